This design comes from an exercise in tuning for small area, a short achievable clock period and few clock cycles on the open sky130 flow, not from production work.
In this exercise RTL edits were held to simulation tests only and were not proved equivalent to the original.
The runs stand in the order in which they began. Some may have run side by side, so a run need not build on the results above it, and the first need not be the original design.
Some runs may be left out. An edit can pass the tests and still lose a function that they never use.
Power figures rest on the tool's default switching activity, not on a simulated workload.

File: design/flow/constraint.sdc
create_clock -name core_clock -period 12.0 [get_ports {clk}]
set_input_delay 2.4000 -clock core_clock [delete_from_list [all_inputs] [get_ports {clk}]]
set_output_delay 2.4000 -clock core_clock [all_outputs]
set_load 0.01 [all_outputs]
File: design/flow/config.mk
export PLATFORM = sky130hd
export DESIGN_NAME = emu_alu
export DESIGN_NICKNAME = emu_alu
export VERILOG_FILES = /design/flow/design.v
export SDC_FILE = /design/flow/constraint.sdc
export NUM_CORES = 4
export LEC_CHECK = 0
export CAP_MARGIN = 20
export CORE_MARGIN = 2
export CORE_UTILIZATION = 40
export SLEW_MARGIN = 20
File: design/flow/run.sh
#!/bin/bash
# synth_recipe.tcl (not shown) runs the flow's synth.tcl, then flattens the netlist and writes it again
# the make line also repeats each setting of config.mk as NAME=value (left out here)
make -C /OpenROAD-flow-scripts/flow DESIGN_CONFIG=/design/flow/config.mk WORK_HOME=/design/flow/orfs CLKGATE_MAP_FILE= SYNTH_SCRIPT=/design/flow/synth_recipe.tcl finish
File: design/flow/design.v
module emu_alu (
    input  wire         clk,
    input  wire         rst,
    input  wire         in_valid,
    output wire         in_ready,
    input  wire [7:0]   variant,
    input  wire [7:0]   g,
    input  wire [7:0]   t0,
    input  wire [7:0]   t1,
    input  wire [127:0] a,
    input  wire [127:0] b,
    output wire         out_valid,
    output reg  [127:0] result,
    output reg          wr_en,
    output reg  [5:0]   wr_idx,
    output reg  [2:0]   wr_w,
    output reg          flags_we,
    output reg          flag_less,
    output reg          flag_eq,
    output reg          flag_more,
    output reg          fault_illegal,
    output reg          fault_arith
);
    localparam OP_SUM  = 8'd0;
    localparam OP_SUB  = 8'd1;
    localparam OP_CMP  = 8'd2;
    localparam OP_MUL  = 8'd3;
    localparam OP_DIV  = 8'd4;
    localparam OP_IDIV = 8'd5;
    localparam S_IDLE = 2'd0;
    localparam S_MUL  = 2'd1;
    localparam S_DIV  = 2'd2;
    localparam S_DONE = 2'd3;
    reg [1:0] state;
    assign in_ready  = (state == S_IDLE);
    assign out_valid = (state == S_DONE);
    wire       is_cmp = (variant == OP_CMP);
    wire [2:0] w      = g  % 5;
    wire [2:0] w0     = t0 % 5;
    wire [2:0] w1     = t1 % 5;
    wire legal_op  = (variant <= OP_IDIV);
    wire ids_valid = (g != 8'd255) && (t0 != 8'd255) && (is_cmp || t1 != 8'd255);
    wire widths_ok = (w == w0) && (is_cmp || w == w1);
    function [127:0] view_mask(input [2:0] wc);
        case (wc)
            3'd0:    view_mask = {128{1'b1}};
            3'd1:    view_mask = {64'd0, {64{1'b1}}};
            3'd2:    view_mask = {96'd0, {32{1'b1}}};
            3'd3:    view_mask = {112'd0, {16{1'b1}}};
            default: view_mask = {120'd0, {8{1'b1}}};
        endcase
    endfunction
    function [7:0] view_bits(input [2:0] wc);
        case (wc)
            3'd0:    view_bits = 8'd128;
            3'd1:    view_bits = 8'd64;
            3'd2:    view_bits = 8'd32;
            3'd3:    view_bits = 8'd16;
            default: view_bits = 8'd8;
        endcase
    endfunction
    function sign_bit(input [127:0] v, input [2:0] wc);
        case (wc)
            3'd0:    sign_bit = v[127];
            3'd1:    sign_bit = v[63];
            3'd2:    sign_bit = v[31];
            3'd3:    sign_bit = v[15];
            default: sign_bit = v[7];
        endcase
    endfunction
    function [127:0] left_align(input [127:0] v, input [2:0] wc);
        case (wc)
            3'd0:    left_align = v;
            3'd1:    left_align = {v[63:0], 64'd0};
            3'd2:    left_align = {v[31:0], 96'd0};
            3'd3:    left_align = {v[15:0], 112'd0};
            default: left_align = {v[7:0], 120'd0};
        endcase
    endfunction
    wire [127:0] mask = view_mask(w);
    wire [127:0] am   = a & mask;
    wire [127:0] bm   = b & mask;
    wire cmp_lt = (am < bm);
    wire cmp_eq = (am == bm);
    wire cmp_gt = (am > bm);
    wire [127:0] sum_v  = (am + bm) & mask;
    wire [127:0] diff_v = (am - bm) & mask;
    wire         neg_a  = (variant == OP_IDIV) && sign_bit(am, w);
    wire         neg_b  = (variant == OP_IDIV) && sign_bit(bm, w);
    wire [127:0] mag_a  = neg_a ? ((~am + 128'd1) & mask) : am;
    wire [127:0] mag_b  = neg_b ? ((~bm + 128'd1) & mask) : bm;
    reg [127:0] x_reg;      
    reg [127:0] y_reg;      
    reg [127:0] acc;        
    reg [7:0]   count;
    reg [127:0] res_mask;
    reg         q_neg;
    wire [128:0] rem_shift = {acc, x_reg[127]};
    wire         rem_ge    = (rem_shift >= {1'b0, y_reg});
    wire [128:0] rem_sub   = rem_shift - {1'b0, y_reg};
    wire [127:0] quot_raw  = x_reg & res_mask;
    wire [127:0] quot_fix  = q_neg ? ((~quot_raw + 128'd1) & res_mask) : quot_raw;
    always @(posedge clk) begin
        if (rst) begin
            state         <= S_IDLE;
            result        <= 128'd0;
            wr_en         <= 1'b0;
            wr_idx        <= 6'd0;
            wr_w          <= 3'd0;
            flags_we      <= 1'b0;
            flag_less     <= 1'b0;
            flag_eq       <= 1'b0;
            flag_more     <= 1'b0;
            fault_illegal <= 1'b0;
            fault_arith   <= 1'b0;
        end else begin
            case (state)
                S_IDLE: begin
                    if (in_valid) begin
                        wr_idx        <= g / 5;
                        wr_w          <= w;
                        flag_less     <= cmp_lt;
                        flag_eq       <= cmp_eq;
                        flag_more     <= cmp_gt;
                        result        <= 128'd0;
                        wr_en         <= 1'b0;
                        flags_we      <= 1'b0;
                        fault_illegal <= 1'b0;
                        fault_arith   <= 1'b0;
                        res_mask      <= mask;
                        count         <= view_bits(w);
                        q_neg         <= neg_a ^ neg_b;
                        if (!legal_op || !ids_valid || !widths_ok) begin
                            fault_illegal <= 1'b1;
                            state         <= S_DONE;
                        end else begin
                            case (variant)
                                OP_SUM: begin
                                    result   <= sum_v;
                                    wr_en    <= 1'b1;
                                    flags_we <= 1'b1;
                                    state    <= S_DONE;
                                end
                                OP_SUB: begin
                                    result   <= diff_v;
                                    wr_en    <= 1'b1;
                                    flags_we <= 1'b1;
                                    state    <= S_DONE;
                                end
                                OP_CMP: begin
                                    flags_we <= 1'b1;
                                    state    <= S_DONE;
                                end
                                OP_MUL: begin
                                    x_reg <= am;
                                    y_reg <= bm;
                                    acc   <= 128'd0;
                                    state <= S_MUL;
                                end
                                default: begin  
                                    if (bm == 128'd0) begin
                                        fault_arith <= 1'b1;
                                        state       <= S_DONE;
                                    end else begin
                                        x_reg <= left_align(mag_a, w);
                                        y_reg <= mag_b;
                                        acc   <= 128'd0;
                                        state <= S_DIV;
                                    end
                                end
                            endcase
                        end
                    end
                end
                S_MUL: begin
                    if (count == 8'd0) begin
                        result   <= acc & res_mask;
                        wr_en    <= 1'b1;
                        flags_we <= 1'b1;
                        state    <= S_DONE;
                    end else begin
                        if (y_reg[0])
                            acc <= acc + x_reg;
                        x_reg <= x_reg << 1;
                        y_reg <= y_reg >> 1;
                        count <= count - 8'd1;
                    end
                end
                S_DIV: begin
                    if (count == 8'd0) begin
                        result   <= quot_fix;
                        wr_en    <= 1'b1;
                        flags_we <= 1'b1;
                        state    <= S_DONE;
                    end else begin
                        if (rem_ge) begin
                            acc   <= rem_sub[127:0];
                            x_reg <= {x_reg[126:0], 1'b1};
                        end else begin
                            acc   <= rem_shift[127:0];
                            x_reg <= {x_reg[126:0], 1'b0};
                        end
                        count <= count - 8'd1;
                    end
                end
                default: begin  
                    state <= S_IDLE;
                end
            endcase
        end
    end
endmodule
==> results.sh, run 1 <==
export IMPL_rows=156
export IMPL_wire_per_inst_um=33.8
export IMPL_grt_pass1_wl_um=613000
export IMPL_yosys_register_bits=543
export IMPL_grtUsageTotal_pct=46.2
export IMPL_startpoint_type="primary input"
export IMPL_synth_warnings=1
export IMPL_dieArea_mm2=0.184
export IMPL_cts_buffers=76
export IMPL_grt_pass1_vias=79800
export IMPL_arrival_ps=12100
export IMPL_grt_ovfl_total=0
export IMPL_hold_viol=0
export IMPL_cpMostUsedCell="a21o_1"
export IMPL_status="timing/DRC/antenna clean"
export IMPL_drtIter0Drc=14000
export IMPL_antenna_found_initial=64
export IMPL_start_util_pct=40.2
export IMPL_crit_path_max_incr_delay_ps=490
export IMPL_holdBufCountCts=0
export IMPL_path_clk_slew_ps=60
export IMPL_regToRegStartpoint="x_reg[127]"
export IMPL_worst_hold_path_endpoint="result[2]"
export IMPL_hold_start="result[2]"
export IMPL_fin_nets=11600
export IMPL_p_total_w=0.0193
export IMPL_irDropWorstVdd_uv=226
export IMPL_synth_top_cell_area_share_pct=16.5
export IMPL_regToRegSetupSlack_ps=3540
export IMPL_detail_route_vias_per_cell=6.64
export IMPL_synthesis_nets=10800
export IMPL_period_minus_slack_ps=11490
export IMPL_ant_nets=0
export IMPL_critPathCaptureType="register"
export IMPL_setup_violations_final=0
export IMPL_synthesis_area_mm2=0.0724
export IMPL_synth_edf_count=397
export IMPL_hpwl_um=369000
export IMPL_layoutNonFillerInstCount=13200
export IMPL_finalMaxSlewViolations=0
export IMPL_routed_wl_um=447000
export IMPL_die_y_um=429
export IMPL_clock_path_buffers=3
export IMPL_die_w_um=429
export IMPL_pin_count=437
export IMPL_maxCapViolCount=0
export IMPL_synthToLayoutAreaGrowth_pct=21.2
export IMPL_clock_skew_ps=64.4
export IMPL_timing_final_crit_share_pct=95.7
export IMPL_synth_avg_cell_area_um2=7.27
export IMPL_dr_pass1_iters=10
export IMPL_h_tree_depth=3
export IMPL_min_path_type="reg -> reg"
export IMPL_worstPathMaxFanout=38
export IMPL_slowest_stage="o211ai_1"
export IMPL_whs_path_depth=2
export IMPL_slew_headroom_pct=11.3
export IMPL_r2r_cells=25
export IMPL_worst_pin_slew_ps=1320
export IMPL_insertion_delay_ps=780
export IMPL_drc=0
export IMPL_grt_max_degree=113
export IMPL_leakage_nw=37.1
export IMPL_tns_ps=0
export IMPL_crit_required_ps=12620
export IMPL_power_density_mw_per_mm2=220
export IMPL_dp_cells=13100
export IMPL_gp_congestion=1.14
export IMPL_seq_area_frac_synth_pct=20.5
export IMPL_root_buffer="clkbuf_16"
export IMPL_vias=87800
export IMPL_cts_tree="built"
export IMPL_drive_gt1_share_pct=11.3
export IMPL_rsz0062_at_grt="false"
export IMPL_io_buffer_count=436
export IMPL_r2r_end="acc[34]"
export IMPL_yosys_top_cells_area="edfxtp_1, ha_1, a21oi_1, o21ai_0, nor2_1"
export IMPL_netlist_instances=9947
export IMPL_critical_path_class="in -> reg"
export IMPL_async_reset_ff_share_pct=0
export IMPL_cts_sinks=543
export IMPL_synth_top_cell_by_area="edfxtp_1"
export IMPL_synth_ff_type="edfxtp_1"
export IMPL_synth_cell_types=108
export IMPL_coreArea_mm2=0.180
export IMPL_fmax_ghz=0.0871
critical path, delay by kind of cell:
family / cells / cell delay [ps]
compound gates: 23 / 5240
simple gates: 10 / 1870
buf+inv: 9 / 1580
fa+ha+maj: 4 / 900
xor+xnor: 1 / 110
power by group:
group | internal, W | leakage, nW | switching (W)
combinational | 0.00467 | 30.9 | 0.00873
clock | 0.00141 | 1.27 | 0.00108
sequential | 0.00270 | 4.92 | 0.000675
total | 0.00878 | 37.1 | 0.0105
layer usage:
| layer | global-route usage [%] | vias to the layer above | part of all wire [%] |
|---|---|---|---|
| li1 | - | 38400 | - |
| met1 | 63.1 | 42200 | 40 |
| met2 | 61.8 | 6282 | 38 |
| met3 | 17.5 | 943 | 15 |
| met4 | 24.5 | 16 | 6.2 |
| met5 | 0 | - | 0.023 |
what timing repair did:
| action | in CTS | in global routing |
|---|---|---|
| setup buffers | 0 | 1 |
| gates resized for setup | 0 | 15 |
| endpoints found under the setup margin | 0 | 17 |
how the worst max path moves through the flow:
| stage | end | startpoint | slack, ps |
|---|---|---|---|
| 2_1_floorplan | acc[0] | t0[6] | -170 |
| 3_3_place_gp | result[126] | g[5] | -510 |
| 3_5_place_dp | result[126] | g[5] | -590 |
| 4_1_cts | result[126] | g[5] | 200 |
| 5_1_grt | result[116] | g[5] | 30 |
| 6_report | result[112] | g[5] | 510 |
placed cells by master, fill, tap and decap left out, drive strengths merged, types with 47 or more instances in the layout:
cell type,instances
o21bai,162
o22ai,135
a22oi,148
or3,106
xor2,317
nand4,115
nand2,900
o211ai,50
or4,55
nand2b,100
a22o,141
nor3,231
nor2b,73
dfxtp,146
nand3,178
mux2i,47
a31oi,113
and2,139
inv,535
a21oi,1020
and3,105
clkbuf,91
a211oi,141
buf,880
o21ai,814
clkdlybuf4s50,435
o31ai,121
a21o,331
ha,535
edfxtp,397
nor2,989
xnor2,407
o21a,81
o41ai,48
nor4,98
layout make-up:
| cell class | instances | area [µm²] |
|---|---|---|
| Multi-Input combinational cell | 8291 | 54000 |
| Antenna cell | 33 | 82.6 |
| Clock inverter | 47 | 627 |
| Clock buffer | 91 | 2010 |
| Sequential cell | 543 | 14800 |
| Inverter | 536 | 2020 |
| Timing Repair Buffer | 1315 | 11200 |
| Tap cell | 2370 | 2970 |
| Fill cell | 18200 | 92500 |
per-stage QoR:
stage	util, %	setup WS [ps]	hold slack [ps]	cell area, µm²
finish	48.7	513	467	87700
global route	48.6	34.7	479	87600
CTS	48.6	197	466	87500
detailed placement	47.1	-590	457	84900
global placement	47.1	-509	446	84800
floorplan	-	-168	466	72900
cell usage after synthesis, types with 105 or more instances:
cell type and n:
o31ai_1 119, or3_1 106, clkbuf_1 518, nor3_1 230, a21oi_1 1019, nand3_1 178, xor2_1 317, o21bai_1 162
a22o_1 141, a31oi_1 113, a21o_1 331, a22oi_1 148, nand4_1 115, and3_1 105, edfxtp_1 397, dfxtp_1 146
nor2_1 988, inv_1 527, ha_1 535, and2_1 136, a211oi_1 136, xnor2_1 406, nand2_1 898, o22ai_1 135
o21ai_0 808
cells by family (layout without fill, tap and decap cells):
| group | count (synthesis) | in the layout | synth area share [%] |
|---|---|---|---|
| compound gates | 3745 | 3745 | 33.5 |
| xor+xnor | 726 | 726 | 8.84 |
| fa+ha+maj | 542 | 542 | 9.40 |
| buf+inv | 1113 | 1989 | 5.83 |
| flops | 543 | 543 | 20.5 |
| mux | 57 | 57 | 0.828 |
| other cells | 0 | 33 | 0 |
| simple gates | 3221 | 3221 | 21.1 |
Testbench counts, summed over its fixed seeds: cycles 140,050.
==> run 2: changes to the inputs <==
==> design/flow/design.v (replaced) <==
module emu_alu (
    input  wire         clk,
    input  wire         rst,
    input  wire         in_valid,
    output wire         in_ready,
    input  wire [7:0]   variant,
    input  wire [7:0]   g,
    input  wire [7:0]   t0,
    input  wire [7:0]   t1,
    input  wire [127:0] a,
    input  wire [127:0] b,
    output wire         out_valid,
    output wire [127:0] result,
    output reg          wr_en,
    output reg  [5:0]   wr_idx,
    output reg  [2:0]   wr_w,
    output reg          flags_we,
    output reg          flag_less,
    output reg          flag_eq,
    output reg          flag_more,
    output reg          fault_illegal,
    output reg          fault_arith
);
    localparam ST_FIRST = 3'd0;    
    localparam ST_SUM2  = 3'd1;    
    localparam ST_MUL   = 3'd2;    
    localparam ST_NEGA  = 3'd3;    
    localparam ST_NEGB  = 3'd4;    
    localparam ST_MAG   = 3'd5;    
    localparam ST_P1    = 3'd6;    
    localparam ST_P2    = 3'd7;    
    reg         rdy_r;
    reg         val_r;
    reg         outv_r;
    reg [2:0]   st;
    reg [127:0] A;
    reg [129:0] B;
    reg [127:0] ACC;
    reg         c_r;           
    reg [7:0]   cnt;           
    reg         qneg;          
    reg         fix_r;         
    reg [2:0]   op_r;          
    reg         bad_r;         
    reg [7:0]   g_r;
    reg [2:0]   w_r, w0_r, w1_r;
    reg         ff_r;          
    reg         ff1_r;         
    assign in_ready  = rdy_r;
    assign out_valid = outv_r;
    assign result    = ACC;
    wire e8  = (w_r != 3'd4);
    wire e16 = (w_r == 3'd0) || (w_r == 3'd1) || (w_r == 3'd2);
    wire e32 = (w_r == 3'd0) || (w_r == 3'd1);
    wire e64 = (w_r == 3'd0);
    wire [127:0] m = {{64{e64}}, {32{e32}}, {16{e16}}, {8{e8}}, 8'hff};
    wire [127:0] Am = A & m;
    wire [127:0] Bm = B[127:0] & m;
    reg sgn_a, sgn_b;
    always @(*) begin
        case (w_r)
            3'd0:    begin sgn_a = A[127]; sgn_b = B[127]; end
            3'd1:    begin sgn_a = A[63];  sgn_b = B[63];  end
            3'd2:    begin sgn_a = A[31];  sgn_b = B[31];  end
            3'd3:    begin sgn_a = A[15];  sgn_b = B[15];  end
            default: begin sgn_a = A[7];   sgn_b = B[7];   end
        endcase
    end
    wire is_sum  = (op_r == 3'd0);
    wire is_sub  = (op_r == 3'd1);
    wire is_cmp  = (op_r == 3'd2);
    wire is_mul  = (op_r == 3'd3);
    wire is_div  = (op_r == 3'd4);
    wire is_idiv = (op_r == 3'd5);
    wire illegal = bad_r || ff_r || (!is_cmp && ff1_r) ||
                   (w_r != w0_r) || (!is_cmp && w_r != w1_r);
    wire b_zero  = (Bm == 128'd0);
    wire [2:0] bd = {A[1], A[0], c_r};
    wire bd_one = (bd == 3'b001) || (bd == 3'b010) || (bd == 3'b101) || (bd == 3'b110);
    wire bd_two = (bd == 3'b011) || (bd == 3'b100);
    wire bd_neg = A[1] && !(A[0] && c_r);
    reg         s1_a, s1_acc;
    reg         s2_bm, s2_b, s2_b1, s2_bsr;
    reg         inv, cin;
    always @(*) begin
        s1_a = 1'b0; s1_acc = 1'b0;
        s2_bm = 1'b0; s2_b = 1'b0; s2_b1 = 1'b0; s2_bsr = 1'b0;
        inv = 1'b0; cin = 1'b0;
        case (st)
            ST_SUM2: begin s1_a = 1'b1; s2_bm = 1'b1; end
            ST_MUL: begin
                s1_acc = 1'b1; s2_b = bd_one; s2_b1 = bd_two;
                inv = bd_neg; cin = bd_neg;
            end
            ST_NEGA: begin s1_a = 1'b1; inv = 1'b1; end             
            ST_NEGB: begin s2_bm = 1'b1; inv = 1'b1; cin = 1'b1; end  
            ST_P1:   begin s1_a = 1'b1; s2_b = 1'b1; inv = 1'b1; cin = 1'b1; end
            ST_P2: begin
                if (fix_r) begin s1_acc = 1'b1; cin = 1'b1; end      
                else begin s1_a = 1'b1; s2_bsr = 1'b1; inv = 1'b1; cin = 1'b1; end
            end
            default: begin s1_a = 1'b1; s2_bm = 1'b1; inv = 1'b1; cin = 1'b1; end  
        endcase
    end
    wire [129:0] op1 = {2'b00, (Am & {128{s1_a}}) | (ACC & {128{s1_acc}})};
    wire [129:0] op2 = ({2'b00, Bm} & {130{s2_bm}}) | (B & {130{s2_b}}) |
                       ({B[128:0], 1'b0} & {130{s2_b1}}) | ({1'b0, B[129:1]} & {130{s2_bsr}});
    wire [130:0] sum = {1'b0, op1} + {1'b0, op2 ^ {130{inv}}} + {130'd0, cin};
    wire         cy  = sum[130];                  
    wire         zr  = (sum[129:0] == 130'd0);
    wire [127:0] sum_m = sum[127:0] & m;
    wire mul_rest1 = |(Am[127:1]);                 
    wire mul_rest3 = |(Am[127:3]);                 
    reg done;         
    reg nrdy;         
    reg [2:0] nst;
    reg o_ill, o_ar, o_we, o_fwe;
    always @(*) begin
        done = 1'b0; nrdy = 1'b0; nst = st;
        o_ill = 1'b0; o_ar = 1'b0; o_we = 1'b0; o_fwe = 1'b0;
        case (st)
            ST_FIRST: begin
                if (illegal) begin
                    done = 1'b1; o_ill = 1'b1;
                end else if (is_sub || is_cmp) begin
                    done = 1'b1; o_we = is_sub; o_fwe = 1'b1;
                end else if (is_sum) begin
                    nst = ST_SUM2; nrdy = 1'b1;
                end else if (is_mul) begin
                    nst = ST_MUL; nrdy = !mul_rest1;
                end else if (b_zero) begin
                    done = 1'b1; o_ar = 1'b1;
                end else if (is_idiv && sgn_a) begin
                    nst = ST_NEGA;
                end else if (is_idiv && sgn_b) begin
                    nst = ST_NEGB;
                end else if (!cy) begin           
                    done = 1'b1; o_we = 1'b1; o_fwe = 1'b1;
                end else begin
                    nst = ST_P1;
                end
            end
            ST_SUM2: begin
                done = 1'b1; o_we = 1'b1; o_fwe = 1'b1;
            end
            ST_MUL: begin
                if (!mul_rest1) begin
                    done = 1'b1; o_we = 1'b1; o_fwe = 1'b1;
                end
                nrdy = !mul_rest3;
            end
            ST_NEGA: nst = sgn_b ? ST_NEGB : ST_MAG;
            ST_NEGB: nst = ST_MAG;
            ST_MAG: begin
                if (!cy) begin
                    done = 1'b1; o_we = 1'b1; o_fwe = 1'b1;
                end else begin
                    nst = ST_P1;
                end
            end
            ST_P1: begin
                if (!cy) nst = ST_P2;
            end
            default: begin  
                if (fix_r || (cnt == 8'd1 && !qneg)) begin
                    done = 1'b1; o_we = 1'b1; o_fwe = 1'b1;
                end
                nrdy = !fix_r && ((cnt == 8'd2 && !qneg) || (cnt == 8'd1 && qneg));
            end
        endcase
    end
    wire       in_bad  = (variant > 8'd5);
    wire       in_fast = in_bad || (variant == 8'd1) || (variant == 8'd2);
    wire [2:0] in_w  = g  % 5;
    wire [2:0] in_w0 = t0 % 5;
    wire [2:0] in_w1 = t1 % 5;
    wire take = rdy_r;    
    always @(posedge clk) begin
        if (rst) begin
            rdy_r  <= 1'b1;
            val_r  <= 1'b0;
            outv_r <= 1'b0;
            st     <= ST_FIRST;
        end else begin
            outv_r <= val_r && done;
            if (take) begin
                val_r <= in_valid;
                st    <= ST_FIRST;
                rdy_r <= in_valid ? in_fast : 1'b1;
            end else if (val_r && done) begin
                val_r <= 1'b0;
                st    <= ST_FIRST;
                rdy_r <= 1'b1;
            end else begin
                st    <= nst;
                rdy_r <= nrdy;
            end
        end
    end
    always @(posedge clk) begin
        if (take) begin
            op_r  <= variant[2:0];
            bad_r <= in_bad;
            g_r   <= g;
            w_r   <= in_w;
            w0_r  <= in_w0;
            w1_r  <= in_w1;
            ff_r  <= (g == 8'd255) || (t0 == 8'd255);
            ff1_r <= (t1 == 8'd255);
        end
    end
    always @(posedge clk) begin
        if (val_r && st == ST_FIRST) begin
            flag_less <= !cy;
            flag_eq   <= zr;
            flag_more <= cy && !zr;
        end
        if (val_r && done) begin
            wr_en         <= o_we;
            flags_we      <= o_fwe;
            fault_illegal <= o_ill;
            fault_arith   <= o_ar;
            wr_idx        <= g_r / 5;
            wr_w          <= w_r;
        end
    end
    always @(posedge clk) begin
        if (take)
            A <= a;
        else if (st == ST_MUL)
            A <= Am >> 2;
        else if (st == ST_NEGA)
            A <= ~sum[127:0];
        else if (st == ST_P2 && !fix_r && cy)
            A <= sum[127:0];
        if (take)
            B <= {2'b00, b};
        else if (st == ST_MUL || st == ST_P1 && cy)
            B <= {B[127:0], 2'b00};
        else if ((st == ST_FIRST || st == ST_MAG) && nst == ST_P1)
            B <= {Bm, 2'b00};
        else if (st == ST_NEGB)
            B <= {2'b00, sum_m};
        else if (st == ST_P2)
            B <= {1'b0, B[129:1]};
        case (st)
            ST_FIRST: begin
                if (is_mul)
                    ACC <= 128'd0;
                else if (is_div || is_idiv)
                    ACC <= 128'd0;
                else
                    ACC <= sum_m;
            end
            ST_SUM2, ST_MUL: ACC <= sum_m;
            ST_MAG:  ACC <= (qneg && cy) ? m : 128'd0;
            ST_P2: begin
                if (fix_r)
                    ACC <= sum_m;
                else
                    ACC <= {ACC[126:0], cy ^ qneg} & m;
            end
            default: ;
        endcase
        if (st == ST_FIRST) begin
            c_r   <= 1'b0;
            cnt   <= 8'd2;
            qneg  <= is_idiv && (sgn_a ^ sgn_b);
            fix_r <= 1'b0;
        end else if (st == ST_MUL) begin
            c_r <= A[1];
        end else if (st == ST_MAG) begin
            cnt <= 8'd2;
        end else if (st == ST_P1) begin
            if (cy) cnt <= cnt + 8'd2;
        end else if (st == ST_P2) begin
            cnt <= cnt - 8'd1;
            if (cnt == 8'd1) fix_r <= 1'b1;
        end
    end
endmodule
==> run 2 against run 1 <==
Effect of this change: setup slack gained 2000 ps; via count shrank 48%; final area shrank 44%; critical path type is now reg -> reg; sequential cell count shrank 101; synthesized cell count shrank 48%; still clean; critical endpoint is now ACC[76]; critical path depth shrank 21; synthesized area shrank 42%; non-clock buffer count shrank 794; die area shrank 42%; largest cell class unchanged; first-iteration DRC count shrank 52%; combinational power shrank 38%; largest power group unchanged.
==> results.sh, run 2 <==
export IMPL_worstPathMaxFanout=54
export IMPL_antenna_found_initial=10
export IMPL_min_path_type="reg -> reg"
export IMPL_crit_path_max_incr_delay_ps=930
export IMPL_routed_wl_um=197000
export IMPL_drtIter0Drc=6771
export IMPL_final_cell_mix="nand2_1, o21ai_0, clkdlybuf4s50_1, a21oi_1, edfxtp_1"
export IMPL_multiInputGateArea_mm2=0.0266
export IMPL_async_reset_ff_share_pct=0
export IMPL_fin_nets=5830
export IMPL_start_util_pct=40.3
export IMPL_gp_congestion=1.05
export IMPL_largest_reg_flops=130
export IMPL_fillers=10300
export IMPL_hpwl_um=149000
export IMPL_dieArea_mm2=0.107
export IMPL_yosys_top_cells_area="edfxtp_1, nand2_1, o21ai_0, a21oi_1, xnor2_1"
export IMPL_grt_ovfl_total=0
export IMPL_regArea_mm2=0.0131
export IMPL_holdBufCountCts=0
export IMPL_die_y_um=327
export IMPL_h_tree_depth=2
export IMPL_maxCapViolCount=0
export IMPL_pin_count=437
export IMPL_whs_path_depth=2
export IMPL_vias=45600
export IMPL_worst_hold_path_endpoint="val_r"
export IMPL_timing_final_crit_share_pct=78.9
export IMPL_clock_skew_ps=43.7
export IMPL_post_cts_resized=0
export IMPL_rows=118
export IMPL_regToRegSetupSlack_ps=2530
export IMPL_grt_max_degree=133
export IMPL_cts_sinks=442
export IMPL_synth_edf_count=424
export IMPL_grt_pass1_wl_um=287000
export IMPL_netlist_instances=5208
export IMPL_irDropWorstVdd_uv=170
export IMPL_hold_start="val_r"
export IMPL_synthesis_area_mm2=0.0417
export IMPL_clock_path_buffers=3
export IMPL_coreArea_mm2=0.103
export IMPL_synth_top_cell_area_share_pct=30.5
export IMPL_top_regs="B (130), ACC (128), A (128)"
export IMPL_synthToLayoutAreaGrowth_pct=17.3
export IMPL_synth_ff_type="edfxtp_1"
export IMPL_synth_most_common_cell="nand2_1"
export IMPL_top_register="B"
export IMPL_yosys_register_bits=442
export IMPL_finalMaxSlewViolations=0
export IMPL_cts_tree="built"
export IMPL_worst_pin_slew_ps=1260
export IMPL_hold_viol=0
export IMPL_crit_required_ps=12500
export IMPL_critical_path_class="reg -> reg"
export IMPL_drive_gt1_share_pct=5.06
export IMPL_status="timing/DRC/antenna clean"
export IMPL_seq_area_frac_synth_pct=31.4
export IMPL_synthesis_nets=5655
export IMPL_path_clk_slew_ps=60
export IMPL_netlist_top_cells_count="nand2_1, o21ai_0, a21oi_1, edfxtp_1, clkbuf_1"
export IMPL_root_buffer="clkbuf_16"
export IMPL_cts_buffers=56
export IMPL_io_buffer_count=436
export IMPL_period_minus_slack_ps=9470
export IMPL_r2r_cells=26
export IMPL_detail_route_vias_per_cell=6.69
export IMPL_dr_pass1_iters=13
export IMPL_r2r_end="ACC[76]"
export IMPL_fmax_ghz=0.106
export IMPL_slew_headroom_pct=15.0
export IMPL_die_w_um=327
export IMPL_synth_avg_cell_area_um2=8.00
export IMPL_final_util_pct=47.3
export IMPL_slowest_stage="a2111oi_2"
export IMPL_insertion_delay_ps=700
export IMPL_ant_nets=0
export IMPL_power_density_mw_per_mm2=253
export IMPL_startpoint_type="register"
export IMPL_critPathCaptureType="register"
export IMPL_drc=0
export IMPL_cpMostUsedCell="buf_4"
export IMPL_synth_warnings=1
export IMPL_tns_ps=0
export IMPL_wire_per_inst_um=28.9
export IMPL_leakage_nw=19.1
export IMPL_layout_commonest_cell="nand2_1"
export IMPL_synth_top_cell_by_area="edfxtp_1"
export IMPL_grt_pass1_vias=42200
export IMPL_grtUsageTotal_pct=35.3
export IMPL_synth_cell_types=106
export IMPL_cts_setup_buffers=0
export IMPL_regToRegStartpoint="st[0]"
export IMPL_setup_violations_final=0
export IMPL_rsz0062_at_grt="false"
export IMPL_arrival_ps=9960
==> run 2: cell types whose count changed after synthesis, moves of 125 or more <==
cell | before | now
a21o_1 | 331 | 93
a21oi_1 | 1019 | 432
clkbuf_1 | 518 | 354
dfxtp_1 | 146 | 18
ha_1 | 535 | 154
inv_1 | 527 | 171
nand2_1 | 898 | 721
nor2_1 | 988 | 340
nor3_1 | 230 | 85
o21ai_0 | 808 | 523
o22ai_1 | 135 | 10
xnor2_1 | 406 | 230
xor2_1 | 317 | 60
==> run 2: how the worst max path moves through the flow <==
stage,from,endpoint,cells after the start
5_1_grt,st[2],ACC[76],26
3_5_place_dp,st[0],ACC[80],26
2_1_floorplan,st[1],A[0],21
4_1_cts,st[2],ACC[76],24
3_3_place_gp,st[2],flag_more,22
6_report,st[0],ACC[76],26
==> run 2: metrics by stage <==
| step | hold WS [ps] | power (W) | instance area, µm² | setup WS (ps) | cells |
|---|---|---|---|---|---|
| floorplan | 424 | 0.00690 | 41700 | 892 | 5208 |
| global placement | 457 | 0.0104 | 47100 | 2950 | 6704 |
| detailed placement | 467 | 0.0104 | 47100 | 2790 | 6704 |
| CTS | 477 | 0.0121 | 48800 | 2740 | 6809 |
| global route | 496 | 0.0128 | 48900 | 2180 | 6815 |
| finish | 474 | 0.0124 | 48900 | 2530 | 6818 |
==> run 2: logic make-up after synthesis <==
| family | count (synthesis) | share of synthesized area (%) |
|---|---|---|
| DFF | 442 | 31.4 |
| xor gates and xnor gates | 291 | 6.13 |
| muxes | 27 | 0.726 |
| adders and majority gates | 161 | 4.84 |
| buffers and inverters | 579 | 5.35 |
| and+or+nand+nor | 1719 | 19.0 |
| AOI/OAI and AO/OA | 1989 | 32.5 |
==> run 2: report_power, final <==
| group | leakage [nW] | switching [W] | internal (W) |
|---|---|---|---|
| Clock | 0.852 | 0.000767 | 0.000928 |
| Combinational | 13.4 | 0.00574 | 0.00262 |
| Sequential | 4.80 | 0.000331 | 0.00199 |
==> run 2: worst max-delay path: cells and delay by family, from the launching register on <==
kind | cells | cell delay, ps
DFF | 1 | 910
AOI/OAI and AO/OA | 11 | 3350
adders and majority gates | 3 | 1120
and+or+nand+nor | 7 | 1800
buffers and inverters | 4 | 1790
xor gates and xnor gates | 1 | 190
==> run 2: routing by layer <==
layer	track usage (%)	wire length, µm	vias to the layer above
met5	0	13	-
li1	-	-	20400
met3	6.27	20300	366
met1	48.4	80900	22000
met4	13.6	8240	2
met2	55.2	87800	2790
==> run 2: cell type report <==
class                      count  area share [%]
clock inverter                39           0.624
tap                         1380            3.53
clock buffer                  66            2.96
antenna                        8          0.0409
sequential                   442            26.8
inverter                     175            1.34
timing repair buffer         521            10.3
multi-input combinational   4187            54.4
Testbench counts for the RTL of run 2, summed over its fixed seeds: cycles 48,442.
==> run 3: changes to the inputs <==
==> design/flow/design.v (replaced) <==
module emu_alu (
    input  wire         clk,
    input  wire         rst,
    input  wire         in_valid,
    output wire         in_ready,
    input  wire [7:0]   variant,
    input  wire [7:0]   g,
    input  wire [7:0]   t0,
    input  wire [7:0]   t1,
    input  wire [127:0] a,
    input  wire [127:0] b,
    output wire         out_valid,
    output wire [127:0] result,
    output reg          wr_en,
    output reg  [5:0]   wr_idx,
    output reg  [2:0]   wr_w,
    output reg          flags_we,
    output reg          flag_less,
    output reg          flag_eq,
    output reg          flag_more,
    output reg          fault_illegal,
    output reg          fault_arith
);
    localparam S_FIRST = 0;    
    localparam S_SUM2  = 1;    
    localparam S_MUL   = 2;    
    localparam S_NEGA  = 3;    
    localparam S_NEGB  = 4;    
    localparam S_MAG   = 5;    
    localparam S_P1    = 6;    
    localparam S_P2    = 7;    
    localparam S_FIX   = 8;    
    localparam NS      = 9;
    reg [NS-1:0] st;
    reg         rdy_r;
    reg         val_r;
    reg         outv_r;
    reg [129:0] A;             
    reg [131:0] B;
    reg [127:0] ACC;
    reg         bd_one, bd_two, bd_neg;    
    reg [7:0]   cnt;           
    reg         qneg;          
    reg         rneg;          
    reg         rfull;         
    reg [2:0]   op_r;          
    reg         bad_r;         
    reg [7:0]   g_r;
    reg [2:0]   w_r, w0_r, w1_r;
    reg         ff_r;          
    reg         ff1_r;         
    assign in_ready  = rdy_r;
    assign out_valid = outv_r;
    assign result    = ACC;
    wire e8  = (w_r != 3'd4);
    wire e16 = (w_r == 3'd0) || (w_r == 3'd1) || (w_r == 3'd2);
    wire e32 = (w_r == 3'd0) || (w_r == 3'd1);
    wire e64 = (w_r == 3'd0);
    wire [127:0] m = {{64{e64}}, {32{e32}}, {16{e16}}, {8{e8}}, 8'hff};
    wire [127:0] Am = A[127:0] & m;
    wire [127:0] Bm = B[127:0] & m;
    reg sgn_a, sgn_b;
    always @(*) begin
        case (w_r)
            3'd0:    begin sgn_a = A[127]; sgn_b = B[127]; end
            3'd1:    begin sgn_a = A[63];  sgn_b = B[63];  end
            3'd2:    begin sgn_a = A[31];  sgn_b = B[31];  end
            3'd3:    begin sgn_a = A[15];  sgn_b = B[15];  end
            default: begin sgn_a = A[7];   sgn_b = B[7];   end
        endcase
    end
    wire is_sum  = (op_r == 3'd0);
    wire is_sub  = (op_r == 3'd1);
    wire is_cmp  = (op_r == 3'd2);
    wire is_mul  = (op_r == 3'd3);
    wire is_div  = (op_r == 3'd4);
    wire is_idiv = (op_r == 3'd5);
    wire illegal = bad_r || ff_r || (!is_cmp && ff1_r) ||
                   (w_r != w0_r) || (!is_cmp && w_r != w1_r);
    wire b_zero  = (Bm == 128'd0);
    wire s1_a   = st[S_FIRST] | st[S_SUM2] | st[S_NEGA] | st[S_MAG] | st[S_P1];
    wire s1_r   = st[S_P2];
    wire s1_acc = st[S_MUL] | st[S_FIX];
    wire s2_bm  = st[S_FIRST] | st[S_SUM2] | st[S_NEGB] | st[S_MAG] | (st[S_MUL] & bd_one);
    wire s2_b1  = st[S_MUL] & bd_two;
    wire s2_b   = st[S_P1];
    wire s2_bsr = st[S_P2];
    wire inv    = st[S_FIRST] | st[S_NEGA] | st[S_NEGB] | st[S_MAG] | st[S_P1] |
                  (st[S_MUL] & bd_neg) | (st[S_P2] & !rneg);
    wire cin    = st[S_FIRST] | st[S_NEGB] | st[S_MAG] | st[S_P1] | st[S_FIX] |
                  (st[S_MUL] & bd_neg) | (st[S_P2] & !rneg);
    wire [129:0] a_src = rfull ? A : {2'b00, Am};
    wire [129:0] op1 = (a_src & {130{s1_a | s1_r}}) | ({2'b00, ACC} & {130{s1_acc}});
    wire [129:0] op2 = ({2'b00, Bm} & {130{s2_bm}}) | (B[129:0] & {130{s2_b}}) |
                       ({B[128:0], 1'b0} & {130{s2_b1}}) | (B[132-1:3] & {130{s2_bsr}});
    wire [130:0] sum = {1'b0, op1} + {1'b0, op2 ^ {130{inv}}} + {130'd0, cin};
    wire         cy  = sum[130];                  
    wire         zr  = (sum[129:0] == 130'd0);
    wire         sneg = sum[129];                 
    wire [127:0] sum_m = sum[127:0] & m;
    wire mul_rest1 = |(Am[127:1]);                 
    wire mul_rest3 = |(Am[127:3]);                 
    reg done;         
    reg nrdy;         
    reg [NS-1:0] nst;
    reg o_ill, o_ar, o_we, o_fwe;
    wire div_go = is_div || (is_idiv && !sgn_a && !sgn_b);
    always @(*) begin
        done = 1'b0; nrdy = 1'b0; nst = st;
        o_ill = 1'b0; o_ar = 1'b0; o_we = 1'b1; o_fwe = 1'b1;
        if (st[S_FIRST]) begin
            nst = {NS{1'b0}};
            if (illegal) begin
                done = 1'b1; o_ill = 1'b1; o_we = 1'b0; o_fwe = 1'b0;
                nst[S_FIRST] = 1'b1;
            end else if (is_sub || is_cmp) begin
                done = 1'b1; o_we = is_sub;
                nst[S_FIRST] = 1'b1;
            end else if (is_sum) begin
                nst[S_SUM2] = 1'b1; nrdy = 1'b1;
            end else if (is_mul) begin
                nst[S_MUL] = 1'b1; nrdy = !mul_rest1;
            end else if (b_zero) begin
                done = 1'b1; o_ar = 1'b1; o_we = 1'b0; o_fwe = 1'b0;
                nst[S_FIRST] = 1'b1;
            end else if (is_idiv && sgn_a) begin
                nst[S_NEGA] = 1'b1;
            end else if (is_idiv && sgn_b) begin
                nst[S_NEGB] = 1'b1;
            end else if (!cy) begin           
                done = 1'b1;
                nst[S_FIRST] = 1'b1;
            end else begin
                nst[S_P1] = 1'b1;
            end
        end
        if (st[S_SUM2]) begin
            done = 1'b1;
        end
        if (st[S_MUL]) begin
            done = !mul_rest1;
            nrdy = !mul_rest3;
        end
        if (st[S_NEGA]) begin
            nst = {NS{1'b0}};
            if (sgn_b) nst[S_NEGB] = 1'b1; else nst[S_MAG] = 1'b1;
        end
        if (st[S_NEGB]) begin
            nst = {NS{1'b0}}; nst[S_MAG] = 1'b1;
        end
        if (st[S_MAG]) begin
            nst = {NS{1'b0}};
            if (!cy) done = 1'b1; else nst[S_P1] = 1'b1;
        end
        if (st[S_P1]) begin
            if (!cy) begin nst = {NS{1'b0}}; nst[S_P2] = 1'b1; end
        end
        if (st[S_P2]) begin
            if (cnt == 8'd1) begin
                if (qneg) begin nst = {NS{1'b0}}; nst[S_FIX] = 1'b1; end
                else done = 1'b1;
            end
            nrdy = (cnt == 8'd2 && !qneg) || (cnt == 8'd1 && qneg);
        end
        if (st[S_FIX]) begin
            done = 1'b1;
        end
    end
    function [2:0] mod5(input [7:0] v);
        case (v)
            8'd0: mod5 = 3'd0;
            8'd1: mod5 = 3'd1;
            8'd2: mod5 = 3'd2;
            8'd3: mod5 = 3'd3;
            8'd4: mod5 = 3'd4;
            8'd5: mod5 = 3'd0;
            8'd6: mod5 = 3'd1;
            8'd7: mod5 = 3'd2;
            8'd8: mod5 = 3'd3;
            8'd9: mod5 = 3'd4;
            8'd10: mod5 = 3'd0;
            8'd11: mod5 = 3'd1;
            8'd12: mod5 = 3'd2;
            8'd13: mod5 = 3'd3;
            8'd14: mod5 = 3'd4;
            8'd15: mod5 = 3'd0;
            8'd16: mod5 = 3'd1;
            8'd17: mod5 = 3'd2;
            8'd18: mod5 = 3'd3;
            8'd19: mod5 = 3'd4;
            8'd20: mod5 = 3'd0;
            8'd21: mod5 = 3'd1;
            8'd22: mod5 = 3'd2;
            8'd23: mod5 = 3'd3;
            8'd24: mod5 = 3'd4;
            8'd25: mod5 = 3'd0;
            8'd26: mod5 = 3'd1;
            8'd27: mod5 = 3'd2;
            8'd28: mod5 = 3'd3;
            8'd29: mod5 = 3'd4;
            8'd30: mod5 = 3'd0;
            8'd31: mod5 = 3'd1;
            8'd32: mod5 = 3'd2;
            8'd33: mod5 = 3'd3;
            8'd34: mod5 = 3'd4;
            8'd35: mod5 = 3'd0;
            8'd36: mod5 = 3'd1;
            8'd37: mod5 = 3'd2;
            8'd38: mod5 = 3'd3;
            8'd39: mod5 = 3'd4;
            8'd40: mod5 = 3'd0;
            8'd41: mod5 = 3'd1;
            8'd42: mod5 = 3'd2;
            8'd43: mod5 = 3'd3;
            8'd44: mod5 = 3'd4;
            8'd45: mod5 = 3'd0;
            8'd46: mod5 = 3'd1;
            8'd47: mod5 = 3'd2;
            8'd48: mod5 = 3'd3;
            8'd49: mod5 = 3'd4;
            8'd50: mod5 = 3'd0;
            8'd51: mod5 = 3'd1;
            8'd52: mod5 = 3'd2;
            8'd53: mod5 = 3'd3;
            8'd54: mod5 = 3'd4;
            8'd55: mod5 = 3'd0;
            8'd56: mod5 = 3'd1;
            8'd57: mod5 = 3'd2;
            8'd58: mod5 = 3'd3;
            8'd59: mod5 = 3'd4;
            8'd60: mod5 = 3'd0;
            8'd61: mod5 = 3'd1;
            8'd62: mod5 = 3'd2;
            8'd63: mod5 = 3'd3;
            8'd64: mod5 = 3'd4;
            8'd65: mod5 = 3'd0;
            8'd66: mod5 = 3'd1;
            8'd67: mod5 = 3'd2;
            8'd68: mod5 = 3'd3;
            8'd69: mod5 = 3'd4;
            8'd70: mod5 = 3'd0;
            8'd71: mod5 = 3'd1;
            8'd72: mod5 = 3'd2;
            8'd73: mod5 = 3'd3;
            8'd74: mod5 = 3'd4;
            8'd75: mod5 = 3'd0;
            8'd76: mod5 = 3'd1;
            8'd77: mod5 = 3'd2;
            8'd78: mod5 = 3'd3;
            8'd79: mod5 = 3'd4;
            8'd80: mod5 = 3'd0;
            8'd81: mod5 = 3'd1;
            8'd82: mod5 = 3'd2;
            8'd83: mod5 = 3'd3;
            8'd84: mod5 = 3'd4;
            8'd85: mod5 = 3'd0;
            8'd86: mod5 = 3'd1;
            8'd87: mod5 = 3'd2;
            8'd88: mod5 = 3'd3;
            8'd89: mod5 = 3'd4;
            8'd90: mod5 = 3'd0;
            8'd91: mod5 = 3'd1;
            8'd92: mod5 = 3'd2;
            8'd93: mod5 = 3'd3;
            8'd94: mod5 = 3'd4;
            8'd95: mod5 = 3'd0;
            8'd96: mod5 = 3'd1;
            8'd97: mod5 = 3'd2;
            8'd98: mod5 = 3'd3;
            8'd99: mod5 = 3'd4;
            8'd100: mod5 = 3'd0;
            8'd101: mod5 = 3'd1;
            8'd102: mod5 = 3'd2;
            8'd103: mod5 = 3'd3;
            8'd104: mod5 = 3'd4;
            8'd105: mod5 = 3'd0;
            8'd106: mod5 = 3'd1;
            8'd107: mod5 = 3'd2;
            8'd108: mod5 = 3'd3;
            8'd109: mod5 = 3'd4;
            8'd110: mod5 = 3'd0;
            8'd111: mod5 = 3'd1;
            8'd112: mod5 = 3'd2;
            8'd113: mod5 = 3'd3;
            8'd114: mod5 = 3'd4;
            8'd115: mod5 = 3'd0;
            8'd116: mod5 = 3'd1;
            8'd117: mod5 = 3'd2;
            8'd118: mod5 = 3'd3;
            8'd119: mod5 = 3'd4;
            8'd120: mod5 = 3'd0;
            8'd121: mod5 = 3'd1;
            8'd122: mod5 = 3'd2;
            8'd123: mod5 = 3'd3;
            8'd124: mod5 = 3'd4;
            8'd125: mod5 = 3'd0;
            8'd126: mod5 = 3'd1;
            8'd127: mod5 = 3'd2;
            8'd128: mod5 = 3'd3;
            8'd129: mod5 = 3'd4;
            8'd130: mod5 = 3'd0;
            8'd131: mod5 = 3'd1;
            8'd132: mod5 = 3'd2;
            8'd133: mod5 = 3'd3;
            8'd134: mod5 = 3'd4;
            8'd135: mod5 = 3'd0;
            8'd136: mod5 = 3'd1;
            8'd137: mod5 = 3'd2;
            8'd138: mod5 = 3'd3;
            8'd139: mod5 = 3'd4;
            8'd140: mod5 = 3'd0;
            8'd141: mod5 = 3'd1;
            8'd142: mod5 = 3'd2;
            8'd143: mod5 = 3'd3;
            8'd144: mod5 = 3'd4;
            8'd145: mod5 = 3'd0;
            8'd146: mod5 = 3'd1;
            8'd147: mod5 = 3'd2;
            8'd148: mod5 = 3'd3;
            8'd149: mod5 = 3'd4;
            8'd150: mod5 = 3'd0;
            8'd151: mod5 = 3'd1;
            8'd152: mod5 = 3'd2;
            8'd153: mod5 = 3'd3;
            8'd154: mod5 = 3'd4;
            8'd155: mod5 = 3'd0;
            8'd156: mod5 = 3'd1;
            8'd157: mod5 = 3'd2;
            8'd158: mod5 = 3'd3;
            8'd159: mod5 = 3'd4;
            8'd160: mod5 = 3'd0;
            8'd161: mod5 = 3'd1;
            8'd162: mod5 = 3'd2;
            8'd163: mod5 = 3'd3;
            8'd164: mod5 = 3'd4;
            8'd165: mod5 = 3'd0;
            8'd166: mod5 = 3'd1;
            8'd167: mod5 = 3'd2;
            8'd168: mod5 = 3'd3;
            8'd169: mod5 = 3'd4;
            8'd170: mod5 = 3'd0;
            8'd171: mod5 = 3'd1;
            8'd172: mod5 = 3'd2;
            8'd173: mod5 = 3'd3;
            8'd174: mod5 = 3'd4;
            8'd175: mod5 = 3'd0;
            8'd176: mod5 = 3'd1;
            8'd177: mod5 = 3'd2;
            8'd178: mod5 = 3'd3;
            8'd179: mod5 = 3'd4;
            8'd180: mod5 = 3'd0;
            8'd181: mod5 = 3'd1;
            8'd182: mod5 = 3'd2;
            8'd183: mod5 = 3'd3;
            8'd184: mod5 = 3'd4;
            8'd185: mod5 = 3'd0;
            8'd186: mod5 = 3'd1;
            8'd187: mod5 = 3'd2;
            8'd188: mod5 = 3'd3;
            8'd189: mod5 = 3'd4;
            8'd190: mod5 = 3'd0;
            8'd191: mod5 = 3'd1;
            8'd192: mod5 = 3'd2;
            8'd193: mod5 = 3'd3;
            8'd194: mod5 = 3'd4;
            8'd195: mod5 = 3'd0;
            8'd196: mod5 = 3'd1;
            8'd197: mod5 = 3'd2;
            8'd198: mod5 = 3'd3;
            8'd199: mod5 = 3'd4;
            8'd200: mod5 = 3'd0;
            8'd201: mod5 = 3'd1;
            8'd202: mod5 = 3'd2;
            8'd203: mod5 = 3'd3;
            8'd204: mod5 = 3'd4;
            8'd205: mod5 = 3'd0;
            8'd206: mod5 = 3'd1;
            8'd207: mod5 = 3'd2;
            8'd208: mod5 = 3'd3;
            8'd209: mod5 = 3'd4;
            8'd210: mod5 = 3'd0;
            8'd211: mod5 = 3'd1;
            8'd212: mod5 = 3'd2;
            8'd213: mod5 = 3'd3;
            8'd214: mod5 = 3'd4;
            8'd215: mod5 = 3'd0;
            8'd216: mod5 = 3'd1;
            8'd217: mod5 = 3'd2;
            8'd218: mod5 = 3'd3;
            8'd219: mod5 = 3'd4;
            8'd220: mod5 = 3'd0;
            8'd221: mod5 = 3'd1;
            8'd222: mod5 = 3'd2;
            8'd223: mod5 = 3'd3;
            8'd224: mod5 = 3'd4;
            8'd225: mod5 = 3'd0;
            8'd226: mod5 = 3'd1;
            8'd227: mod5 = 3'd2;
            8'd228: mod5 = 3'd3;
            8'd229: mod5 = 3'd4;
            8'd230: mod5 = 3'd0;
            8'd231: mod5 = 3'd1;
            8'd232: mod5 = 3'd2;
            8'd233: mod5 = 3'd3;
            8'd234: mod5 = 3'd4;
            8'd235: mod5 = 3'd0;
            8'd236: mod5 = 3'd1;
            8'd237: mod5 = 3'd2;
            8'd238: mod5 = 3'd3;
            8'd239: mod5 = 3'd4;
            8'd240: mod5 = 3'd0;
            8'd241: mod5 = 3'd1;
            8'd242: mod5 = 3'd2;
            8'd243: mod5 = 3'd3;
            8'd244: mod5 = 3'd4;
            8'd245: mod5 = 3'd0;
            8'd246: mod5 = 3'd1;
            8'd247: mod5 = 3'd2;
            8'd248: mod5 = 3'd3;
            8'd249: mod5 = 3'd4;
            8'd250: mod5 = 3'd0;
            8'd251: mod5 = 3'd1;
            8'd252: mod5 = 3'd2;
            8'd253: mod5 = 3'd3;
            8'd254: mod5 = 3'd4;
            8'd255: mod5 = 3'd0;
            default: mod5 = 3'd0;
        endcase
    endfunction
    function [5:0] div5(input [7:0] v);
        case (v)
            8'd0: div5 = 6'd0;
            8'd1: div5 = 6'd0;
            8'd2: div5 = 6'd0;
            8'd3: div5 = 6'd0;
            8'd4: div5 = 6'd0;
            8'd5: div5 = 6'd1;
            8'd6: div5 = 6'd1;
            8'd7: div5 = 6'd1;
            8'd8: div5 = 6'd1;
            8'd9: div5 = 6'd1;
            8'd10: div5 = 6'd2;
            8'd11: div5 = 6'd2;
            8'd12: div5 = 6'd2;
            8'd13: div5 = 6'd2;
            8'd14: div5 = 6'd2;
            8'd15: div5 = 6'd3;
            8'd16: div5 = 6'd3;
            8'd17: div5 = 6'd3;
            8'd18: div5 = 6'd3;
            8'd19: div5 = 6'd3;
            8'd20: div5 = 6'd4;
            8'd21: div5 = 6'd4;
            8'd22: div5 = 6'd4;
            8'd23: div5 = 6'd4;
            8'd24: div5 = 6'd4;
            8'd25: div5 = 6'd5;
            8'd26: div5 = 6'd5;
            8'd27: div5 = 6'd5;
            8'd28: div5 = 6'd5;
            8'd29: div5 = 6'd5;
            8'd30: div5 = 6'd6;
            8'd31: div5 = 6'd6;
            8'd32: div5 = 6'd6;
            8'd33: div5 = 6'd6;
            8'd34: div5 = 6'd6;
            8'd35: div5 = 6'd7;
            8'd36: div5 = 6'd7;
            8'd37: div5 = 6'd7;
            8'd38: div5 = 6'd7;
            8'd39: div5 = 6'd7;
            8'd40: div5 = 6'd8;
            8'd41: div5 = 6'd8;
            8'd42: div5 = 6'd8;
            8'd43: div5 = 6'd8;
            8'd44: div5 = 6'd8;
            8'd45: div5 = 6'd9;
            8'd46: div5 = 6'd9;
            8'd47: div5 = 6'd9;
            8'd48: div5 = 6'd9;
            8'd49: div5 = 6'd9;
            8'd50: div5 = 6'd10;
            8'd51: div5 = 6'd10;
            8'd52: div5 = 6'd10;
            8'd53: div5 = 6'd10;
            8'd54: div5 = 6'd10;
            8'd55: div5 = 6'd11;
            8'd56: div5 = 6'd11;
            8'd57: div5 = 6'd11;
            8'd58: div5 = 6'd11;
            8'd59: div5 = 6'd11;
            8'd60: div5 = 6'd12;
            8'd61: div5 = 6'd12;
            8'd62: div5 = 6'd12;
            8'd63: div5 = 6'd12;
            8'd64: div5 = 6'd12;
            8'd65: div5 = 6'd13;
            8'd66: div5 = 6'd13;
            8'd67: div5 = 6'd13;
            8'd68: div5 = 6'd13;
            8'd69: div5 = 6'd13;
            8'd70: div5 = 6'd14;
            8'd71: div5 = 6'd14;
            8'd72: div5 = 6'd14;
            8'd73: div5 = 6'd14;
            8'd74: div5 = 6'd14;
            8'd75: div5 = 6'd15;
            8'd76: div5 = 6'd15;
            8'd77: div5 = 6'd15;
            8'd78: div5 = 6'd15;
            8'd79: div5 = 6'd15;
            8'd80: div5 = 6'd16;
            8'd81: div5 = 6'd16;
            8'd82: div5 = 6'd16;
            8'd83: div5 = 6'd16;
            8'd84: div5 = 6'd16;
            8'd85: div5 = 6'd17;
            8'd86: div5 = 6'd17;
            8'd87: div5 = 6'd17;
            8'd88: div5 = 6'd17;
            8'd89: div5 = 6'd17;
            8'd90: div5 = 6'd18;
            8'd91: div5 = 6'd18;
            8'd92: div5 = 6'd18;
            8'd93: div5 = 6'd18;
            8'd94: div5 = 6'd18;
            8'd95: div5 = 6'd19;
            8'd96: div5 = 6'd19;
            8'd97: div5 = 6'd19;
            8'd98: div5 = 6'd19;
            8'd99: div5 = 6'd19;
            8'd100: div5 = 6'd20;
            8'd101: div5 = 6'd20;
            8'd102: div5 = 6'd20;
            8'd103: div5 = 6'd20;
            8'd104: div5 = 6'd20;
            8'd105: div5 = 6'd21;
            8'd106: div5 = 6'd21;
            8'd107: div5 = 6'd21;
            8'd108: div5 = 6'd21;
            8'd109: div5 = 6'd21;
            8'd110: div5 = 6'd22;
            8'd111: div5 = 6'd22;
            8'd112: div5 = 6'd22;
            8'd113: div5 = 6'd22;
            8'd114: div5 = 6'd22;
            8'd115: div5 = 6'd23;
            8'd116: div5 = 6'd23;
            8'd117: div5 = 6'd23;
            8'd118: div5 = 6'd23;
            8'd119: div5 = 6'd23;
            8'd120: div5 = 6'd24;
            8'd121: div5 = 6'd24;
            8'd122: div5 = 6'd24;
            8'd123: div5 = 6'd24;
            8'd124: div5 = 6'd24;
            8'd125: div5 = 6'd25;
            8'd126: div5 = 6'd25;
            8'd127: div5 = 6'd25;
            8'd128: div5 = 6'd25;
            8'd129: div5 = 6'd25;
            8'd130: div5 = 6'd26;
            8'd131: div5 = 6'd26;
            8'd132: div5 = 6'd26;
            8'd133: div5 = 6'd26;
            8'd134: div5 = 6'd26;
            8'd135: div5 = 6'd27;
            8'd136: div5 = 6'd27;
            8'd137: div5 = 6'd27;
            8'd138: div5 = 6'd27;
            8'd139: div5 = 6'd27;
            8'd140: div5 = 6'd28;
            8'd141: div5 = 6'd28;
            8'd142: div5 = 6'd28;
            8'd143: div5 = 6'd28;
            8'd144: div5 = 6'd28;
            8'd145: div5 = 6'd29;
            8'd146: div5 = 6'd29;
            8'd147: div5 = 6'd29;
            8'd148: div5 = 6'd29;
            8'd149: div5 = 6'd29;
            8'd150: div5 = 6'd30;
            8'd151: div5 = 6'd30;
            8'd152: div5 = 6'd30;
            8'd153: div5 = 6'd30;
            8'd154: div5 = 6'd30;
            8'd155: div5 = 6'd31;
            8'd156: div5 = 6'd31;
            8'd157: div5 = 6'd31;
            8'd158: div5 = 6'd31;
            8'd159: div5 = 6'd31;
            8'd160: div5 = 6'd32;
            8'd161: div5 = 6'd32;
            8'd162: div5 = 6'd32;
            8'd163: div5 = 6'd32;
            8'd164: div5 = 6'd32;
            8'd165: div5 = 6'd33;
            8'd166: div5 = 6'd33;
            8'd167: div5 = 6'd33;
            8'd168: div5 = 6'd33;
            8'd169: div5 = 6'd33;
            8'd170: div5 = 6'd34;
            8'd171: div5 = 6'd34;
            8'd172: div5 = 6'd34;
            8'd173: div5 = 6'd34;
            8'd174: div5 = 6'd34;
            8'd175: div5 = 6'd35;
            8'd176: div5 = 6'd35;
            8'd177: div5 = 6'd35;
            8'd178: div5 = 6'd35;
            8'd179: div5 = 6'd35;
            8'd180: div5 = 6'd36;
            8'd181: div5 = 6'd36;
            8'd182: div5 = 6'd36;
            8'd183: div5 = 6'd36;
            8'd184: div5 = 6'd36;
            8'd185: div5 = 6'd37;
            8'd186: div5 = 6'd37;
            8'd187: div5 = 6'd37;
            8'd188: div5 = 6'd37;
            8'd189: div5 = 6'd37;
            8'd190: div5 = 6'd38;
            8'd191: div5 = 6'd38;
            8'd192: div5 = 6'd38;
            8'd193: div5 = 6'd38;
            8'd194: div5 = 6'd38;
            8'd195: div5 = 6'd39;
            8'd196: div5 = 6'd39;
            8'd197: div5 = 6'd39;
            8'd198: div5 = 6'd39;
            8'd199: div5 = 6'd39;
            8'd200: div5 = 6'd40;
            8'd201: div5 = 6'd40;
            8'd202: div5 = 6'd40;
            8'd203: div5 = 6'd40;
            8'd204: div5 = 6'd40;
            8'd205: div5 = 6'd41;
            8'd206: div5 = 6'd41;
            8'd207: div5 = 6'd41;
            8'd208: div5 = 6'd41;
            8'd209: div5 = 6'd41;
            8'd210: div5 = 6'd42;
            8'd211: div5 = 6'd42;
            8'd212: div5 = 6'd42;
            8'd213: div5 = 6'd42;
            8'd214: div5 = 6'd42;
            8'd215: div5 = 6'd43;
            8'd216: div5 = 6'd43;
            8'd217: div5 = 6'd43;
            8'd218: div5 = 6'd43;
            8'd219: div5 = 6'd43;
            8'd220: div5 = 6'd44;
            8'd221: div5 = 6'd44;
            8'd222: div5 = 6'd44;
            8'd223: div5 = 6'd44;
            8'd224: div5 = 6'd44;
            8'd225: div5 = 6'd45;
            8'd226: div5 = 6'd45;
            8'd227: div5 = 6'd45;
            8'd228: div5 = 6'd45;
            8'd229: div5 = 6'd45;
            8'd230: div5 = 6'd46;
            8'd231: div5 = 6'd46;
            8'd232: div5 = 6'd46;
            8'd233: div5 = 6'd46;
            8'd234: div5 = 6'd46;
            8'd235: div5 = 6'd47;
            8'd236: div5 = 6'd47;
            8'd237: div5 = 6'd47;
            8'd238: div5 = 6'd47;
            8'd239: div5 = 6'd47;
            8'd240: div5 = 6'd48;
            8'd241: div5 = 6'd48;
            8'd242: div5 = 6'd48;
            8'd243: div5 = 6'd48;
            8'd244: div5 = 6'd48;
            8'd245: div5 = 6'd49;
            8'd246: div5 = 6'd49;
            8'd247: div5 = 6'd49;
            8'd248: div5 = 6'd49;
            8'd249: div5 = 6'd49;
            8'd250: div5 = 6'd50;
            8'd251: div5 = 6'd50;
            8'd252: div5 = 6'd50;
            8'd253: div5 = 6'd50;
            8'd254: div5 = 6'd50;
            8'd255: div5 = 6'd51;
            default: div5 = 6'd0;
        endcase
    endfunction
    wire       in_bad  = (variant > 8'd5);
    wire       in_fast = in_bad || (variant == 8'd1) || (variant == 8'd2);
    wire [2:0] in_w  = mod5(g);
    wire [2:0] in_w0 = mod5(t0);
    wire [2:0] in_w1 = mod5(t1);
    wire take = rdy_r;    
    wire [NS-1:0] st_first = {{(NS-1){1'b0}}, 1'b1};
    always @(posedge clk) begin
        if (rst) begin
            rdy_r  <= 1'b1;
            val_r  <= 1'b0;
            outv_r <= 1'b0;
            st     <= st_first;
        end else begin
            outv_r <= val_r && done;
            if (take) begin
                val_r <= in_valid;
                st    <= st_first;
                rdy_r <= in_valid ? in_fast : 1'b1;
            end else if (val_r && done) begin
                val_r <= 1'b0;
                st    <= st_first;
                rdy_r <= 1'b1;
            end else begin
                st    <= nst;
                rdy_r <= nrdy;
            end
        end
    end
    always @(posedge clk) begin
        if (take) begin
            op_r  <= variant[2:0];
            bad_r <= in_bad;
            g_r   <= g;
            w_r   <= in_w;
            w0_r  <= in_w0;
            w1_r  <= in_w1;
            ff_r  <= (g == 8'd255) || (t0 == 8'd255);
            ff1_r <= (t1 == 8'd255);
        end
    end
    always @(posedge clk) begin
        if (val_r && st[S_FIRST]) begin
            flag_less <= !cy;
            flag_eq   <= zr;
            flag_more <= cy && !zr;
        end
        if (val_r && done) begin
            wr_en         <= o_we && !is_cmp;
            flags_we      <= o_fwe;
            fault_illegal <= o_ill;
            fault_arith   <= o_ar;
            wr_idx        <= div5(g_r);
            wr_w          <= w_r;
        end
    end
    function [2:0] booth(input y1, input y0, input c);
        booth = {(y0 ^ c), (y1 ? (!y0 && !c) : (y0 && c)), (y1 && !(y0 && c))};
    endfunction
    wire [2:0] bd_first = booth(A[1], A[0], 1'b0);
    wire [2:0] bd_next  = booth(A[3], A[2], A[1]);
    always @(posedge clk) begin
        if (take)
            A <= {2'b00, a};
        else if (st[S_MUL])
            A <= {2'b00, Am >> 2};
        else if (st[S_NEGA])
            A <= {2'b00, ~sum[127:0]};
        else if (st[S_P2])
            A <= sum[129:0];
        if (take)
            B <= {4'd0, b};
        else if (st[S_MUL] || st[S_P1])
            B <= {B[129:0], 2'b00};
        else if ((st[S_FIRST] && div_go) || st[S_MAG])
            B <= {2'b00, Bm, 2'b00};
        else if (st[S_NEGB])
            B <= {4'd0, sum_m};
        else if (st[S_P2])
            B <= {1'b0, B[131:1]};
        if (st[S_FIRST])
            ACC <= (is_mul || is_div || is_idiv) ? 128'd0 : sum_m;
        else if (st[S_SUM2] || st[S_MUL] || st[S_FIX])
            ACC <= sum_m;
        else if (st[S_MAG])
            ACC <= (qneg && cy) ? m : 128'd0;
        else if (st[S_P2])
            ACC <= {ACC[126:0], !sneg ^ qneg} & m;
        if (st[S_FIRST])
            {bd_one, bd_two, bd_neg} <= bd_first;
        else
            {bd_one, bd_two, bd_neg} <= bd_next;
        if (st[S_FIRST]) begin
            cnt   <= 8'd2;
            qneg  <= is_idiv && (sgn_a ^ sgn_b);
        end else if (st[S_MAG]) begin
            cnt <= 8'd2;
        end else if (st[S_P1]) begin
            if (cy) cnt <= cnt + 8'd2;
        end else if (st[S_P2]) begin
            cnt <= cnt - 8'd1;
        end
        rneg  <= st[S_P2] && sneg;
        rfull <= st[S_P2] && cnt != 8'd1;
    end
endmodule
--- a/design/flow/config.mk
+++ b/design/flow/config.mk
@@ -10,2 +10,3 @@
 export CORE_UTILIZATION = 40
+export SETUP_SLACK_MARGIN = 5
 export SLEW_MARGIN = 20
==> run 3 against run 2 <==
Effect of this change: sequential cell count rose by 13; via count rose by 6.5%; highest routed layer is now met4; clock-buffer cell count rose by 11; die area rose by 5.4%; critical path depth fell by 4; setup slack improved by 2400 ps; clock power barely moved; cell count rose by 4.3%; largest power group unchanged; non-clock buffer count rose by 50.
==> results.sh, run 3 <==
export IMPL_whs_path_depth=2
export IMPL_path_clk_slew_ps=60
export IMPL_synth_avg_cell_area_um2=7.98
export IMPL_synth_top_cell_area_share_pct=29.0
export IMPL_clock_path_buffers=3
export IMPL_r2r_cells=22
export IMPL_path_cells="buf_4, nor2_2, nand2_1, clkbuf_8, o21bai_4, buf_8, a222oi_1, xor2_1, ha_1, a21oi_1, o21ai_0, a21oi_4, o31ai_1, a31oi_2, o311ai_0, or3_1, a221oi_1, and4_1, nand4b_1, nor4_4, nand4_1, o22a_1"
export IMPL_min_path_type="reg -> reg"
export IMPL_detail_route_vias_per_cell=6.82
export IMPL_synth_cell_types=105
export IMPL_period_minus_slack_ps=7030
export IMPL_fin_nets=6094
export IMPL_top_regs="B (132), A (130), ACC (128)"
export IMPL_synth_top_cell_by_area="edfxtp_1"
export IMPL_coreArea_mm2=0.109
export IMPL_insertion_delay_ps=690
export IMPL_status="timing/DRC/antenna clean"
export IMPL_power_density_mw_per_mm2=155
export IMPL_synthesis_area_mm2=0.0440
export IMPL_drive_gt1_share_pct=9.51
export IMPL_h_tree_depth=2
export IMPL_timing_final_crit_share_pct=58.6
export IMPL_dr_pass1_iters=10
export IMPL_holdBufCountCts=0
export IMPL_leakage_nw=19.6
export IMPL_rows=121
export IMPL_crit_required_ps=12430
export IMPL_gp_congestion=1.04
export IMPL_async_reset_ff_share_pct=0
export IMPL_dp_slack_ps=3280
export IMPL_startpoint_type="register"
export IMPL_clock_skew_ps=24.9
export IMPL_netlist_top_cells_count="nand2_1, a21oi_1, o21ai_0, edfxtp_1, nor2_1"
export IMPL_grt_ovfl_total=0
export IMPL_synth_edf_count=424
export IMPL_netlist_instances=5505
export IMPL_synthToLayoutAreaGrowth_pct=18.8
export IMPL_synthesis_nets=5947
export IMPL_yosys_register_bits=455
export IMPL_finalMaxSlewViolations=0
export IMPL_synth_most_common_cell="nand2_1"
export IMPL_synth_warnings=1
export IMPL_die_y_um=335
export IMPL_rsz0062_at_grt="true"
export IMPL_grt_pass1_vias=44500
export IMPL_final_cell_mix="nand2_1, a21oi_1, o21ai_0, clkdlybuf4s50_1, edfxtp_1"
export IMPL_irDropWorstVdd_uv=138
export IMPL_root_buffer="clkbuf_16"
export IMPL_setup_violations_final=0
export IMPL_io_buffer_count=436
export IMPL_antenna_found_initial=4
export IMPL_layout_commonest_cell="nand2_1"
export IMPL_synth_ff_type="edfxtp_1"
export IMPL_cp_top_family="compound AO/OA/AOI/OAI gates"
export IMPL_design_area_mm2=0.0522
export IMPL_cts_buffers=55
export IMPL_vias=48500
export IMPL_slowest_stage="or3_1"
export IMPL_crit_path_max_incr_delay_ps=510
export IMPL_seq_area_frac_synth_pct=30.4
export IMPL_ant_nets=0
export IMPL_cp_depth=22
export IMPL_critical_path_class="reg -> reg"
export IMPL_wire_per_inst_um=30.7
export IMPL_maxCapViolCount=0
export IMPL_layoutNonFillerInstCount=7114
export IMPL_worstPathMaxFanout=38
export IMPL_cp_num_buf_inv=3
export IMPL_dieArea_mm2=0.113
export IMPL_start_util_pct=40.4
export IMPL_die_w_um=335
export IMPL_yosys_top_cells_area="edfxtp_1, a21oi_1, o21ai_0, nand2_1, ha_1"
export IMPL_arrival_ps=7460
export IMPL_drtIter0Drc=8214
export IMPL_regToRegSetupSlack_ps=4970
export IMPL_top_register="B"
export IMPL_cts_tree="built"
export IMPL_pin_count=437
export IMPL_hold_viol=0
export IMPL_critPathCaptureType="register"
export IMPL_grt_pass1_wl_um=312000
export IMPL_routed_wl_um=218000
export IMPL_slew_headroom_pct=22.0
export IMPL_grtUsageTotal_pct=37.0
export IMPL_largest_reg_flops=132
export IMPL_fmax_ghz=0.142
export IMPL_grt_max_degree=179
export IMPL_postPlaceCellArea_mm2=0.0490
export IMPL_tns_ps=0
export IMPL_drc=0
export IMPL_hpwl_um=161000
export IMPL_fin_ws_ps=4970
export IMPL_cts_sinks=455
export IMPL_worst_pin_slew_ps=1170
export IMPL_dp_cells=6952
-- run 3: path summary, 6_finish.rpt --
| path | startpoint | endpoint |
|---|---|---|
| setup / recovery | w_r[1] | flag_more |
| hold / removal | cnt[7] | cnt[7] |
| setup reg to reg | w_r[1] | flag_more |
| hold reg to reg | cnt[7] | cnt[7] |
-- run 3: stage by stage --
step / power [W] / hold slack, ps / util (%)
final: 0.00809 / 482 / 48.0
after global routing: 0.00836 / 536 / 48.0
after CTS: 0.00782 / 485 / 47.3
after floorplan: 0.00441 / 424 / -
after detailed placement: 0.00600 / 478 / 45.0
after global placement: 0.00602 / 468 / 45.0
-- run 3: final cells by class --
cell class | count | area [µm²]
Inverter | 147 | 552
Sequential cell | 455 | 13400
Timing Repair Buffer | 571 | 5540
Clock buffer | 77 | 1540
Clock inverter | 26 | 234
Fill cell | 10700 | 56600
Antenna cell | 2 | 5.00
Multi-Input combinational cell | 4422 | 29200
Tap cell | 1414 | 1770
-- run 3: timing repair --
item,CTS,global route
pin swaps,18,37
cloned,3,0
hold endpoints to repair,0,0
setup endpoints to repair,227,138
setup buffers,30,24
gates resized for setup,88,129
-- run 3: tightest hold or removal path, cell delays in order (launching register included) --
cell     delay [ps]
dfxtp_1         310
o21ai_0          70
a21oi_1          60
-- run 3: cell families (layout without fill, tap and decap cells) --
family	count (synthesis)	count (layout)	synth area share [%]
AO/OA/AOI/OAI	2102	2102	31.3
AND/OR/NAND/NOR	1665	1667	17.6
buffers and inverters	630	821	5.56
flip-flops	455	455	30.4
XOR/XNOR	375	375	7.49
adder cells (fa/ha/maj)	152	152	4.36
multiplexers	126	126	3.31
other	0	2	0
-- run 3: where the power goes --
part	internal, W	leakage [nW]	switching, W
registers	0.00191	4.91	0.000236
clock network	0.000977	0.858	0.000747
logic	0.00149	13.8	0.00273
total	0.00437	19.6	0.00372
-- run 3: routing by layer --
metal  global-route usage, %  routed length (µm)
met5                       0                   0
met4                    13.9                8780
met3                    6.61               23700
met2                    55.4               93400
met1                    52.9               92500
Testbench counts for the RTL of run 3, summed over its fixed seeds: cycles 48,442.
==> run 4: changes to the inputs <==
--- a/design/flow/design.v
+++ b/design/flow/design.v
@@ -40,7 +40,13 @@
     reg [127:0] ACC;
-    reg         bd_one, bd_two, bd_neg;    
     reg [7:0]   cnt;           
     reg         qneg;          
-    reg         rneg;          
-    reg         rfull;         
+    reg [4:0]   selA_c;        
+    reg         selA_hi;       
+    reg         sel_acc;       
+    reg [4:0]   selB_c;        
+    reg         selB_hi;       
+    reg         sel_b1;        
+    reg         sel_bsr;       
+    reg         inv, cin;
+    reg [3:0]   ec_r;          
     reg [2:0]   op_r;          
@@ -54,6 +60,9 @@
     assign result    = ACC;
-    wire e8  = (w_r != 3'd4);
-    wire e16 = (w_r == 3'd0) || (w_r == 3'd1) || (w_r == 3'd2);
-    wire e32 = (w_r == 3'd0) || (w_r == 3'd1);
-    wire e64 = (w_r == 3'd0);
+    function [3:0] chunks(input [2:0] wc);    
+        chunks = {wc == 3'd0, wc <= 3'd1, wc <= 3'd2, wc <= 3'd3};
+    endfunction
+    wire e8  = ec_r[0];
+    wire e16 = ec_r[1];
+    wire e32 = ec_r[2];
+    wire e64 = ec_r[3];
     wire [127:0] m = {{64{e64}}, {32{e32}}, {16{e16}}, {8{e8}}, 8'hff};
@@ -80,20 +89,35 @@
     wire b_zero  = (Bm == 128'd0);
-    wire s1_a   = st[S_FIRST] | st[S_SUM2] | st[S_NEGA] | st[S_MAG] | st[S_P1];
-    wire s1_r   = st[S_P2];
-    wire s1_acc = st[S_MUL] | st[S_FIX];
-    wire s2_bm  = st[S_FIRST] | st[S_SUM2] | st[S_NEGB] | st[S_MAG] | (st[S_MUL] & bd_one);
-    wire s2_b1  = st[S_MUL] & bd_two;
-    wire s2_b   = st[S_P1];
-    wire s2_bsr = st[S_P2];
-    wire inv    = st[S_FIRST] | st[S_NEGA] | st[S_NEGB] | st[S_MAG] | st[S_P1] |
-                  (st[S_MUL] & bd_neg) | (st[S_P2] & !rneg);
-    wire cin    = st[S_FIRST] | st[S_NEGB] | st[S_MAG] | st[S_P1] | st[S_FIX] |
-                  (st[S_MUL] & bd_neg) | (st[S_P2] & !rneg);
-    wire [129:0] a_src = rfull ? A : {2'b00, Am};
-    wire [129:0] op1 = (a_src & {130{s1_a | s1_r}}) | ({2'b00, ACC} & {130{s1_acc}});
-    wire [129:0] op2 = ({2'b00, Bm} & {130{s2_bm}}) | (B[129:0] & {130{s2_b}}) |
-                       ({B[128:0], 1'b0} & {130{s2_b1}}) | (B[132-1:3] & {130{s2_bsr}});
-    wire [130:0] sum = {1'b0, op1} + {1'b0, op2 ^ {130{inv}}} + {130'd0, cin};
+    wire [129:0] selA = {{2{selA_hi}}, {64{selA_c[4]}}, {32{selA_c[3]}}, {16{selA_c[2]}},
+                         {8{selA_c[1]}}, {8{selA_c[0]}}};
+    wire [129:0] selB = {{2{selB_hi}}, {64{selB_c[4]}}, {32{selB_c[3]}}, {16{selB_c[2]}},
+                         {8{selB_c[1]}}, {8{selB_c[0]}}};
+    wire [129:0] op1 = (A & selA) | ({2'b00, ACC} & {130{sel_acc}});
+    wire [129:0] op2 = (B[129:0] & selB) | ({B[128:0], 1'b0} & {130{sel_b1}}) |
+                       (B[131:3] & {130{sel_bsr}});
+    wire [129:0] op2x = op2 ^ {130{inv}};
+    localparam AW = 131;
+    localparam AL = 8;                            
+    wire [AW*(AL+1)-1:0] pg, pp;                  
+    wire [129:0] p0 = op1 ^ op2x;
+    assign pg[AW-1:0] = {op1 & op2x, cin};
+    assign pp[AW-1:0] = {p0, 1'b0};
+    genvar lk, li;
+    generate
+        for (lk = 0; lk < AL; lk = lk + 1) begin : g_lvl
+            for (li = 0; li < AW; li = li + 1) begin : g_pos
+                if ((li >> lk) & 1) begin : g_node
+                    localparam LJ = ((li >> lk) << lk) - 1;
+                    assign pg[AW*(lk+1) + li] = pg[AW*lk + li] | (pp[AW*lk + li] & pg[AW*lk + LJ]);
+                    assign pp[AW*(lk+1) + li] = pp[AW*lk + li] & pp[AW*lk + LJ];
+                end else begin : g_pass
+                    assign pg[AW*(lk+1) + li] = pg[AW*lk + li];
+                    assign pp[AW*(lk+1) + li] = pp[AW*lk + li];
+                end
+            end
+        end
+    endgenerate
+    wire [130:0] carry = pg[AW*AL +: AW];         
+    wire [130:0] sum = {carry[130], p0 ^ carry[129:0]};
     wire         cy  = sum[130];                  
-    wire         zr  = (sum[129:0] == 130'd0);
+    wire         zr  = &p0;                       
     wire         sneg = sum[129];                 
@@ -102,2 +126,8 @@
     wire mul_rest3 = |(Am[127:3]);                 
+    function [2:0] booth(input y1, input y0, input c);
+        booth = {(y0 ^ c), (y1 ? (!y0 && !c) : (y0 && c)), (y1 && !(y0 && c))};
+    endfunction
+    wire [2:0] bd_first = booth(A[1], A[0], 1'b0);
+    wire [2:0] bd_next  = booth(A[3], A[2], A[1]);
+    wire take = rdy_r;    
     reg done;         
@@ -168,2 +198,27 @@
     end
+    wire [NS-1:0] st_first = {{(NS-1){1'b0}}, 1'b1};
+    wire [NS-1:0] ns = (rst || take || (val_r && done)) ? st_first : nst;
+    wire [3:0]    ec_n = take ? chunks(in_w) : ec_r;
+    wire [2:0]    bd_n = st[S_FIRST] ? bd_first : bd_next;
+    wire          rneg_n = st[S_P2] && sneg;
+    wire          sel_am_n = ns[S_FIRST] | ns[S_SUM2] | ns[S_NEGA] | ns[S_MAG] | ns[S_P1] |
+                             (ns[S_P2] & !st[S_P2]);
+    wire          sel_af_n = ns[S_P2] & st[S_P2];
+    wire          sel_bm_n = ns[S_FIRST] | ns[S_SUM2] | ns[S_NEGB] | ns[S_MAG] | (ns[S_MUL] & bd_n[2]);
+    wire          sel_b_n  = ns[S_P1];
+    wire [4:0]    ec5_n = {ec_n, 1'b1};
+    always @(posedge clk) begin
+        selA_c  <= ({5{sel_am_n}} & ec5_n) | {5{sel_af_n}};
+        selA_hi <= sel_af_n;
+        sel_acc <= ns[S_MUL] | ns[S_FIX];
+        selB_c  <= ({5{sel_bm_n}} & ec5_n) | {5{sel_b_n}};
+        selB_hi <= sel_b_n;
+        sel_b1  <= ns[S_MUL] & bd_n[1];
+        sel_bsr <= ns[S_P2];
+        inv     <= ns[S_FIRST] | ns[S_NEGA] | ns[S_NEGB] | ns[S_MAG] | ns[S_P1] |
+                   (ns[S_MUL] & bd_n[0]) | (ns[S_P2] & !rneg_n);
+        cin     <= ns[S_FIRST] | ns[S_NEGB] | ns[S_MAG] | ns[S_P1] | ns[S_FIX] |
+                   (ns[S_MUL] & bd_n[0]) | (ns[S_P2] & !rneg_n);
+        ec_r    <= ec_n;
+    end
     function [2:0] mod5(input [7:0] v);
@@ -695,4 +750,2 @@
     wire [2:0] in_w1 = mod5(t1);
-    wire take = rdy_r;    
-    wire [NS-1:0] st_first = {{(NS-1){1'b0}}, 1'b1};
     always @(posedge clk) begin
@@ -746,7 +799,2 @@
     end
-    function [2:0] booth(input y1, input y0, input c);
-        booth = {(y0 ^ c), (y1 ? (!y0 && !c) : (y0 && c)), (y1 && !(y0 && c))};
-    endfunction
-    wire [2:0] bd_first = booth(A[1], A[0], 1'b0);
-    wire [2:0] bd_next  = booth(A[3], A[2], A[1]);
     always @(posedge clk) begin
@@ -778,6 +826,2 @@
             ACC <= {ACC[126:0], !sneg ^ qneg} & m;
-        if (st[S_FIRST])
-            {bd_one, bd_two, bd_neg} <= bd_first;
-        else
-            {bd_one, bd_two, bd_neg} <= bd_next;
         if (st[S_FIRST]) begin
@@ -792,4 +836,2 @@
         end
-        rneg  <= st[S_P2] && sneg;
-        rfull <= st[S_P2] && cnt != 8'd1;
     end
==> design/flow/flow/run.sh (new file) <==
#!/bin/bash
# Standard ORFS layout (standard.sh), with the timing repair steps
# asked to leave more setup slack than the 12 ns clock needs, so that the
# achieved period comes out shorter. Each step's full output goes to a log
# file of its own in this folder.
set -euo pipefail
MARGIN=${MARGIN:-7.5}
bash standard.sh synth > synth.log 2>&1
bash standard.sh SETUP_SLACK_MARGIN=$MARGIN finish > finish.log 2>&1
==> design/flow/standard.sh (new file) <==
#!/bin/bash
# synth_recipe.tcl (not shown) runs the flow's synth.tcl, then flattens the netlist and writes it again
# the make line also repeats each setting of config.mk as NAME=value (left out here)
make -C /OpenROAD-flow-scripts/flow DESIGN_CONFIG=/design/flow/config.mk WORK_HOME=/design/flow/orfs CLKGATE_MAP_FILE= SYNTH_SCRIPT=/design/flow/synth_recipe.tcl "${@:-finish}"
--- a/design/flow/config.mk
+++ b/design/flow/config.mk
@@ -10,3 +10,2 @@
 export CORE_UTILIZATION = 40
-export SETUP_SLACK_MARGIN = 5
 export SLEW_MARGIN = 20
removed: design/flow/run.sh
==> run 4 against run 3 <==
Effect of this change: still clean on timing, DRC and antenna; synthesized cell count fell by 18%; cell count fell by 12%; clock power rose by 13%; sequential power rose by 6%; first-iteration DRC count fell by 18%; via count fell by 13%; clock-buffer cell count fell by 7; core utilization rose by 5.9 points; critical endpoint is now ACC[94]; largest cell class unchanged.
==> results.sh, run 4 <==
export IMPL_dr_pass1_iters=14
export IMPL_vias=42500
export IMPL_finalMaxSlewViolations=0
export IMPL_final_cell_mix="nand2_1, clkdlybuf4s50_1, edfxtp_1, a21oi_1, nor2_1"
export IMPL_arrival_ps=5680
export IMPL_hold_viol=0
export IMPL_detail_route_vias_per_cell=6.75
export IMPL_rsz0062_at_grt="true"
export IMPL_synth_edf_count=424
export IMPL_hpwl_um=123000
export IMPL_status="timing/DRC/antenna clean"
export IMPL_io_buffer_count=436
export IMPL_rows=114
export IMPL_fin_nets=5416
export IMPL_slew_headroom_pct=16.6
export IMPL_grt_ovfl_total=0
export IMPL_antenna_found_initial=7
export IMPL_netlist_top_cells_count="nand2_1, a21oi_1, edfxtp_1, o21ai_0, clkbuf_1"
export IMPL_pin_count=437
export IMPL_cts_buffers=59
export IMPL_drive_gt1_share_pct=18.2
export IMPL_gp_congestion=0.986
export IMPL_top_regs="B (132), A (130), ACC (128)"
export IMPL_grtUsageTotal_pct=35.3
export IMPL_final_util_pct=53.9
export IMPL_die_w_um=317
export IMPL_grt_pass1_vias=39400
export IMPL_drtIter0Drc=6726
export IMPL_yosys_top_cells_area="edfxtp_1, xnor2_1, a21oi_1, ha_1, nand2_1"
export IMPL_worst_pin_slew_ps=1250
export IMPL_netlist_instances=4495
export IMPL_seq_area_frac_synth_pct=34.9
export IMPL_synth_top_cell_by_area="edfxtp_1"
export IMPL_insertion_delay_ps=690
export IMPL_drc=0
export IMPL_synthToLayoutAreaGrowth_pct=33.4
export IMPL_layout_commonest_cell="nand2_1"
export IMPL_critical_path_class="reg -> reg"
export IMPL_start_util_pct=40.4
export IMPL_coreArea_mm2=0.0969
export IMPL_hold_worst_slack_ps=451
export IMPL_power_density_mw_per_mm2=153
export IMPL_path_clk_slew_ps=70
export IMPL_critPathCaptureType="register"
export IMPL_fmax_ghz=0.194
export IMPL_timing_final_crit_share_pct=42.9
export IMPL_synth_avg_cell_area_um2=8.70
export IMPL_yosys_register_bits=471
export IMPL_startpoint_type="register"
export IMPL_design_area_mm2=0.0522
export IMPL_largest_reg_flops=132
export IMPL_crit_path_max_incr_delay_ps=600
export IMPL_irDropWorstVdd_uv=122
export IMPL_grt_max_degree=161
export IMPL_clock_path_buffers=3
export IMPL_worstPathMaxFanout=52
export IMPL_cts_tree="built"
export IMPL_leakage_nw=19.5
export IMPL_synthesis_area_mm2=0.0391
export IMPL_grt_pass1_wl_um=264000
export IMPL_async_reset_ff_share_pct=0
export IMPL_slowest_stage="or4_4"
export IMPL_min_path_type="reg -> reg"
export IMPL_dieArea_mm2=0.100
export IMPL_synth_top_cell_area_share_pct=32.5
export IMPL_h_tree_depth=2
export IMPL_crit_required_ps=12520
export IMPL_clock_skew_ps=32.9
export IMPL_period_minus_slack_ps=5150
export IMPL_top_register="B"
export IMPL_wire_per_inst_um=29.9
export IMPL_p_total_w=0.00797
export IMPL_postPlaceCellArea_mm2=0.0444
export IMPL_synthesis_nets=4944
export IMPL_root_buffer="clkbuf_16"
export IMPL_setup_violations_final=0
export IMPL_synth_cell_types=91
export IMPL_synth_most_common_cell="nand2_1"
export IMPL_die_y_um=317
export IMPL_synth_warnings=1
export IMPL_routed_wl_um=188000
export IMPL_tns_ps=0
export IMPL_path_cells="buf_12, a222oi_1, xnor2_1, ha_1, and4_1, and3_4, nand4_1, or4_4, or3_4, o22a_4, a311oi_4, buf_4, a21oi_4, buf_12, buf_4, buf_16, a21oi_4, o21ai_1, o2bb2ai_1"
export IMPL_ant_nets=0
export IMPL_cts_sinks=471
export IMPL_synth_ff_type="edfxtp_1"
export IMPL_maxCapViolCount=0
run 4: power by group:
| part | switching (W) | internal [W] | total [W] |
|---|---|---|---|
| logic | 0.00205 | 0.00171 | 0.00377 |
| registers | 0.000268 | 0.00199 | 0.00226 |
| clock network | 0.000831 | 0.00111 | 0.00194 |
run 4: worst paths after layout:
check        startpoint  endpoint  slack [ps]  cells past startpoint
max              sel_b1   ACC[94]        6850                     19
min              A[129]    A[129]         450                      2
max reg2reg      sel_b1   ACC[94]        6850                     19
min reg2reg      A[129]    A[129]         450                      2
run 4: repair_timing:
action / in CTS / in global routing
endpoints found under the setup margin: 487 / 459
pin swaps: 168 / 218
hold buffers: 0 / 0
gates resized for setup: 332 / 362
gates cloned: 18 / 6
hold endpoints to repair: 0 / 0
setup buffers: 125 / 119
run 4: critical path, delay by kind of cell, from the launching register on:
| family | cells | cell delay, ps |
|---|---|---|
| AOI/OAI and AO/OA | 7 | 1470 |
| xor gates and xnor gates | 1 | 160 |
| and+or+nand+nor | 5 | 1640 |
| adders and majority gates | 1 | 320 |
| buffers and inverters | 5 | 890 |
| DFF | 1 | 430 |
run 4: cells by family (layout without fill, tap and decap cells):
group           count (synthesis)  count (layout)  synth area share, %
mux                           108             108                 3.02
fa+ha+maj                     158             158                 5.21
compound gates               1698            1699                 29.6
buf+inv                       480             998                 4.69
flops                         471             471                 34.9
other cells                     0               2                    0
simple gates                 1222            1224                 14.3
xor+xnor                      358             358                 8.19
run 4: stage by stage:
step                      setup slack [ps]  std cells
after global placement                5070       5913
after floorplan                       7480       4495
after detailed placement              4830       5914
final                                 6850       6294
after CTS                             7120       6167
after global routing                  6810       6292
run 4: cell type report:
cell class                      instances  area, µm²
Fill cell                            8700      44700
Sequential cell                       471      13700
Timing Repair Buffer                  773       7950
Antenna cell                            2       5.00
Tap cell                             1276       1600
Inverter                              115        460
Clock buffer                           70       1540
Multi-Input combinational cell       3547      26500
Clock inverter                         40        464
run 4: layer usage:
metal,vias to the layer above,part of all wire (%),GRT usage (%)
met1,20600,37,44.4
met5,-,0.016,0
met2,2950,44,55.5
met3,688,12,8.45
li1,18300,-,-
met4,6,7.1,20.2
Testbench counts for the RTL of run 4, summed over its fixed seeds: cycles 48,442.
==> run 5: changes to the inputs <==
--- a/design/flow/design.v
+++ b/design/flow/design.v
@@ -132,91 +132,131 @@
     wire take = rdy_r;    
-    reg done;         
-    reg nrdy;         
-    reg [NS-1:0] nst;
-    reg o_ill, o_ar, o_we, o_fwe;
-    wire div_go = is_div || (is_idiv && !sgn_a && !sgn_b);
-    always @(*) begin
-        done = 1'b0; nrdy = 1'b0; nst = st;
-        o_ill = 1'b0; o_ar = 1'b0; o_we = 1'b1; o_fwe = 1'b1;
-        if (st[S_FIRST]) begin
-            nst = {NS{1'b0}};
-            if (illegal) begin
-                done = 1'b1; o_ill = 1'b1; o_we = 1'b0; o_fwe = 1'b0;
-                nst[S_FIRST] = 1'b1;
-            end else if (is_sub || is_cmp) begin
-                done = 1'b1; o_we = is_sub;
-                nst[S_FIRST] = 1'b1;
-            end else if (is_sum) begin
-                nst[S_SUM2] = 1'b1; nrdy = 1'b1;
-            end else if (is_mul) begin
-                nst[S_MUL] = 1'b1; nrdy = !mul_rest1;
-            end else if (b_zero) begin
-                done = 1'b1; o_ar = 1'b1; o_we = 1'b0; o_fwe = 1'b0;
-                nst[S_FIRST] = 1'b1;
-            end else if (is_idiv && sgn_a) begin
-                nst[S_NEGA] = 1'b1;
-            end else if (is_idiv && sgn_b) begin
-                nst[S_NEGB] = 1'b1;
-            end else if (!cy) begin           
-                done = 1'b1;
-                nst[S_FIRST] = 1'b1;
-            end else begin
-                nst[S_P1] = 1'b1;
-            end
-        end
-        if (st[S_SUM2]) begin
-            done = 1'b1;
-        end
-        if (st[S_MUL]) begin
-            done = !mul_rest1;
-            nrdy = !mul_rest3;
-        end
-        if (st[S_NEGA]) begin
-            nst = {NS{1'b0}};
-            if (sgn_b) nst[S_NEGB] = 1'b1; else nst[S_MAG] = 1'b1;
-        end
-        if (st[S_NEGB]) begin
-            nst = {NS{1'b0}}; nst[S_MAG] = 1'b1;
-        end
-        if (st[S_MAG]) begin
-            nst = {NS{1'b0}};
-            if (!cy) done = 1'b1; else nst[S_P1] = 1'b1;
-        end
-        if (st[S_P1]) begin
-            if (!cy) begin nst = {NS{1'b0}}; nst[S_P2] = 1'b1; end
-        end
-        if (st[S_P2]) begin
-            if (cnt == 8'd1) begin
-                if (qneg) begin nst = {NS{1'b0}}; nst[S_FIX] = 1'b1; end
-                else done = 1'b1;
-            end
-            nrdy = (cnt == 8'd2 && !qneg) || (cnt == 8'd1 && qneg);
-        end
-        if (st[S_FIX]) begin
-            done = 1'b1;
-        end
-    end
+    wire       in_bad  = (variant > 8'd5);
+    wire       in_fast = in_bad || (variant == 8'd1) || (variant == 8'd2);
+    wire [2:0] in_w  = mod5(g);
+    wire [2:0] in_w0 = mod5(t0);
+    wire [2:0] in_w1 = mod5(t1);
     wire [NS-1:0] st_first = {{(NS-1){1'b0}}, 1'b1};
-    wire [NS-1:0] ns = (rst || take || (val_r && done)) ? st_first : nst;
+    wire          div_go = is_div || (is_idiv && !sgn_a && !sgn_b);
     wire [3:0]    ec_n = take ? chunks(in_w) : ec_r;
     wire [2:0]    bd_n = st[S_FIRST] ? bd_first : bd_next;
-    wire          rneg_n = st[S_P2] && sneg;
-    wire          sel_am_n = ns[S_FIRST] | ns[S_SUM2] | ns[S_NEGA] | ns[S_MAG] | ns[S_P1] |
-                             (ns[S_P2] & !st[S_P2]);
-    wire          sel_af_n = ns[S_P2] & st[S_P2];
-    wire          sel_bm_n = ns[S_FIRST] | ns[S_SUM2] | ns[S_NEGB] | ns[S_MAG] | (ns[S_MUL] & bd_n[2]);
-    wire          sel_b_n  = ns[S_P1];
     wire [4:0]    ec5_n = {ec_n, 1'b1};
+    localparam CW = 5 + NS + 2 + 5 + 1 + 1 + 5 + 1 + 1 + 1 + 3 + 1;
+    wire [2*CW-1:0] cbus;
+    genvar cv;
+    generate
+        for (cv = 0; cv < 2; cv = cv + 1) begin : g_cy
+            wire cyv = (cv == 1);
+            reg done;         
+            reg nrdy;         
+            reg [NS-1:0] nst;
+            reg o_ill, o_ar, o_we, o_fwe;
+            always @(*) begin
+                done = 1'b0; nrdy = 1'b0; nst = st;
+                o_ill = 1'b0; o_ar = 1'b0; o_we = 1'b1; o_fwe = 1'b1;
+                if (st[S_FIRST]) begin
+                    nst = {NS{1'b0}};
+                    if (illegal) begin
+                        done = 1'b1; o_ill = 1'b1; o_we = 1'b0; o_fwe = 1'b0;
+                        nst[S_FIRST] = 1'b1;
+                    end else if (is_sub || is_cmp) begin
+                        done = 1'b1; o_we = is_sub;
+                        nst[S_FIRST] = 1'b1;
+                    end else if (is_sum) begin
+                        nst[S_SUM2] = 1'b1; nrdy = 1'b1;
+                    end else if (is_mul) begin
+                        nst[S_MUL] = 1'b1; nrdy = !mul_rest1;
+                    end else if (b_zero) begin
+                        done = 1'b1; o_ar = 1'b1; o_we = 1'b0; o_fwe = 1'b0;
+                        nst[S_FIRST] = 1'b1;
+                    end else if (is_idiv && sgn_a) begin
+                        nst[S_NEGA] = 1'b1;
+                    end else if (is_idiv && sgn_b) begin
+                        nst[S_NEGB] = 1'b1;
+                    end else if (!cyv) begin          
+                        done = 1'b1;
+                        nst[S_FIRST] = 1'b1;
+                    end else begin
+                        nst[S_P1] = 1'b1;
+                    end
+                end
+                if (st[S_SUM2]) begin
+                    done = 1'b1;
+                end
+                if (st[S_MUL]) begin
+                    done = !mul_rest1;
+                    nrdy = !mul_rest3;
+                end
+                if (st[S_NEGA]) begin
+                    nst = {NS{1'b0}};
+                    if (sgn_b) nst[S_NEGB] = 1'b1; else nst[S_MAG] = 1'b1;
+                end
+                if (st[S_NEGB]) begin
+                    nst = {NS{1'b0}}; nst[S_MAG] = 1'b1;
+                end
+                if (st[S_MAG]) begin
+                    nst = {NS{1'b0}};
+                    if (!cyv) done = 1'b1; else nst[S_P1] = 1'b1;
+                end
+                if (st[S_P1]) begin
+                    if (!cyv) begin nst = {NS{1'b0}}; nst[S_P2] = 1'b1; end
+                end
+                if (st[S_P2]) begin
+                    if (cnt == 8'd1) begin
+                        if (qneg) begin nst = {NS{1'b0}}; nst[S_FIX] = 1'b1; end
+                        else done = 1'b1;
+                    end
+                    nrdy = (cnt == 8'd2 && !qneg) || (cnt == 8'd1 && qneg);
+                end
+                if (st[S_FIX]) begin
+                    done = 1'b1;
+                end
+            end
+            wire          fin  = val_r && done;
+            wire [NS-1:0] ns   = (rst || take || fin) ? st_first : nst;
+            wire          rdy_n = rst ? 1'b1 : take ? (in_valid ? in_fast : 1'b1) : fin ? 1'b1 : nrdy;
+            wire          val_n = rst ? 1'b0 : take ? in_valid : fin ? 1'b0 : val_r;
+            wire          sel_am_n = ns[S_FIRST] | ns[S_SUM2] | ns[S_NEGA] | ns[S_MAG] | ns[S_P1] |
+                                     (ns[S_P2] & !st[S_P2]);
+            wire          sel_af_n = ns[S_P2] & st[S_P2];
+            wire          sel_bm_n = ns[S_FIRST] | ns[S_SUM2] | ns[S_NEGB] | ns[S_MAG] |
+                                     (ns[S_MUL] & bd_n[2]);
+            wire          sel_b_n  = ns[S_P1];
+            wire [4:0]    selA_c_n = ({5{sel_am_n}} & ec5_n) | {5{sel_af_n}};
+            wire [4:0]    selB_c_n = ({5{sel_bm_n}} & ec5_n) | {5{sel_b_n}};
+            wire          inv_a = ns[S_FIRST] | ns[S_NEGA] | ns[S_NEGB] | ns[S_MAG] | ns[S_P1] |
+                                  (ns[S_MUL] & bd_n[0]);
+            wire          cin_a = ns[S_FIRST] | ns[S_NEGB] | ns[S_MAG] | ns[S_P1] | ns[S_FIX] |
+                                  (ns[S_MUL] & bd_n[0]);
+            wire          rem_n = ns[S_P2];
+            assign cbus[cv*CW +: CW] = {done, o_ill, o_ar, o_we, o_fwe, ns, rdy_n, val_n,
+                                        selA_c_n, sel_af_n, ns[S_MUL] | ns[S_FIX],
+                                        selB_c_n, sel_b_n, ns[S_MUL] & bd_n[1], ns[S_P2],
+                                        inv_a, cin_a, rem_n, fin};
+        end
+    endgenerate
+    wire [CW-1:0] cb = cy ? cbus[CW +: CW] : cbus[0 +: CW];
+    wire          done = cb[CW-1];
+    wire          o_ill = cb[CW-2], o_ar = cb[CW-3], o_we = cb[CW-4], o_fwe = cb[CW-5];
+    wire [NS-1:0] ns_c = cb[CW-6 -: NS];
+    wire          rdy_c = cb[CW-6-NS];
+    wire          val_c = cb[CW-7-NS];
+    wire [4:0]    selA_c_c = cb[CW-8-NS -: 5];
+    wire          selA_hi_c = cb[CW-13-NS];
+    wire          sel_acc_c = cb[CW-14-NS];
+    wire [4:0]    selB_c_c = cb[CW-15-NS -: 5];
+    wire          selB_hi_c = cb[CW-20-NS];
+    wire          sel_b1_c = cb[CW-21-NS];
+    wire          sel_bsr_c = cb[CW-22-NS];
+    wire          inv_a_c = cb[3], cin_a_c = cb[2], rem_c = cb[1], fin_c = cb[0];
+    wire          rneg_n = st[S_P2] && sneg;    
     always @(posedge clk) begin
-        selA_c  <= ({5{sel_am_n}} & ec5_n) | {5{sel_af_n}};
-        selA_hi <= sel_af_n;
-        sel_acc <= ns[S_MUL] | ns[S_FIX];
-        selB_c  <= ({5{sel_bm_n}} & ec5_n) | {5{sel_b_n}};
-        selB_hi <= sel_b_n;
-        sel_b1  <= ns[S_MUL] & bd_n[1];
-        sel_bsr <= ns[S_P2];
-        inv     <= ns[S_FIRST] | ns[S_NEGA] | ns[S_NEGB] | ns[S_MAG] | ns[S_P1] |
-                   (ns[S_MUL] & bd_n[0]) | (ns[S_P2] & !rneg_n);
-        cin     <= ns[S_FIRST] | ns[S_NEGB] | ns[S_MAG] | ns[S_P1] | ns[S_FIX] |
-                   (ns[S_MUL] & bd_n[0]) | (ns[S_P2] & !rneg_n);
+        selA_c  <= selA_c_c;
+        selA_hi <= selA_hi_c;
+        sel_acc <= sel_acc_c;
+        selB_c  <= selB_c_c;
+        selB_hi <= selB_hi_c;
+        sel_b1  <= sel_b1_c;
+        sel_bsr <= sel_bsr_c;
+        inv     <= inv_a_c | (rem_c & !rneg_n);
+        cin     <= cin_a_c | (rem_c & !rneg_n);
         ec_r    <= ec_n;
@@ -745,28 +785,7 @@
     endfunction
-    wire       in_bad  = (variant > 8'd5);
-    wire       in_fast = in_bad || (variant == 8'd1) || (variant == 8'd2);
-    wire [2:0] in_w  = mod5(g);
-    wire [2:0] in_w0 = mod5(t0);
-    wire [2:0] in_w1 = mod5(t1);
     always @(posedge clk) begin
-        if (rst) begin
-            rdy_r  <= 1'b1;
-            val_r  <= 1'b0;
-            outv_r <= 1'b0;
-            st     <= st_first;
-        end else begin
-            outv_r <= val_r && done;
-            if (take) begin
-                val_r <= in_valid;
-                st    <= st_first;
-                rdy_r <= in_valid ? in_fast : 1'b1;
-            end else if (val_r && done) begin
-                val_r <= 1'b0;
-                st    <= st_first;
-                rdy_r <= 1'b1;
-            end else begin
-                st    <= nst;
-                rdy_r <= nrdy;
-            end
-        end
+        st     <= ns_c;
+        rdy_r  <= rdy_c;
+        val_r  <= val_c;
+        outv_r <= !rst && fin_c;
     end
--- a/design/flow/flow/run.sh
+++ b/design/flow/flow/run.sh
@@ -6,3 +6,3 @@
 set -euo pipefail
-MARGIN=${MARGIN:-7.5}
+MARGIN=${MARGIN:-8}
 bash standard.sh synth > synth.log 2>&1
--- a/design/flow/config.mk
+++ b/design/flow/config.mk
@@ -7,2 +7,3 @@
 export LEC_CHECK = 0
+export ABC_AREA = 1
 export CAP_MARGIN = 20
==> run 5 against run 4 <==
Effect of this change: via count increased by 30%; global-route usage increased by 3.3 points; die area increased by 15%; final area increased by 16%; critical path depth increased by 6; cell count increased by 43%; clock-buffer cell count increased by 12; maximum frequency increased by 22%; synthesized area increased by 15%; sequential share of layout area decreased by 3.7 points.
==> results.sh, run 5 <==
export IMPL_routed_wl_um=237000
export IMPL_drtIter0Drc=8193
export IMPL_dr_pass1_iters=9
export IMPL_startpoint="sel_b1"
export IMPL_critPathCapture="ACC[99]"
export IMPL_finalMaxSlewViolations=0
export IMPL_tns_ps=0
export IMPL_status="timing/DRC/antenna clean"
export IMPL_drc=0
export IMPL_rsz0062_at_grt="true"
export IMPL_netlist_instances=6948
export IMPL_vias=55200
export IMPL_top_regs="B (132), A (130), ACC (128)"
export IMPL_grtUsageTotal_pct=38.6
export IMPL_fmax_ghz=0.236
export IMPL_grt_max_degree=171
export IMPL_synth_most_common_cell="nand2_1"
export IMPL_h_tree_depth=2
export IMPL_grt_ovfl_total=0
export IMPL_critPathCaptureType="register"
export IMPL_critical_path_class="reg -> reg"
export IMPL_worstPathMaxFanout=9
export IMPL_maxCapViolCount=0
export IMPL_synthesis_area_mm2=0.0451
export IMPL_top_register="B"
export IMPL_synthesis_nets=7397
export IMPL_synthToLayoutAreaGrowth_pct=34.4
export IMPL_synth_top_cell_area_share_pct=28.3
export IMPL_met1_length_um=89500
export IMPL_clock_skew_ps=33.4
export IMPL_cts_tree="built"
export IMPL_wl_met3_um=32600
export IMPL_final_util_pct=54.0
export IMPL_power_density_mw_per_mm2=236
export IMPL_regArea_mm2=0.0137
export IMPL_seq_area_frac_synth_pct=30.2
export IMPL_yosys_top_cells_area="edfxtp_1, nand2_1, a21oi_1, nand3_1, o21ai_0"
export IMPL_startpoint_type="register"
export IMPL_min_path_type="reg -> reg"
export IMPL_r2r_end="ACC[99]"
export IMPL_rows=123
export IMPL_synth_edf_count=425
export IMPL_wire_per_inst_um=26.5
export IMPL_met2_wirelength_um=97700
export IMPL_netlist_top_cells_count="nand2_1, a21oi_1, nand3_1, inv_1, nor2_1"
export IMPL_synthAdderAreaFrac_pct=4.52
export IMPL_synth_cell_types=60
export IMPL_timing_final_crit_share_pct=35.3
export IMPL_hold_worst_slack_ps=477
export IMPL_synth_area_mux_share_pct=0.155
export IMPL_start_util_pct=40.2
export IMPL_ant_nets=0
export IMPL_path_clk_slew_ps=70
export IMPL_grt_pass1_vias=50700
export IMPL_synth_avg_cell_area_um2=6.49
export IMPL_gp_congestion=0.990
export IMPL_yosys_register_bits=469
export IMPL_dieArea_mm2=0.115
export IMPL_fin_nets=7873
export IMPL_multiInputGateArea_mm2=0.0321
export IMPL_async_reset_ff_share_pct=0
export IMPL_detail_route_vias_per_cell=6.15
export IMPL_design_area_mm2=0.0606
export IMPL_synth_simple_gate_area_share_pct=31.7
export IMPL_synth_comb_area_leader="simple AND/OR/NAND/NOR gates"
export IMPL_root_buffer="clkbuf_16"
export IMPL_worst_pin_slew_ps=1120
export IMPL_synth_ff_type="edfxtp_1"
export IMPL_die_w_um=340
export IMPL_coreArea_mm2=0.112
export IMPL_insertion_delay_ps=720
export IMPL_arrival_ps=4700
export IMPL_hold_viol=0
export IMPL_irDropWorstVdd_uv=202
export IMPL_synth_compound_area_share_pct=21.4
export IMPL_setup_violations_final=0
export IMPL_r2r_cells=25
export IMPL_cts_buffers=60
export IMPL_regToRegSetupSlack_ps=7760
export IMPL_die_y_um=340
export IMPL_routed_top_layer="met5"
export IMPL_cts_sinks=469
export IMPL_period_minus_slack_ps=4240
export IMPL_antenna_found_initial=13
export IMPL_crit_required_ps=12470
export IMPL_layout_commonest_cell="nand2_1"
export IMPL_postPlaceCellArea_mm2=0.0504
export IMPL_synth_warnings=1
export IMPL_io_buffer_count=436
export IMPL_fillers=10900
export IMPL_synthXorXnorAreaFrac_pct=3.86
export IMPL_grt_pass1_wl_um=336000
export IMPL_pin_count=437
export IMPL_final_cell_mix="nand2_1, a21oi_1, inv_1, edfxtp_1, nor2_1"
export IMPL_slew_headroom_pct=25.4
export IMPL_clock_path_buffers=3
export IMPL_leakage_nw=28.2
export IMPL_drive_gt1_share_pct=18.4
export IMPL_synth_top_cell_by_area="edfxtp_1"
export IMPL_hpwl_um=150000
export IMPL_largest_reg_flops=132
export IMPL_holdBufCountCts=0
export IMPL_regToRegStartpoint="sel_b1"
## run 5: changes by cell type in the layout (fill, tap and decap cells not counted), moves of 71 or more
cell / previous run / this run
nand2_2: 12 / 198
xor2_1: 43 / 159
inv_1: 103 / 453
nor2_1: 274 / 408
xnor2_1: 246 / 12
dlygate4sd2_1: 0 / 139
mux2i_1: 78 / 7
nand3_2: 4 / 118
nand2_1: 483 / 2032
clkdlybuf4s50_1: 425 / 280
nand2_4: 5 / 79
a222oi_1: 129 / 0
nand3_1: 49 / 390
a21oi_1: 382 / 631
## run 5: power breakdown
group,internal (W),switching [W],total [W]
combinational,0.00367,0.00633,0.0100
sequential,0.00207,0.000308,0.00238
clock,0.00106,0.000871,0.00193
total,0.00680,0.00751,0.0143
## run 5: metal layers
layer / vias up / track usage [%]
met5: - / 0
met4: 14 / 21.9
met3: 892 / 11.8
met2: 3938 / 56.5
met1: 25800 / 50.2
li1: 24600 / -
## run 5: cell families after synthesis
group           Yosys count
fa+ha+maj               158
xor+xnor                199
simple gates           3507
flops                   469
buf+inv                 953
compound gates         1655
mux                       7
## run 5: worst min-delay path by stage
stage,startpoint,endpoint,slack [ps],cells after the start
2_1_floorplan,w_r[1],wr_w[1],420,0
3_3_place_gp,cnt[7],cnt[7],450,2
3_5_place_dp,A[129],A[129],460,2
4_1_cts,A[129],A[129],470,2
5_1_grt,cnt[7],cnt[7],480,2
6_report,cnt[7],cnt[7],480,2
## run 5: critical path: stages (launching register included)
cell      delay (ps)
dfxtp_4          490
clkinv_8         160
buf_12           190
buf_16           180
o221ai_4         180
xor2_1           200
ha_1             310
nand2_1          100
nand2_2           80
a31oi_4          220
nand2_2          110
a21oi_2          140
nand2_1          100
a21oi_4          190
nand2_4          110
a21boi_4         160
buf_6            130
nor3_4            40
buf_6            160
nand2_8          110
buf_12           140
buf_12           100
buf_16           160
nand3_1           90
nand2_1          100
nand2_1           50
## run 5: layout make-up
class                           instances  area share [%]
Multi-Input combinational cell       5528            52.9
Sequential cell                       469            22.6
Timing Repair Buffer                  852            14.7
Inverter                              503            3.29
Tap cell                             1500            3.10
Clock buffer                           82            2.83
Clock inverter                         30           0.405
Timing Repair inverter                 10           0.173
Antenna cell                            1         0.00413
## run 5: metrics by stage
stage / std cells / total power, W / setup slack [ps]
finish: 8975 / 0.0143 / 7760
global route: 8974 / 0.0150 / 7640
CTS: 8876 / 0.0122 / 7870
detailed placement: 8502 / 0.00904 / 5430
global placement: 8502 / 0.00901 / 5470
floorplan: 6948 / 0.00687 / 7990
## run 5: what timing repair did
item,4_1_cts,5_1_grt
setup buffers,219,93
setup endpoints to repair,714,411
cloned,43,5
pin swaps,119,321
gates resized for setup,627,819
Testbench counts for the RTL of run 5, summed over its fixed seeds: cycles 48,442.

## re-timing with driven ports
The results above use ideal ports. As a check the final layouts listed here were re-extracted and re-timed, cells and wires unchanged.
Step 1 assumes that a clkbuf_16 drives the clock port and a buf_2 every other input.
Step 2 moves the port delays by t, midway between the first and last clock arrival at a register: inputs arrive t later, outputs are due t later. That takes back most of the time a late clock gives input paths.
a / b / c = ideal / step 1 / step 2; a / b = the first two.
run	t, ns	setup slack, ns	hold WS [ns]	latest minus earliest clock arrival (ns)	worst slew at a driven data input, ns
run 1	0.849	0.513 / 0.591 / -0.258	0.467 / 0.467 / 0.467	0.067 / 0.067	0.26
run 2	0.747	2.533 / 2.533 / 2.533	0.474 / 0.474 / 0.474	0.043 / 0.044	0.12
run 3	0.750	4.967 / 4.967 / 4.967	0.482 / 0.482 / 0.482	0.025 / 0.025	0.08
run 4	0.744	6.846 / 6.847 / 6.847	0.451 / 0.451 / 0.451	0.033 / 0.033	0.07
run 5	0.786	7.762 / 7.762 / 7.324	0.477 / 0.477 / 0.477	0.033 / 0.033	0.09
With both steps, setup timing fails in run 1, where it was met with ideal ports. The setup slack of run 1, which loses most, moves by +0.078 ns with the drivers and by -0.771 ns with both steps.
